Background: an optimization exercise with open tools, aiming at small area. Do not read the settings as production practice.
Where RTL was checked, it was by simulation tests only, not by an equivalence proof against the original.
Runs are listed by start time; runs that overlapped did not see each other's results, and the first one shown may already differ from the original design.
Not every run is shown, and edits may drop behaviour that the tests do not exercise.
For runs 2 and 3, only the layout was checked, not whether the RTL still works.

$ cat flow/constraint.sdc
create_clock -name core_clock -period 17.0 [get_ports {clk}]
set_input_delay 3.4000 -clock core_clock [delete_from_list [all_inputs] [get_ports {clk}]]
set_output_delay 3.4000 -clock core_clock [all_outputs]
set_load 0.01 [all_outputs]
$ cat flow/config.mk
export PLATFORM = sky130hd
export DESIGN_NAME = fxd
export DESIGN_NICKNAME = fxd
export VERILOG_FILES = /design/flow/design.v
export SDC_FILE = /design/flow/constraint.sdc
export NUM_CORES = 4
export LEC_CHECK = 0
export ABC_AREA = 1
export CAP_MARGIN = 20
export CORE_MARGIN = 2
export CORE_UTILIZATION = 40
export SLEW_MARGIN = 20
$ cat flow/run.sh
#!/bin/bash
# synth_recipe.tcl (not shown) runs the flow's synth.tcl, then flattens the netlist and writes it again
# the make line also repeats each setting of config.mk as NAME=value (left out here)
make -C /OpenROAD-flow-scripts/flow DESIGN_CONFIG=/design/flow/config.mk WORK_HOME=/design/flow/orfs CLKGATE_MAP_FILE= SYNTH_SCRIPT=/design/flow/synth_recipe.tcl finish
$ cat flow/design.v
module fxd #(
    parameter W  = 32,
    parameter K  = 6,
    parameter EW = 8
) (
    input  wire            clk,
    input  wire            rst,
    input  wire            cmd_valid,
    input  wire [W+6:0]    cmd_word,
    output wire            cmd_ready,
    output wire            busy,
    output wire            done,
    output wire [1:0]      result,
    output wire [7:0]      ocount,
    output wire [EW-1:0]   errcode,
    output wire [16+EW-1:0] status,
    output wire            out_valid,
    output wire [7:0]      out_byte,
    output wire [1:0]      out_seg,
    output wire            out_seg_last,
    output wire            out_end,
    input  wire            snk_ready,
    input  wire            snk_err,
    input  wire [EW-1:0]   snk_code
);
    localparam [2:0] IDLE = 3'd0, RESOLVE = 3'd1, INTDIG = 3'd2, FRACDIG = 3'd3,
                     EMIT_SIGN = 3'd4, EMIT_INT = 3'd5, EMIT_POINT = 3'd6,
                     EMIT_FRAC = 3'd7;
    reg [2:0]    phase;
    reg [31:0]   w;
    reg [5:0]    fb;
    reg          pol;
    reg [39:0]   stk;
    reg [2:0]    k;
    reg [7:0]    ocnt;
    reg [1:0]    res;
    reg [EW-1:0] ecode;
    reg          done_q;
    wire [31:0] c_raw = cmd_word[31:0];
    wire [5:0]  c_f   = cmd_word[37:32];
    wire        c_neg = cmd_word[38] & c_raw[31];
    wire        c_legal = ~(c_f[5] & (|c_f[4:0]));
    reg  [31:0] c_mag;
    reg         c_any;
    integer n;
    always @(*) begin
        c_any = 1'b0;
        for (n = 0; n < 32; n = n + 1) begin
            c_mag[n] = c_raw[n] ^ (c_neg & c_any);
            c_any = c_any | c_raw[n];
        end
    end
    wire [4:0]  c_rot = c_f[4:0];
    wire [63:0] c_dbl = {c_mag, c_mag} >> c_rot;
    wire [31:0] c_w   = c_dbl[31:0];
    reg [31:0] lmask;
    integer m;
    always @(*) for (m = 0; m < 32; m = m + 1) lmask[m] = (m + fb < 32);
    wire [31:0] iv = w & lmask;
    reg [31:0] iq;
    reg [3:0]  ir;
    reg        dq;
    integer j;
    always @(*) begin
        ir = 4'd0;
        for (j = 31; j >= 0; j = j - 1) begin
            dq = ir[3] | (ir[2] & (ir[1] | ir[0]));
            iq[j] = dq;
            ir = {(ir[2] & ~ir[1] & ~ir[0]) | (ir[3] & ir[0]),
                  (ir[1] & (~ir[2] | ir[0])) | (ir[3] & ~ir[0]),
                  ir[0] ^ dq, iv[j]};
        end
    end
    wire        pre = (fb > 6'd28);
    reg  [31:0] pmask;
    always @(*) for (m = 0; m < 32; m = m + 1) pmask[m] = pre & (m + fb < 36);
    reg [31:0] fp;
    reg [32:0] fc;       
    reg [31:0] fpp;      
    reg        ca;       
    reg        ta, tb;
    integer b;
    wire [31:0] wa = w & ~pmask;
    always @(*) begin
        fc = 33'd0;
        fpp = 32'd0;
        fp[0] = 1'b0;
        for (b = 1; b < 32; b = b + 1) begin
            ta = (b >= 3) ? w[b-3] : 1'b0;
            tb = w[b-1];
            fpp[b] = ta ^ tb;
            fp[b] = ta ^ tb ^ fc[b];
            fc[b+1] = (ta & tb) | (fc[b] & (ta ^ tb));
        end
        ca = 1'b0;
        for (b = 3; b < 10; b = b + 1)
            ca = (wa[b-3] & wa[b-1]) | (ca & (wa[b-3] ^ wa[b-1]));
    end
    wire        pg   = &fpp[31:10];
    wire        c32a = fc[32] & ~(pg & fc[10] & ~ca);
    wire [3:0]  fdig = {1'b0, w[31:29]} + {3'b000, w[31]} + {3'b000, c32a};
    wire [2:0] kn = k + 3'd1;
    reg fz;
    always @(*) begin
        case (kn)
            3'd1: fz = ~|w[30:0];
            3'd2: fz = ~|w[29:0];
            3'd3: fz = ~|w[28:0];
            3'd4: fz = ~|w[27:0];
            3'd5: fz = ~|w[26:0];
            default: fz = 1'b1;
        endcase
    end
    wire idle = (phase == IDLE);
    assign cmd_ready = idle;
    assign busy      = ~idle;
    assign done      = done_q;
    assign result    = res;
    assign ocount    = ocnt;
    assign errcode   = ecode;
    assign status    = {ecode, ocnt, 4'b0000, res, done_q, ~idle};
    assign out_valid = phase[2];
    assign out_seg   = phase[1:0];
    wire int_last    = (stk[7:4] == 4'hF);
    wire frac_last   = (k == 3'd1);
    assign out_seg_last = (phase == EMIT_INT) ? int_last :
                          (phase == EMIT_FRAC) ? frac_last : 1'b1;
    assign out_end   = (phase == EMIT_FRAC) & frac_last;
    wire [3:0] dig   = phase[1] ? fdig : stk[3:0];
    assign out_byte  = (phase[0]) ? {4'h3, dig} : {4'h2, 2'b11, phase[1], ~phase[1]};
    always @(posedge clk) begin
        if (rst) begin
            phase  <= IDLE;
            ocnt   <= 8'd0;
            res    <= 2'd0;
            ecode  <= {EW{1'b0}};
            done_q <= 1'b0;
        end else begin
            done_q <= 1'b0;
            case (phase)
                IDLE: begin
                    w   <= c_w;
                    fb  <= c_f;
                    pol <= c_neg;
                    stk <= {40{1'b1}};
                    k   <= 3'd0;
                    if (cmd_valid) begin
                        ocnt  <= 8'd0;
                        ecode <= {EW{1'b0}};
                        if (c_legal) begin
                            res   <= 2'd0;
                            phase <= RESOLVE;
                        end else begin
                            res    <= 2'd2;
                            done_q <= 1'b1;
                        end
                    end
                end
                RESOLVE: phase <= INTDIG;
                INTDIG: begin
                    w   <= (w & ~lmask) | iq;
                    stk <= {stk[35:0], ir};
                    if (iq == 32'd0) phase <= FRACDIG;
                end
                FRACDIG: begin
                    k <= kn;
                    if (fz) phase <= pol ? EMIT_SIGN : EMIT_INT;
                end
                default: begin
                    if (snk_err) begin
                        res    <= 2'd3;
                        ecode  <= snk_code;
                        done_q <= 1'b1;
                        phase  <= IDLE;
                    end else if (snk_ready) begin
                        ocnt <= ocnt + 8'd1;
                        case (phase)
                            EMIT_SIGN: phase <= EMIT_INT;
                            EMIT_INT: begin
                                stk <= {4'hF, stk[39:4]};
                                if (int_last) phase <= EMIT_POINT;
                            end
                            EMIT_POINT: phase <= EMIT_FRAC;
                            default: begin
                                w <= fp[31:0];
                                k <= k - 3'd1;
                                if (frac_last) begin
                                    res    <= 2'd1;
                                    done_q <= 1'b1;
                                    phase  <= IDLE;
                                end
                            end
                        endcase
                    end
                end
            endcase
        end
    end
endmodule
==> flow_summary.json, run 1 <==
{
  "crit_path_start_kind": "flip-flop",
  "initial_core_util_pct": 40.3,
  "wl_per_cell_um": 16.2,
  "critPathSlowestCell": "clkdlybuf4s50_1",
  "synth.largest_area_cell": "edfxtp_1",
  "critPathMaxFanout": 4,
  "die_w_um": 176,
  "yosysTopAreaCellShare_pct": 20.8,
  "finalHoldViolCount": 0,
  "drive_gt1_share_pct": 6.74,
  "die_h_um": 176,
  "cts_hold_buffers": 0,
  "viasPerCell": 5.31,
  "hold_path.class": "flip-flop to flip-flop",
  "coreArea_um2": 29400,
  "layout_min_cycle_time_ns": 16.49,
  "fillCellCount": 3059,
  "rrSetupSlack_ns": 4.87,
  "fin_tns_setup_ns": 0,
  "placementRows": 63,
  "overflow": 0,
  "grt_max_degree": 54,
  "synth-edff-count": 82,
  "ys_seq_elements": 104,
  "routed_wl_um": 36500,
  "synth-async-reset-ratio_pct": 0,
  "grt_pass1_vias": 11017,
  "layout.nets": 1992,
  "worstReg2RegEnd": "w[31]",
  "critPathMostFrequentCell": "fa_1",
  "tightest_slew_ns": 0.979,
  "hpwl_um": 28900,
  "finClkSkew_ns": 0.0146,
  "layout_common_cells": "nand2_1, inv_1, o21ai_0",
  "antenna_violating_nets_post_route": 0,
  "min_delay_path_depth": 2,
  "drt_iter0_markers": 786,
  "cts-root-buf": "clkbuf_16",
  "gp_congestion": 0.956,
  "crit_start": "w[0]",
  "clk_latency_ns": 0.36,
  "cts-buffers-inserted": 9,
  "slew_violations": 0,
  "fmaxAchievable_mhz": 60.7,
  "pin_count": 110,
  "slew_headroom_pct": 34.6,
  "rr_startpoint": "w[0]",
  "avgSynthCellArea_um2": 6.51,
  "cts.clk_slew.worst_paths_ns": 0.08,
  "syn2layout_area_growth_pct": 12.7,
  "grt_pass1_wl_um": 57300,
  "portBuffers": 102,
  "critical-path-max-stage-delay_ns": 0.49,
  "cts.sinks": 104,
  "num_antenna_cells": 0,
  "drcViolationCount": 0,
  "min_period_over_period_pct": 97.0,
  "ys_types": 59,
  "crit_arrival_ns": 13.09,
  "synth_area_um2": 11900,
  "setup_viol": 0,
  "clock_path_buffers": 2,
  "rsz0062_at_grt": "no",
  "cp.required_ns": 13.60,
  "yosysWarnings": 1,
  "synth_ff_type": "edfxtp_1",
  "seq_area_frac_synth_pct": 24.5,
  "dieArea_um2": 31000,
  "reg2reg_depth": 33,
  "cts_tree": "built",
  "outcome": "complete, no violations",
  "num_vias": 11996,
  "ys_top_cells_by_area": "edfxtp_1, nand2_1, inv_1, o21ai_0, nand3_1",
  "max_cap_violations": 0,
  "first_pass_iters": 7,
  "final_common_cell": "nand2_1",
  "grt_use_total_pct": 23.1,
  "crit_path_end": "out_byte[3]",
  "htreeDepth": 3,
  "crit_type": "flip-flop to primary output",
  "grt_antenna_before_repair": 0,
  "syn-instance-count": 1821,
  "end_kind": "primary output"
}
-- worst max-delay path, delay by kind of cell, from the launching register on --
family | cells | cell delay, ns
adder cells (fa/ha/maj) | 30 | 11.28
buffers and inverters | 4 | 0.66
flip-flops | 1 | 0.44
AO/OA/AOI/OAI | 2 | 0.24
AND/OR/NAND/NOR | 1 | 0.09
-- registers in the layout, summed over array words and instances, names as in the netlist --
signal / count
stk: 40
w: 32
ecode: 8
ocnt: 8
fb: 6
k: 3
phase: 3
res: 2
done_q: 1
pol: 1
-- per-layer routing --
layer / routed length [µm] / GRT usage [%] / vias up
met2: 17300 / 39.2 / 296
met4: 766 / 6.78 / 0
li1: - / - / 6052
met5: 0 / 0 / -
met1: 17000 / 31.5 / 5605
met3: 1460 / 1.92 / 43
-- through the flow --
step	setup WS, ns	hold WS [ns]	area (µm²)	instances	utilization (%)
after floorplan	1.63	0.490	11900	1826	-
after global placement	0.655	0.481	13000	2240	44.4
after detailed placement	0.464	0.495	13000	2240	44.4
after CTS	0.104	0.508	13300	2256	45.4
after global routing	0.151	0.535	13400	2259	45.5
final	0.513	0.503	13400	2259	45.5
-- Yosys cell counts (all sizes together) (22+ instances only) --
| library cell | number |
|---|---|
| nand2 | 568 |
| inv | 231 |
| o21ai | 177 |
| nand3 | 143 |
| nor2 | 136 |
| edfxtp | 82 |
| a21oi | 81 |
| buf | 52 |
| ha | 47 |
| clkbuf | 39 |
| o211ai | 35 |
| xor2 | 35 |
| fa | 29 |
| mux2i | 26 |
| dfxtp | 22 |
-- kinds of logic (layout without fill, tap and decap cells) --
kind of cell,Yosys count,count (layout),synth area share (%)
compound gates,345,345,16.6
xor+xnor,42,42,3.10
fa+ha+maj,76,76,9.85
buf+inv,326,369,11.5
flops,104,104,24.5
mux,26,26,2.19
other cells,2,7,0.0633
simple gates,900,900,32.2
-- layout make-up --
type | instances | area, µm² | share of cell area (%)
clock buffers | 11 | 254 | 1.90
clock inverters | 5 | 43.8 | 0.328
inverters | 235 | 892 | 6.67
multi-input cells | 1396 | 7650 | 57.2
flip-flops and latches | 104 | 2900 | 21.7
well taps | 390 | 488 | 3.65
repair buffers | 118 | 1140 | 8.55
-- worst min-delay path by stage --
stage          startpoint  endpoint  slack [ns]
2_1_floorplan     stk[32]   stk[36]        0.49
3_3_place_gp       res[0]    res[0]        0.48
3_5_place_dp       res[0]    res[0]        0.49
4_1_cts          ecode[2]  ecode[2]        0.51
5_1_grt          ecode[4]  ecode[4]        0.53
6_report         ecode[2]  ecode[2]        0.50
-- what timing repair did --
item                                    CTS  global route
endpoints found under the setup margin    0             3
setup buffers                             0             3
resized for setup                         0             6
Power of run 1 is not shown: default switching activity piles up to over one toggle a cycle in this logic, so the estimate is an artifact.
==> run 2: changes to the inputs <==
--- a/flow/design.v
+++ b/flow/design.v
@@ -51,11 +51,18 @@
         end
     end
     wire [4:0]  c_rot = c_f[4:0];
-    wire [63:0] c_dbl = {c_mag, c_mag} >> c_rot;
-    wire [31:0] c_w   = c_dbl[31:0];
+    reg  [31:0] c_w;
+    always @(*) begin
+        c_w = c_mag;
+        if (c_rot[4]) c_w = {c_w[15:0], c_w[31:16]};
+        if (c_rot[3]) c_w = {c_w[7:0], c_w[31:8]};
+        if (c_rot[2]) c_w = {c_w[3:0], c_w[31:4]};
+        if (c_rot[1]) c_w = {c_w[1:0], c_w[31:2]};
+        if (c_rot[0]) c_w = {c_w[0], c_w[31:1]};
+    end
     reg [31:0] lmask;
     integer m;
-    always @(*) for (m = 0; m < 32; m = m + 1) lmask[m] = (m + fb < 32);
+    always @(*) lmask = 32'hFFFFFFFF >> fb;
     wire [31:0] iv = w & lmask;
     reg [31:0] iq;
     reg [3:0]  ir;
@@ -72,8 +79,7 @@
         end
     end
     wire        pre = (fb > 6'd28);
-    reg  [31:0] pmask;
-    always @(*) for (m = 0; m < 32; m = m + 1) pmask[m] = pre & (m + fb < 36);
+    wire [31:0] pmask = {25'd0, pre & (fb == 6'd29), pre & (fb < 6'd31), pre & (fb < 6'd32), {4{pre}}};
     reg [31:0] fp;
     reg [32:0] fc;       
     reg [31:0] fpp;      
==> flow/flow/run.sh (new file) <==
#!/bin/bash
# Standard layout, but the port buffers use the smallest plain buffer cell.
set -euo pipefail
export BUFFER_PORTS_ARGS="-buffer_cell sky130_fd_sc_hd__buf_1"
bash standard.sh finish > standard.log 2>&1
==> flow/standard.sh (new file) <==
#!/bin/bash
# synth_recipe.tcl (not shown) runs the flow's synth.tcl, then flattens the netlist and writes it again
# the make line also repeats each setting of config.mk as NAME=value (left out here)
make -C /OpenROAD-flow-scripts/flow DESIGN_CONFIG=/design/flow/config.mk WORK_HOME=/design/flow/orfs CLKGATE_MAP_FILE= SYNTH_SCRIPT=/design/flow/synth_recipe.tcl "${@:-finish}"
removed: flow/run.sh
==> run 2 against run 1 <==
Non-clock buffer count is 2 lower. Still clean. Largest cell class unchanged. Via count down 12%. Area after synthesis decreased by 9.9%. Final cell count shrank 12%.
==> flow_summary.json, run 2 <==
{
  "synth-edff-count": 82,
  "wl_per_cell_um": 15.4,
  "gp_congestion": 0.910,
  "ys_seq_elements": 104,
  "cts_tree": "built",
  "dieArea_um2": 28000,
  "coreArea_um2": 26100,
  "syn2layout_area_growth_pct": 7.73,
  "post-cts-setup-buffers": 0,
  "drcViolationCount": 0,
  "top_regs": "stk x40, w x32",
  "yosysTopAreaCellShare_pct": 23.0,
  "fmaxAchievable_mhz": 60.3,
  "cts.clk_slew.worst_paths_ns": 0.07,
  "drive_gt1_share_pct": 6.14,
  "hpwl_um": 23700,
  "die_w_um": 167,
  "cp.required_ns": 13.60,
  "clock_path_buffers": 2,
  "layout.nets": 1758,
  "worstReg2RegEnd": "w[31]",
  "crit_arrival_ns": 13.17,
  "finalHoldViolCount": 0,
  "regMostFlops": "stk",
  "rr_startpoint": "w[0]",
  "largest_reg_flops": 40,
  "clk_latency_ns": 0.36,
  "layout_common_cells": "nand2_1, inv_1, o21ai_0",
  "rrSetupSlack_ns": 4.85,
  "cts-buffers-inserted": 9,
  "min_period_over_period_pct": 97.5,
  "num_antenna_cells": 0,
  "synth-async-reset-ratio_pct": 0,
  "htreeDepth": 3,
  "cts_hold_buffers": 0,
  "seq_area_frac_synth_pct": 27.2,
  "critical-path-max-stage-delay_ns": 0.44,
  "reg2reg_depth": 33,
  "crit_path_start_kind": "flip-flop",
  "synth.most_common_cell": "nand2_1",
  "grt_max_degree": 61,
  "slew_violations": 0,
  "critPathMaxFanout": 3,
  "die_h_um": 167,
  "avgSynthCellArea_um2": 6.71,
  "cts-root-buf": "clkbuf_16",
  "slew_headroom_pct": 36.3,
  "synth.largest_area_cell": "edfxtp_1",
  "grt_pass1_vias": 9744,
  "portBuffers": 102,
  "num_vias": 10596,
  "max_cap_violations": 0,
  "cts.sinks": 104,
  "fin_tns_setup_ns": 0,
  "outcome": "complete, no violations",
  "routed_wl_um": 30400,
  "whs_ns": 0.497,
  "pin_count": 110,
  "antenna_violating_nets_post_route": 0,
  "crit_type": "flip-flop to primary output",
  "crit_start": "w[0]",
  "grt_use_total_pct": 21.8,
  "crit_path_end": "out_byte[1]",
  "setup_viol": 0,
  "synth_commonest_cells": "nand2_1, inv_1, o21ai_0",
  "grt_antenna_before_repair": 0,
  "finClkSkew_ns": 0.00892,
  "dp.cells": 1961,
  "viasPerCell": 5.35,
  "tightest_slew_ns": 0.954,
  "end_kind": "primary output",
  "critPathSlowestCell": "fa_1",
  "synth_area_um2": 10700,
  "synth_ff_type": "edfxtp_1",
  "dp_slack_ns": 0.734,
  "placementRows": 59,
  "stdcell_count": 1980,
  "first_pass_iters": 18,
  "cts_resized": 0,
  "ys_types": 50,
  "initial_core_util_pct": 40.9,
  "grt_pass1_wl_um": 49900,
  "layout_min_cycle_time_ns": 16.57,
  "final_common_cell": "nand2_1",
  "syn-instance-count": 1592,
  "fin_ws_ns": 0.430,
  "yosysWarnings": 1,
  "drt_iter0_markers": 1010,
  "ys_top_cells_by_area": "edfxtp_1, nand2_1, o21ai_0, inv_1, fa_1",
  "hold_path.class": "flip-flop to flip-flop",
  "critPathMostFrequentCell": "fa_1",
  "overflow": 0
}
## run 2: cell count changes after synthesis, sizes merged, moves of 13 or more
| cell | delta |
|---|---|
| a21oi | -16 |
| a22oi | +25 |
| buf | -13 |
| inv | -23 |
| mux2i | -20 |
| nand2 | -124 |
| nand3 | -46 |
| o211ai | -20 |
| o21ai | +42 |
## run 2: cell families (layout without fill, tap and decap cells)
kind of cell	Yosys count	after routing	share of synthesized area, %
buffers and inverters	295	343	11.4
flip-flops	104	104	27.2
AO/OA/AOI/OAI	378	378	20.1
AND/OR/NAND/NOR	708	708	28.3
multiplexers	6	6	0.562
other	2	7	0.0703
XOR/XNOR	33	33	2.70
adder cells (fa/ha/maj)	66	66	9.77
## run 2: worst max-delay path: cells and delay by family (launching register included)
family	cells	cell delay, ns
adders and majority gates	31	11.71
DFF	1	0.43
AOI/OAI and AO/OA	3	0.38
buffers and inverters	4	0.31
## run 2: area by class of cell
| class | count | area, µm² |
|---|---|---|
| clock buffers | 10 | 250 |
| repair buffers | 116 | 489 |
| well taps | 335 | 419 |
| fillers | 2739 | 14600 |
| multi-input cells | 1198 | 6610 |
| flip-flops and latches | 104 | 2900 |
| inverters | 211 | 792 |
| clock inverters | 6 | 50.0 |
## run 2: worst min-delay path by stage
stage	slack, ns	endpoint	cells past startpoint	from
after floorplan	0.49	stk[36]	2	stk[32]
after global placement	0.48	ecode[7]	2	ecode[7]
after detailed placement	0.49	ecode[7]	2	ecode[7]
after CTS	0.50	ecode[7]	2	ecode[7]
after global routing	0.52	ecode[6]	2	ecode[6]
final	0.50	ecode[3]	2	ecode[3]
## run 2: per-layer routing
metal  share of wire, %  wire length [µm]  vias up  global-route usage, %
li1                   -                 -     5355                      -
met1                 46             13900     4910                   30.2
met2                 47             14300      290                   35.9
met3                5.4              1640       41                   2.91
met4                2.0               605        0                   5.82
met5                  0                 0        -                      0
## run 2: per-stage QoR
step                      util [%]  instance area [µm²]
final                         44.0                11500
after CTS                     44.0                11500
after global routing          44.0                11500
after global placement        42.8                11200
after floorplan                  -                10700
after detailed placement      42.8                11200
Power of run 2 is left out for the same reason.
==> run 3: changes to the inputs <==
==> flow/run.sh (new file) <==
#!/bin/bash
# synth_recipe.tcl (not shown) runs the flow's synth.tcl, then flattens the netlist and writes it again
# the make line also repeats each setting of config.mk as NAME=value (left out here)
make -C /OpenROAD-flow-scripts/flow DESIGN_CONFIG=/design/flow/config.mk WORK_HOME=/design/flow/orfs CLKGATE_MAP_FILE= SYNTH_SCRIPT=/design/flow/synth_recipe.tcl finish
removed: flow/flow/run.sh
removed: flow/standard.sh
==> run 3 against run 2 <==
Still clean. Setup slack lost 0.0048 ns. Count of clock-buffer cells in the layout is the same. Worst hold slack is essentially flat. Non-clock buffer count shrank 2. Area after synthesis is the same. Critical path depth grew 1. Cell area grew 5.3%. Flip-flop and latch count is the same. Sequential share of layout area shrank 1.3 points. Register-to-register slack gained 0.29 ns. Largest cell class unchanged.
==> flow_summary.json, run 3 <==
{
  "synth_ff_type": "edfxtp_1",
  "synth.most_common_cell": "nand2_1",
  "cts.clk_slew.worst_paths_ns": 0.07,
  "grt-busiest-layer": "met2",
  "dieArea_um2": 28000,
  "synth_comb_area_leader": "simple AND/OR/NAND/NOR gates",
  "hold_path.class": "flip-flop to flip-flop",
  "crit_cells": 39,
  "critPathSlowestCell": "clkdlybuf4s50_1",
  "cp.required_ns": 13.60,
  "yosysWarnings": 1,
  "die_w_um": 167,
  "drcViolationCount": 0,
  "crit_arrival_ns": 13.17,
  "viasPerCell": 5.31,
  "fmaxAchievable_mhz": 60.3,
  "crit_type": "flip-flop to primary output",
  "cts-root-buf": "clkbuf_16",
  "synth_commonest_cells": "nand2_1, inv_1, o21ai_0",
  "regMostFlops": "stk",
  "grt_use_total_pct": 21.8,
  "cts.sinks": 104,
  "top_regs": "stk x40, w x32",
  "finalHoldViolCount": 0,
  "final_common_cell": "nand2_1",
  "crit_path_start_kind": "flip-flop",
  "min_period_over_period_pct": 97.5,
  "overflow": 0,
  "antenna_violating_nets_post_route": 0,
  "synth_compound_area_share_pct": 20.1,
  "use_met1_pct": 29.9,
  "tightest_slew_ns": 1.03,
  "syn2layout_area_growth_pct": 13.4,
  "critPathMostFrequentCell": "fa_1",
  "num_vias": 10494,
  "num_antenna_cells": 0,
  "path_buf_inv": 5,
  "rrSetupSlack_ns": 5.14,
  "critPathMaxFanout": 3,
  "slew_violations": 0,
  "final_util_pct": 46.4,
  "clk_latency_ns": 0.37,
  "synth_fa_ha_area_share_pct": 9.77,
  "grt_max_degree": 61,
  "portBuffers": 102,
  "synthXorXnorAreaFrac_pct": 2.70,
  "fillCellCount": 2693,
  "synthMuxAreaShare_pct": 0.562,
  "layout_common_cells": "nand2_1, inv_1, o21ai_0",
  "drive_gt1_share_pct": 6.39,
  "seq_area_frac_synth_pct": 27.2,
  "clock_path_buffers": 2,
  "synth.largest_area_cell": "edfxtp_1",
  "layout_min_cycle_time_ns": 16.57,
  "avgSynthCellArea_um2": 6.71,
  "syn-instance-count": 1592,
  "initial_core_util_pct": 40.9,
  "fin_ws_ns": 0.425,
  "hpwl_um": 24100,
  "use_met2_pct": 36.8,
  "placementRows": 59,
  "routed_wl_um": 30600,
  "dp_slack_ns": 0.498,
  "drt_iter0_markers": 900,
  "layout.nets": 1756,
  "pin_count": 110,
  "grt_pass1_wl_um": 49500,
  "synth-edff-count": 82,
  "reg2reg_depth": 33,
  "cts_tree": "built",
  "end_kind": "primary output",
  "cts-buffers-inserted": 9,
  "die_h_um": 167,
  "gp_congestion": 0.896,
  "coreArea_um2": 26100,
  "ys_seq_elements": 104,
  "use_met3_pct": 1.91,
  "grt_antenna_before_repair": 0,
  "setup_viol": 0,
  "cts_hold_buffers": 0,
  "outcome": "complete, no violations",
  "grt_pass1_vias": 9636,
  "slew_headroom_pct": 30.8,
  "htreeDepth": 3,
  "largest_reg_flops": 40,
  "yosysTopAreaCellShare_pct": 23.0,
  "synth_simple_gate_area_share_pct": 28.3,
  "ys_types": 50,
  "ys_top_cells_by_area": "edfxtp_1, nand2_1, o21ai_0, inv_1, fa_1",
  "finClkSkew_ns": 0.0137,
  "synth-async-reset-ratio_pct": 0,
  "wl_per_cell_um": 15.5,
  "synth_area_um2": 10700,
  "critical-path-max-stage-delay_ns": 0.52,
  "critPathTopFamily": "adder cells",
  "min_delay_path_depth": 2,
  "max_cap_violations": 0,
  "first_pass_iters": 17,
  "whs_ns": 0.497
}
## run 3: layout make-up
type                    instances  area (µm²)  area share (%)
multi-input cells            1198        6620            54.6
flip-flops and latches        104        2900            24.0
repair buffers                114        1110            9.15
inverters                     211         792            6.54
well taps                     335         419            3.46
clock buffers                  10         230            1.90
clock inverters                 6        43.8           0.361
## run 3: worst min-delay path: stages, from the launching register on
cell     delay (ns)
dfxtp_1        0.32
nand3_1        0.08
a21oi_1        0.05
## run 3: stage by stage
stage,cells,area (µm²),TNS [ns]
after floorplan,1597,10700,0
after detailed placement,1959,11800,0
after CTS,1975,12100,0
after global routing,1978,12100,-0.00423
after global placement,1959,11800,0
final,1978,12100,0
## run 3: final timing paths
check,from,to
worst max-delay path,w[0],out_byte[2]
worst min-delay path,ecode[3],ecode[3]
worst max register to register,w[0],w[31]
worst min register to register,ecode[3],ecode[3]
## run 3: cells by family (layout without fill, tap and decap cells)
logic type,Yosys count,count (layout)
compound gates,378,378
xor+xnor,33,33
other cells,2,7
mux,6,6
simple gates,708,708
fa+ha+maj,66,66
flops,104,104
buf+inv,295,341
## run 3: timing repair
item | CTS | global route
setup buffers | 0 | 3
endpoints found under the setup margin | 0 | 3
resized for setup | 0 | 6
## run 3: routing by layer
layer	up-vias	share of wire [%]
met5	-	0
met4	0	1.7
met3	31	4.5
met2	292	47
met1	4819	46
li1	5352	-
Power of run 3 is left out for the same reason.
==> run 4: changes to the inputs <==
--- a/flow/design.v
+++ b/flow/design.v
@@ -32,7 +32,7 @@
     reg          pol;
     reg [39:0]   stk;
     reg [2:0]    k;
-    reg [7:0]    ocnt;
+    reg [4:0]    ocnt;      
     reg [1:0]    res;
     reg [EW-1:0] ecode;
     reg          done_q;
@@ -122,9 +122,9 @@
     assign busy      = ~idle;
     assign done      = done_q;
     assign result    = res;
-    assign ocount    = ocnt;
+    assign ocount    = {3'b000, ocnt};
     assign errcode   = ecode;
-    assign status    = {ecode, ocnt, 4'b0000, res, done_q, ~idle};
+    assign status    = {ecode, 3'b000, ocnt, 4'b0000, res, done_q, ~idle};
     assign out_valid = phase[2];
     assign out_seg   = phase[1:0];
     wire int_last    = (stk[7:4] == 4'hF);
@@ -137,7 +137,7 @@
     always @(posedge clk) begin
         if (rst) begin
             phase  <= IDLE;
-            ocnt   <= 8'd0;
+            ocnt   <= 5'd0;
             res    <= 2'd0;
             ecode  <= {EW{1'b0}};
             done_q <= 1'b0;
@@ -148,10 +148,10 @@
                     w   <= c_w;
                     fb  <= c_f;
                     pol <= c_neg;
-                    stk <= {40{1'b1}};
+                    stk[3:0] <= 4'hF;
                     k   <= 3'd0;
                     if (cmd_valid) begin
-                        ocnt  <= 8'd0;
+                        ocnt  <= 5'd0;
                         ecode <= {EW{1'b0}};
                         if (c_legal) begin
                             res   <= 2'd0;
@@ -179,7 +179,7 @@
                         done_q <= 1'b1;
                         phase  <= IDLE;
                     end else if (snk_ready) begin
-                        ocnt <= ocnt + 8'd1;
+                        ocnt <= ocnt + 5'd1;
                         case (phase)
                             EMIT_SIGN: phase <= EMIT_INT;
                             EMIT_INT: begin
==> flow/flow/run.sh (new file) <==
#!/bin/bash
set -euo pipefail
here=$(pwd)
rm -rf "$here/scripts_alt"
cp -r "$FLOW_HOME/scripts" "$here/scripts_alt"
cp "$here/flow/abc_area.script" "$here/scripts_alt/abc_area.script"
export SCRIPTS_DIR="$here/scripts_alt"
export BUFFER_PORTS_ARGS="-buffer_cell sky130_fd_sc_hd__buf_1"
bash standard.sh finish > "$here/standard.log" 2>&1
==> flow/flow/abc_area.script (new file) <==
strash
&get -n
&deepsyn -T 60
&put
balance
rewrite
refactor
balance
rewrite
rewrite -z
balance
refactor -z
rewrite -z
balance
dch -f
amap
topo
==> flow/standard.sh (new file) <==
#!/bin/bash
# synth_recipe.tcl (not shown) runs the flow's synth.tcl, then flattens the netlist and writes it again
# the make line also repeats each setting of config.mk as NAME=value (left out here)
make -C /OpenROAD-flow-scripts/flow DESIGN_CONFIG=/design/flow/config.mk WORK_HOME=/design/flow/orfs CLKGATE_MAP_FILE= SYNTH_SCRIPT=/design/flow/synth_recipe.tcl "${@:-finish}"
removed: flow/run.sh
==> run 4 against run 3 <==
Core utilization fell by 0.16 points. Fmax rose by 0.19%. Count of clock-buffer cells in the layout fell by 1. Critical path depth fell by 1. Final cell count fell by 19%. Highest routed layer unchanged. Flip-flop and latch count fell by 3. Cell area fell by 11%. Still clean. Global-route usage rose by 2.3 points.
==> flow_summary.json, run 4 <==
{
  "synthXorXnorAreaFrac_pct": 0,
  "final_common_cell": "nor2_1",
  "cts-root-buf": "clkbuf_16",
  "max_cap_violations": 0,
  "cp.required_ns": 13.60,
  "reg2reg_depth": 97,
  "tightest_slew_ns": 0.901,
  "crit_arrival_ns": 13.14,
  "grt_pass1_wl_um": 46600,
  "rr_startpoint": "fb[5]",
  "critPathMostFrequentCell": "fa_1",
  "die_w_um": 157,
  "htreeDepth": 3,
  "critPathMaxFanout": 4,
  "grt_max_degree": 47,
  "first_pass_iters": 7,
  "cts-buffers-inserted": 9,
  "layout.nets": 1387,
  "layout_common_cells": "nor2_1, clkinv_1, o22a_1",
  "viasPerCell": 5.99,
  "synthMuxAreaShare_pct": 0,
  "setup_viol": 0,
  "outcome": "complete, no violations",
  "fmaxAchievable_mhz": 60.4,
  "routed_wl_um": 30200,
  "finClkSkew_ns": 0.00991,
  "placementRows": 56,
  "slew_violations": 0,
  "cts.sinks": 101,
  "grt_use_total_pct": 24.1,
  "layout_min_cycle_time_ns": 16.54,
  "synth-async-reset-ratio_pct": 0,
  "critPathSlowestCell": "edfxtp_1",
  "synth_fa_ha_area_share_pct": 11.1,
  "synth_compound_area_share_pct": 34.1,
  "min_period_over_period_pct": 97.3,
  "synth_area_um2": 9380,
  "placed_area_um2": 10100,
  "overflow": 0,
  "seq_area_frac_synth_pct": 30.3,
  "drcViolationCount": 0,
  "crit_type": "flip-flop to primary output",
  "antenna_violating_nets_post_route": 0,
  "synth_comb_area_leader": "compound AO/OA/AOI/OAI gates",
  "synth_simple_gate_area_share_pct": 17.2,
  "finalInstanceArea_um2": 10800,
  "synth.most_common_cell": "nor2_1",
  "top_regs": "stk x40, w x32, ecode x8",
  "pin_count": 110,
  "grt_antenna_before_repair": 0,
  "cts.clk_slew.worst_paths_ns": 0.08,
  "end_kind": "primary output",
  "clk_latency_ns": 0.36,
  "critical-path-max-stage-delay_ns": 0.45,
  "hpwl_um": 22700,
  "yosysWarnings": 1,
  "critPathTopFamily": "adder cells",
  "clock_path_buffers": 2,
  "crit_start": "w[2]",
  "hold_path.class": "flip-flop to flip-flop",
  "path_buf_inv": 4,
  "initial_core_util_pct": 40.3,
  "portBuffers": 96,
  "synth_ff_type": "edfxtp_1",
  "synth_commonest_cells": "nor2_1, clkinv_1, o22a_1",
  "rrSetupSlack_ns": 1.32,
  "ys_types": 52,
  "fillCellCount": 2365,
  "coreArea_um2": 23300,
  "crit_cells": 38,
  "syn2layout_area_growth_pct": 14.7,
  "crit_path_start_kind": "flip-flop",
  "die_h_um": 157,
  "drive_gt1_share_pct": 7.77,
  "dieArea_um2": 24700,
  "worstReg2RegEnd": "w[0]",
  "avgSynthCellArea_um2": 8.17,
  "grt_pass1_vias": 8505,
  "gp_congestion": 0.970,
  "slew_headroom_pct": 39.3,
  "regMostFlops": "stk",
  "drt_iter0_markers": 979,
  "cts_tree": "built",
  "ys_top_cells_by_area": "edfxtp_1, o22a_1, nor2_1, fa_1, a21oi_1",
  "num_antenna_cells": 0,
  "crit_path_end": "out_byte[2]",
  "synth.largest_area_cell": "edfxtp_1",
  "synth-edff-count": 82,
  "wl_per_cell_um": 18.9,
  "yosysTopAreaCellShare_pct": 26.3,
  "ys_seq_elements": 101,
  "cts_hold_buffers": 0,
  "num_vias": 9549,
  "syn-instance-count": 1148,
  "finalHoldViolCount": 0,
  "largest_reg_flops": 40
}
-- run 4: changes by cell type after synthesis, moves of 32 or more --
cell | previous run | this run
a21oi_1 | 62 | 94
clkbuf_1 | 45 | 0
clkinv_1 | 3 | 116
inv_1 | 191 | 0
nand2_1 | 409 | 63
nand2_2 | 34 | 0
nand3_1 | 94 | 7
nor2_1 | 117 | 213
o21ai_0 | 190 | 67
o22a_1 | 1 | 111
o22ai_1 | 14 | 57
-- run 4: routing by layer --
metal | GRT usage, % | routed length, µm | share of wire, %
met3 | 3.11 | 2050 | 6.8
met1 | 33.7 | 13600 | 45
met2 | 38.5 | 13700 | 45
met5 | 0 | 0 | 0
met4 | 8.14 | 833 | 2.8
-- run 4: how the worst min path moves through the flow --
| stage | cells past startpoint | from | to |
|---|---|---|---|
| final | 2 | res[1] | res[1] |
| after global routing | 1 | ecode[6] | ecode[6] |
| after CTS | 2 | res[1] | res[1] |
| after detailed placement | 1 | ecode[4] | ecode[4] |
| after global placement | 1 | ecode[6] | ecode[6] |
| after floorplan | 2 | res[1] | res[1] |
-- run 4: per-stage QoR --
| stage | hold slack [ns] | utilization (%) | std cells | setup slack [ns] | setup TNS [ns] |
|---|---|---|---|---|---|
| final | 0.482 | 46.2 | 1593 | 0.457 | 0 |
| after detailed placement | 0.478 | 43.2 | 1556 | -0.706 | -2.76 |
| after CTS | 0.492 | 44.6 | 1572 | 0.00316 | 0 |
| after global placement | 0.469 | 43.2 | 1556 | -0.605 | -2.21 |
| after global routing | 0.525 | 46.2 | 1593 | -0.181 | -0.465 |
| after floorplan | 0.492 | - | 1159 | 1.38 | 0 |
-- run 4: area by class of cell --
| type | count | area [µm²] | area share (%) |
|---|---|---|---|
| multi-input combinational | 911 | 6170 | 57.4 |
| sequential | 101 | 2840 | 26.4 |
| timing repair buffer | 130 | 616 | 5.73 |
| inverter | 116 | 437 | 4.06 |
| tap | 319 | 399 | 3.71 |
| clock buffer | 9 | 225 | 2.09 |
| clock inverter | 7 | 62.6 | 0.582 |
-- run 4: kinds of logic (layout without fill, tap and decap cells) --
logic type	after synthesis	in the layout
simple gates	372	372
compound gates	460	460
flops	101	101
fa+ha+maj	66	66
other cells	2	13
buf+inv	147	262
-- run 4: timing repair --
item	in CTS	in global routing
endpoints found under the setup margin	6	13
gates resized for setup	13	53
pin swaps	0	13
setup buffers	0	21
-- run 4: worst min-delay path, delay by kind of cell (launching register included) --
kind / cells / cell delay (ns)
flip-flops: 1 / 0.33
AO/OA/AOI/OAI: 1 / 0.06
AND/OR/NAND/NOR: 1 / 0.05
Power of run 4 is not shown: the default activity estimate is doubtful for this run.
==> run 5: changes to the inputs <==
--- a/flow/flow/run.sh
+++ b/flow/flow/run.sh
@@ -6,4 +6,5 @@
 cp "$here/flow/abc_area.script" "$here/scripts_alt/abc_area.script"
 export SCRIPTS_DIR="$here/scripts_alt"
 export BUFFER_PORTS_ARGS="-buffer_cell sky130_fd_sc_hd__buf_1"
+export CTS_ARGS="-sink_clustering_enable -repair_clock_nets -dont_use_dummy_load -sink_clustering_size 50 -sink_clustering_max_diameter 300"
 bash standard.sh finish > "$here/standard.log" 2>&1
==> run 5 against run 4 <==
Global-route usage shrank 0.062 points. Wire length is essentially flat. Register-to-register slack lost 0.07 ns. Clock skew grew 0.011 ns. Critical path depth is the same. Sequential share of layout area grew 0.20 points. Still clean on timing, DRC and antenna. Flip-flop and latch count is the same. First-iteration DRC count shrank 5.8%. Highest routed layer unchanged. Non-clock buffer count shrank 3. Final cell count shrank 0.63%.
==> flow_summary.json, run 5 <==
{
  "avgSynthCellArea_um2": 8.17,
  "hpwl_um": 22700,
  "initial_core_util_pct": 40.3,
  "grt_pass1_vias": 8487,
  "viasPerCell": 6.00,
  "pin_count": 110,
  "end_kind": "primary output",
  "critical-path-max-stage-delay_ns": 0.45,
  "layout_min_cycle_time_ns": 16.51,
  "min_delay_path_depth": 2,
  "critPathSlowestCell": "edfxtp_1",
  "num_vias": 9494,
  "synth.largest_area_cell": "edfxtp_1",
  "synth-async-reset-ratio_pct": 0,
  "synth-edff-count": 82,
  "ys_seq_elements": 101,
  "cts-root-buf": "clkbuf_16",
  "grt_use_total_pct": 24.0,
  "synth_ff_type": "edfxtp_1",
  "syn2layout_area_growth_pct": 13.8,
  "yosysWarnings": 1,
  "worstReg2RegEnd": "w[0]",
  "largest_reg_flops": 40,
  "drive_gt1_share_pct": 7.04,
  "die_w_um": 157,
  "cts-buffers-inserted": 9,
  "seq_area_frac_synth_pct": 30.3,
  "fmaxAchievable_mhz": 60.6,
  "cts_tree": "built",
  "crit_arrival_ns": 13.11,
  "min_period_over_period_pct": 97.1,
  "clk_latency_ns": 0.36,
  "slew_headroom_pct": 29.4,
  "placementRows": 56,
  "finClkSkew_ns": 0.0214,
  "yosysTopAreaCellShare_pct": 26.3,
  "finalHoldViolCount": 0,
  "worstHoldStart": "res[1]",
  "hold_path.class": "flip-flop to flip-flop",
  "routed_wl_um": 30200,
  "grt_max_degree": 47,
  "first_pass_iters": 6,
  "syn-instance-count": 1148,
  "antenna_violating_nets_post_route": 0,
  "final_common_cell": "nor2_1",
  "htreeDepth": 3,
  "gp_congestion": 0.970,
  "drt_iter0_markers": 922,
  "coreArea_um2": 23300,
  "critPathMaxFanout": 4,
  "fillCellCount": 2375,
  "synth_area_um2": 9380,
  "cts.clk_slew.worst_paths_ns": 0.07,
  "crit_path_start_kind": "flip-flop",
  "drcViolationCount": 0,
  "top_regs": "stk x40, w x32, ecode x8",
  "critPathMostFrequentCell": "fa_1",
  "cts_hold_buffers": 0,
  "reg2reg_depth": 100,
  "ys_top_cells_by_area": "edfxtp_1, o22a_1, nor2_1, fa_1, a21oi_1",
  "regMostFlops": "stk",
  "synth_commonest_cells": "nor2_1, clkinv_1, o22a_1",
  "slew_violations": 0,
  "grt_pass1_wl_um": 46300,
  "ys_types": 52,
  "die_h_um": 157,
  "grt_antenna_before_repair": 0,
  "crit_type": "flip-flop to primary output",
  "num_antenna_cells": 0,
  "path_buf_inv": 4,
  "overflow": 0,
  "final-seq-area_um2": 2840,
  "clock_path_buffers": 2,
  "setup_viol": 0,
  "cp.required_ns": 13.60,
  "rrSetupSlack_ns": 1.25,
  "portBuffers": 96,
  "wl_per_cell_um": 19.1,
  "tightest_slew_ns": 1.05,
  "critPathTopFamily": "adder cells",
  "dieArea_um2": 24700,
  "max_cap_violations": 0,
  "min_to": "res[1]",
  "rr_startpoint": "w[30]",
  "layout.nets": 1384,
  "outcome": "complete, no violations",
  "layout_common_cells": "nor2_1, clkinv_1, o22a_1",
  "fin_tns_setup_ns": 0,
  "cts.sinks": 101,
  "multi_input_area_um2": 6170,
  "synth.most_common_cell": "nor2_1"
}
==> run 5: cell counts after synthesis <==
No cell type changed its count.
==> run 5: layout make-up <==
class | count | area share (%)
clock buffer | 9 | 2.11
inverter | 116 | 4.09
multi-input combinational | 911 | 57.9
sequential | 101 | 26.6
tap | 319 | 3.74
timing repair buffer | 127 | 5.56
==> run 5: stage by stage <==
stage                     instance area (µm²)  utilization (%)  hold WS [ns]  instances  worst slack, ns
after floorplan                          9420                -         0.492       1159             1.38
after global placement                  10100             43.2         0.469       1556           -0.605
after detailed placement                10100             43.2         0.478       1556           -0.706
after CTS                               10300             44.4         0.491       1565           0.0101
after global routing                    10700             45.9         0.523       1583           -0.316
final                                   10700             45.9         0.481       1583            0.493
==> run 5: worst register-to-register path, delay by kind of cell, from the launching register on <==
| kind | cells | cell delay [ns] |
|---|---|---|
| and+or+nand+nor | 42 | 5.40 |
| AOI/OAI and AO/OA | 41 | 7.60 |
| buffers and inverters | 17 | 2.12 |
| DFF | 1 | 0.37 |
==> run 5: worst max-delay path by stage <==
stage          startpoint           to  slack (ns)  depth (start not counted)
3_3_place_gp        fb[5]         w[0]       -0.60                         93
3_5_place_dp        fb[5]       stk[1]       -0.71                         93
2_1_floorplan        w[2]  out_byte[2]        1.38                         37
6_report             w[2]  out_byte[2]        0.49                         38
5_1_grt             w[30]         w[0]       -0.32                        101
4_1_cts             w[30]         w[0]        0.01                         95
==> run 5: routing by layer <==
metal  up-vias  share of wire (%)  global-route usage (%)
li1       4586                  -                       -
met1      4451                 45                    33.4
met2       399                 45                    38.0
met3        58                6.8                    3.83
met4         0                2.9                    8.23
met5         -                  0                       0
==> run 5: cell families (layout without fill, tap and decap cells) <==
kind of cell / Yosys count / count (layout) / synth area share, %
flops: 101 / 101 / 30.3
compound gates: 460 / 460 / 34.1
fa+ha+maj: 66 / 66 / 11.1
simple gates: 372 / 372 / 17.2
other cells: 2 / 13 / 0.0801
buf+inv: 147 / 252 / 7.13
==> run 5: what timing repair did <==
action                     CTS  global route
gates resized for setup     13            53
setup buffers                0            18
setup endpoints to repair    6            11
pin swaps                    0            13
Power of run 5 is not shown: the default activity estimate is doubtful for this run.
==> run 6: changes to the inputs <==
--- a/flow/flow/run.sh
+++ b/flow/flow/run.sh
@@ -7,4 +7,5 @@
 export SCRIPTS_DIR="$here/scripts_alt"
 export BUFFER_PORTS_ARGS="-buffer_cell sky130_fd_sc_hd__buf_1"
 export CTS_ARGS="-sink_clustering_enable -repair_clock_nets -dont_use_dummy_load -sink_clustering_size 50 -sink_clustering_max_diameter 300"
+export RECOVER_POWER=100
 bash standard.sh finish > "$here/standard.log" 2>&1
==> run 6 against run 5 <==
Now fails the layout checks on capacitance limit, slew limit. Sequential share of layout area rose by 0.10 points. Final cell count did not move. Synthesized cell count did not move. Critical path depth did not move. Largest cell class unchanged.
==> flow_summary.json, run 6 <==
{
  "cp.required_ns": 13.60,
  "end_kind": "primary output",
  "layout_common_cells": "nor2_1, clkinv_1, o22a_1",
  "synth-edff-count": 82,
  "grt_use_total_pct": 24.0,
  "critical-path-max-stage-delay_ns": 0.46,
  "grt_max_degree": 47,
  "yosysWarnings": 1,
  "largest_reg_flops": 40,
  "whs_ns": 0.481,
  "cts-root-buf": "clkbuf_16",
  "max_cap_violations": 5,
  "gp_congestion": 0.970,
  "routed_wl_um": 30200,
  "slew_violations": 179,
  "critPathSlowestCell": "edfxtp_1",
  "fin_tns_setup_ns": 0,
  "critPathMostFrequentCell": "fa_1",
  "synth.largest_area_cell": "edfxtp_1",
  "layout_min_cycle_time_ns": 16.50,
  "initial_core_util_pct": 40.3,
  "wl_per_cell_um": 19.1,
  "num_antenna_cells": 0,
  "crit_cells": 38,
  "synth.most_common_cell": "nor2_1",
  "hpwl_um": 22700,
  "min_delay_path_depth": 2,
  "rr_startpoint": "w[30]",
  "syn-instance-count": 1148,
  "clk_latency_ns": 0.36,
  "final-seq-area_um2": 2840,
  "outcome": "complete, but fails checks",
  "final_common_cell": "nor2_1",
  "min_period_over_period_pct": 97.1,
  "rrSetupSlack_ns": 1.22,
  "avgSynthCellArea_um2": 8.17,
  "hold_path.class": "flip-flop to flip-flop",
  "regMostFlops": "stk",
  "drt_iter0_markers": 964,
  "fillCellCount": 2381,
  "tightest_slew_ns": 2.26,
  "critPathMaxFanout": 4,
  "layout.nets": 1384,
  "ys_top_cells_by_area": "edfxtp_1, o22a_1, nor2_1, fa_1, a21oi_1",
  "setup_viol": 0,
  "grt_pass1_wl_um": 46300,
  "yosysTopAreaCellShare_pct": 26.3,
  "cts_tree": "built",
  "num_vias": 9500,
  "min_to": "res[1]",
  "dieArea_um2": 24700,
  "worstHoldStart": "res[1]",
  "drcViolationCount": 0,
  "htreeDepth": 3,
  "first_pass_iters": 6,
  "ys_seq_elements": 101,
  "finClkSkew_ns": 0.0216,
  "path_buf_inv": 4,
  "crit_type": "flip-flop to primary output",
  "clock_path_buffers": 2,
  "top_regs": "stk x40, w x32, ecode x8",
  "worstReg2RegEnd": "w[0]",
  "reg2reg_depth": 100,
  "pin_count": 110,
  "syn2layout_area_growth_pct": 13.4,
  "finalHoldViolCount": 0,
  "slew_headroom_pct": -50.7,
  "synth_area_um2": 9380,
  "die_w_um": 157,
  "seq_area_frac_synth_pct": 30.3,
  "synth_ff_type": "edfxtp_1",
  "synth_commonest_cells": "nor2_1, clkinv_1, o22a_1",
  "overflow": 0,
  "antenna_violating_nets_post_route": 0,
  "finalInstanceArea_um2": 10600,
  "synth-async-reset-ratio_pct": 0,
  "viasPerCell": 6.00,
  "critPathTopFamily": "adder cells",
  "coreArea_um2": 23300,
  "cts.clk_slew.worst_paths_ns": 0.07,
  "ys_types": 52,
  "crit_arrival_ns": 13.10,
  "portBuffers": 96,
  "placed_area_um2": 10100,
  "multi_input_area_um2": 6170,
  "grt_antenna_before_repair": 0,
  "drive_gt1_share_pct": 6.17,
  "cts-buffers-inserted": 9,
  "cts.sinks": 101,
  "check.faults": "capacitance limit, slew limit",
  "grt_pass1_vias": 8487,
  "placementRows": 56,
  "die_h_um": 157,
  "crit_path_start_kind": "flip-flop",
  "fmaxAchievable_mhz": 60.6
}
[run 6: cell count changes in the layout (fill, tap and decap cells not counted)]
cell | previous run | this run
buf_4 | 31 | 20
buf_1 | 96 | 95
clkbuf_1 | 0 | 12
[run 6: layout make-up]
| cell class | count | area share, % |
|---|---|---|
| clock buffer | 9 | 2.12 |
| inverter | 116 | 4.11 |
| multi-input combinational | 911 | 58.1 |
| sequential | 101 | 26.7 |
| tap | 319 | 3.76 |
| timing repair buffer | 127 | 5.19 |
[run 6: logic make-up after synthesis]
logic type	Yosys count	synth area share, %
fa+ha+maj	66	11.1
buf+inv	147	7.13
other cells	2	0.0801
compound gates	460	34.1
flops	101	30.3
simple gates	372	17.2
[run 6: metrics by stage]
step	instances	utilization, %	setup slack, ns
after floorplan	1159	-	1.38
after global placement	1556	43.2	-0.605
after detailed placement	1556	43.2	-0.706
after CTS	1565	44.4	0.0101
after global routing	1583	45.7	-0.316
final	1583	45.7	0.496
[run 6: worst max path at each step]
stage / end / from / slack, ns
2_1_floorplan: out_byte[2] / w[2] / 1.38
3_3_place_gp: w[0] / fb[5] / -0.60
3_5_place_dp: stk[1] / fb[5] / -0.71
4_1_cts: w[0] / w[30] / 0.01
5_1_grt: w[0] / w[30] / -0.32
6_report: out_byte[2] / w[2] / 0.50
[run 6: worst reg2reg max path, delay by kind of cell, from the launching register on]
family,cells,cell delay (ns)
AOI/OAI and AO/OA,41,7.61
buffers and inverters,17,2.11
and+or+nand+nor,42,5.43
DFF,1,0.37
[run 6: what timing repair did]
item                       CTS  global route
pin swaps                    0            13
setup buffers                0            18
hold buffers                 0             0
setup endpoints to repair    6            11
resized for setup           13            53
gates cloned                 0             0
[run 6: layer usage]
layer  vias to the layer above  global-route usage (%)  routed length [µm]
met5                         -                       0                   0
met4                         0                    8.23                 918
met3                        65                    3.83                2070
met2                       369                    38.0               13600
met1                      4477                    33.4               13600
li1                       4589                       -                   -
Power of run 6 is not shown: the default activity estimate is doubtful for this run.
==> run 7: changes to the inputs <==
==> flow/flow/run.sh (replaced) <==
#!/bin/bash
set -euo pipefail
here=$(pwd)
rm -rf "$here/scripts_alt"
cp -r "$FLOW_HOME/scripts" "$here/scripts_alt"
cp "$here/flow/abc_area.script" "$here/scripts_alt/abc_area.script"
export SCRIPTS_DIR="$here/scripts_alt"
export BUFFER_PORTS_ARGS="-buffer_cell sky130_fd_sc_hd__buf_1"
export CTS_ARGS="-sink_clustering_enable -repair_clock_nets -dont_use_dummy_load -sink_clustering_size 25 -buf_list sky130_fd_sc_hd__clkbuf_8"
bash standard.sh finish > "$here/standard.log" 2>&1
==> run 7 against run 6 <==
Now clean on timing, DRC and antenna. Core utilization decreased by 0.23 points. Non-clock buffer count unchanged. Area after synthesis unchanged. Clock skew increased by 0.013 ns. Setup slack improved by 0.0085 ns. Synthesized cell count unchanged. Die area unchanged. Wire length decreased by 0.22%. Via count about the same. Final cell count unchanged. Flip-flop and latch count unchanged. Register-to-register slack improved by 0.17 ns. Critical path type unchanged.
==> flow_summary.json, run 7 <==
{
  "cts-buffers-inserted": 9,
  "cts-root-buf": "clkbuf_8",
  "outcome": "complete, no violations",
  "cts_hold_buffers": 0,
  "ys_seq_elements": 101,
  "cts.clk_slew.worst_paths_ns": 0.10,
  "die_w_um": 157,
  "fin_ws_ns": 0.504,
  "coreArea_um2": 23300,
  "synth_area_um2": 9380,
  "grt_max_degree": 47,
  "critPathMaxFanout": 4,
  "grt_use_total_pct": 24.0,
  "layout_min_cycle_time_ns": 16.50,
  "grt_pass1_vias": 8465,
  "drcViolationCount": 0,
  "fin_tns_setup_ns": 0,
  "antenna_violating_nets_post_route": 0,
  "cts_tree": "built",
  "path_buf_inv": 4,
  "avgSynthCellArea_um2": 8.17,
  "synth_ff_type": "edfxtp_1",
  "initial_core_util_pct": 40.3,
  "min_period_over_period_pct": 97.0,
  "seq_area_frac_synth_pct": 30.3,
  "htreeDepth": 3,
  "finClkSkew_ns": 0.0345,
  "synth-async-reset-ratio_pct": 0,
  "clock_path_buffers": 2,
  "layout_common_cells": "nor2_1, clkinv_1, o22a_1",
  "multi_input_area_um2": 6180,
  "largest_reg_flops": 40,
  "cts.sinks": 101,
  "critPathTopFamily": "adder cells",
  "finalInstanceArea_um2": 10600,
  "tightest_slew_ns": 1.07,
  "ys_top_cells_by_area": "edfxtp_1, o22a_1, nor2_1, fa_1, a21oi_1",
  "crit_type": "flip-flop to primary output",
  "dieArea_um2": 24700,
  "final_common_cell": "nor2_1",
  "setup_viol": 0,
  "synth.largest_area_cell": "edfxtp_1",
  "drive_gt1_share_pct": 7.04,
  "grt_antenna_before_repair": 0,
  "critical-path-max-stage-delay_ns": 0.47,
  "placed_area_um2": 10100,
  "finalHoldViolCount": 0,
  "dp_slack_ns": -0.706,
  "hold_path.class": "flip-flop to flip-flop",
  "yosysTopAreaCellShare_pct": 26.3,
  "num_vias": 9505,
  "synth_commonest_cells": "nor2_1, clkinv_1, o22a_1",
  "crit_arrival_ns": 13.10,
  "yosysWarnings": 1,
  "overflow": 0,
  "placementRows": 56,
  "drt_iter0_markers": 918,
  "critPathSlowestCell": "edfxtp_1",
  "regMostFlops": "stk",
  "viasPerCell": 6.00,
  "max_cap_violations": 0,
  "synth.most_common_cell": "nor2_1",
  "clk_latency_ns": 0.40,
  "pin_count": 110,
  "gp_congestion": 0.970,
  "rrSetupSlack_ns": 1.39,
  "first_pass_iters": 8,
  "fmaxAchievable_mhz": 60.6,
  "fillCellCount": 2378,
  "routed_wl_um": 30100,
  "cp.required_ns": 13.60,
  "grt_pass1_wl_um": 46200,
  "synth-edff-count": 82,
  "critPathMostFrequentCell": "fa_1",
  "num_antenna_cells": 0,
  "final-seq-area_um2": 2840,
  "slew_violations": 0,
  "syn-instance-count": 1148,
  "layout.nets": 1384,
  "syn2layout_area_growth_pct": 12.8,
  "die_h_um": 157,
  "slew_headroom_pct": 27.6,
  "crit_path_start_kind": "flip-flop",
  "ys_types": 52,
  "wl_per_cell_um": 19.0,
  "hpwl_um": 22700,
  "end_kind": "primary output",
  "top_regs": "stk x40, w x32, ecode x8",
  "portBuffers": 96
}
-- run 7: cell counts after synthesis --
Identical to the previous run, type by type.
-- run 7: final timing paths --
check,to,start,depth (start not counted)
max,out_byte[2],w[2],38
min,res[1],res[1],2
max reg2reg,w[0],fb[1],96
min reg2reg,res[1],res[1],2
-- run 7: what timing repair did --
action | in CTS | in global routing
pin swaps | 0 | 13
setup buffers | 1 | 17
endpoints found under the setup margin | 6 | 12
gates resized for setup | 12 | 55
-- run 7: kinds of logic (layout without fill, tap and decap cells) --
kind of cell	after synthesis	in the layout	share of synthesized area, %
AO/OA/AOI/OAI	460	460	34.1
adder cells (fa/ha/maj)	66	66	11.1
buffers and inverters	147	252	7.13
flip-flops	101	101	30.3
other	2	13	0.0801
AND/OR/NAND/NOR	372	372	17.2
-- run 7: metrics by stage --
stage | instances | hold WS, ns | util [%]
final | 1583 | 0.485 | 45.5
after CTS | 1566 | 0.495 | 43.9
after detailed placement | 1556 | 0.478 | 43.2
after global routing | 1583 | 0.532 | 45.5
after global placement | 1556 | 0.469 | 43.2
after floorplan | 1159 | 0.492 | -
-- run 7: area by class of cell --
class	count	share of cell area (%)
Inverter	116	4.13
Clock buffer	9	1.17
Tap cell	319	3.77
Multi-Input combinational cell	911	58.4
Timing Repair Buffer	127	5.61
Sequential cell	101	26.9
-- run 7: metal layers --
metal / up-vias / share of wire (%) / GRT usage [%]
li1: 4590 / - / -
met1: 4474 / 45 / 33.4
met2: 380 / 45 / 37.7
met5: - / 0 / 0
met3: 61 / 6.6 / 3.74
met4: 0 / 3.0 / 8.74
-- run 7: worst reg2reg max path: cells and delay by family (launching register included) --
kind	cells	cell delay [ns]
AOI/OAI and AO/OA	40	7.33
and+or+nand+nor	42	5.89
buffers and inverters	14	1.70
DFF	1	0.49
Power of run 7 is not shown: the default activity estimate is doubtful for this run.
==> run 8: changes to the inputs <==
==> flow/flow/run.sh (replaced) <==
#!/bin/bash
set -euo pipefail
here=$(pwd)
rm -rf "$here/scripts_alt"
cp -r "$FLOW_HOME/scripts" "$here/scripts_alt"
cp "$here/flow/abc_area.script" "$here/scripts_alt/abc_area.script"
export SCRIPTS_DIR="$here/scripts_alt"
export BUFFER_PORTS_ARGS="-buffer_cell sky130_fd_sc_hd__buf_1"
export CTS_ARGS="-sink_clustering_enable -repair_clock_nets -dont_use_dummy_load -buf_list sky130_fd_sc_hd__clkbuf_8"
bash standard.sh finish > "$here/standard.log" 2>&1
==> run 8 against run 7 <==
Still clean on timing, DRC and antenna. Worst hold slack is the same. Via count stayed put. Count of clock-buffer cells in the layout stayed put. Fmax stayed put. Area after synthesis unchanged. Core utilization is the same. Clock skew unchanged. Setup slack stayed put.
==> flow_summary.json, run 8 <==
{
  "outcome": "complete, no violations",
  "synth.most_common_cell": "nor2_1",
  "pin_count": 110,
  "finalInstanceArea_um2": 10600,
  "ys_seq_elements": 101,
  "regMostFlops": "stk",
  "portBuffers": 96,
  "clock_path_buffers": 2,
  "antenna_violating_nets_post_route": 0,
  "synth-async-reset-ratio_pct": 0,
  "synth_comb_area_leader": "compound AO/OA/AOI/OAI gates",
  "finClkSkew_ns": 0.0345,
  "min_period_over_period_pct": 97.0,
  "critPathMaxFanout": 4,
  "fmaxAchievable_mhz": 60.6,
  "synth_fa_ha_area_share_pct": 11.1,
  "hpwl_um": 22700,
  "seq_area_frac_synth_pct": 30.3,
  "layout_min_cycle_time_ns": 16.50,
  "top_regs": "stk x40, w x32, ecode x8",
  "crit_path_start_kind": "flip-flop",
  "routed_wl_um": 30100,
  "grt_max_degree": 47,
  "synth_commonest_cells": "nor2_1, clkinv_1, o22a_1",
  "slew_headroom_pct": 27.6,
  "grt_antenna_before_repair": 0,
  "tightest_slew_ns": 1.07,
  "cts-root-buf": "clkbuf_8",
  "largest_reg_flops": 40,
  "finalHoldViolCount": 0,
  "cts_tree": "built",
  "yosysWarnings": 1,
  "setup_viol": 0,
  "viasPerCell": 6.00,
  "cts-buffers-inserted": 9,
  "grt_pass1_vias": 8465,
  "gp_congestion": 0.970,
  "avgSynthCellArea_um2": 8.17,
  "num_antenna_cells": 0,
  "synth.largest_area_cell": "edfxtp_1",
  "crit_type": "flip-flop to primary output",
  "num_vias": 9505,
  "cts.clk_slew.worst_paths_ns": 0.10,
  "initial_core_util_pct": 40.3,
  "max_cap_violations": 0,
  "ys_top_cells_by_area": "edfxtp_1, o22a_1, nor2_1, fa_1, a21oi_1",
  "fin_ws_ns": 0.504,
  "end_kind": "primary output",
  "die_w_um": 157,
  "clk_latency_ns": 0.40,
  "htreeDepth": 3,
  "critPathMostFrequentCell": "fa_1",
  "drt_iter0_markers": 918,
  "placementRows": 56,
  "dp_slack_ns": -0.706,
  "yosysTopAreaCellShare_pct": 26.3,
  "dieArea_um2": 24700,
  "final_common_cell": "nor2_1",
  "synth_compound_area_share_pct": 34.1,
  "synth_area_um2": 9380,
  "placed_area_um2": 10100,
  "syn-instance-count": 1148,
  "grt_use_total_pct": 24.0,
  "synth_ff_type": "edfxtp_1",
  "slew_violations": 0,
  "synthMuxAreaShare_pct": 0,
  "cts_hold_buffers": 0,
  "final_util_pct": 45.5,
  "drcViolationCount": 0,
  "synth-edff-count": 82,
  "syn2layout_area_growth_pct": 12.8,
  "synth_simple_gate_area_share_pct": 17.2,
  "die_h_um": 157,
  "critPathSlowestCell": "edfxtp_1",
  "overflow": 0,
  "synthXorXnorAreaFrac_pct": 0,
  "crit_arrival_ns": 13.10,
  "wl_per_cell_um": 19.0,
  "cp.required_ns": 13.60,
  "layout_common_cells": "nor2_1, clkinv_1, o22a_1",
  "coreArea_um2": 23300,
  "grt_pass1_wl_um": 46200,
  "first_pass_iters": 8,
  "cts.sinks": 101,
  "hold_path.class": "flip-flop to flip-flop",
  "layout.nets": 1384,
  "drive_gt1_share_pct": 7.04,
  "critical-path-max-stage-delay_ns": 0.47,
  "ys_types": 52
}
==> run 8: cell counts in the layout (fill, tap and decap cells not counted) <==
No cell type changed its count.
==> run 8: cell families (layout without fill, tap and decap cells) <==
logic type	count (synthesis)	count (layout)
compound gates	460	460
buf+inv	147	252
fa+ha+maj	66	66
simple gates	372	372
other cells	2	13
flops	101	101
==> run 8: cell type report <==
class	instances	area [µm²]
inverters	116	437
fillers	2378	12700
clock buffers	9	124
flip-flops and latches	101	2840
multi-input cells	911	6180
repair buffers	127	593
well taps	319	399
==> run 8: critical path: cells and delay by family, from the launching register on <==
family,cells,cell delay [ns]
fa+ha+maj,31,11.42
flops,1,0.47
compound gates,2,0.37
buf+inv,4,0.31
simple gates,1,0.13
==> run 8: routing by layer <==
layer | vias up | routed length [µm] | global-route usage (%)
met5 | - | 0 | 0
met4 | 0 | 908 | 8.74
met3 | 61 | 2000 | 3.74
met2 | 380 | 13600 | 37.7
met1 | 4474 | 13600 | 33.4
li1 | 4590 | - | -
==> run 8: through the flow <==
step                      cells  TNS (ns)  hold slack (ns)
after floorplan            1159         0            0.492
after global placement     1556     -2.21            0.469
after detailed placement   1556     -2.76            0.478
after CTS                  1566         0            0.495
after global routing       1583    -0.587            0.532
final                      1583         0            0.485
==> run 8: what timing repair did <==
action | CTS | global route
gates resized for setup | 12 | 55
setup buffers | 1 | 17
pin swaps | 0 | 13
setup endpoints to repair | 6 | 12
==> run 8: final timing paths <==
path	startpoint	to	slack, ns	cells past startpoint
min reg2reg	res[1]	res[1]	0.49	2
max reg2reg	fb[1]	w[0]	1.39	96
min	res[1]	res[1]	0.49	2
max	w[2]	out_byte[2]	0.50	38
Power of run 8 is not shown: the default activity estimate is doubtful for this run.
==> run 9: changes to the inputs <==
==> flow/flow/run.sh (replaced) <==
#!/bin/bash
set -euo pipefail
here=$(pwd)
rm -rf "$here/scripts_alt"
cp -r "$FLOW_HOME/scripts" "$here/scripts_alt"
cp "$here/flow/abc_area.script" "$here/scripts_alt/abc_area.script"
export SCRIPTS_DIR="$here/scripts_alt"
export BUFFER_PORTS_ARGS="-buffer_cell sky130_fd_sc_hd__buf_1"
export CTS_ARGS="-sink_clustering_enable -repair_clock_nets -dont_use_dummy_load -root_buf sky130_fd_sc_hd__clkbuf_16 -buf_list sky130_fd_sc_hd__clkbuf_8"
bash standard.sh finish > "$here/standard.log" 2>&1
==> run 9 against run 8 <==
Still clean. Flip-flop and latch count stayed put. Global-route usage rose by 0.35 points. Via count increased by 1.3%. First-iteration DRC count is 26% lower. Count of clock-buffer cells in the layout unchanged. Non-clock buffer count up 75. Critical path type unchanged. Highest routed layer unchanged.
==> flow_summary.json, run 9 <==
{
  "viasPerCell": 5.80,
  "yosysTopAreaCellShare_pct": 26.5,
  "worstHoldStart": "res[1]",
  "htreeDepth": 3,
  "slew_violations": 0,
  "gp_congestion": 0.942,
  "ys_top_cells_by_area": "edfxtp_1, nor2_1, o22a_1, fa_1, a21oi_1",
  "synth.largest_area_cell": "edfxtp_1",
  "rr_startpoint": "fb[2]",
  "syn-instance-count": 1185,
  "crit_path_start_kind": "flip-flop",
  "first_pass_iters": 5,
  "coreArea_um2": 22700,
  "placed_area_um2": 10500,
  "cp.required_ns": 13.60,
  "grt_max_degree": 61,
  "antenna_violating_nets_post_route": 0,
  "min_delay_path_depth": 2,
  "drcViolationCount": 0,
  "cts.sinks": 101,
  "synth_commonest_cells": "nor2_1, clkinv_1, a21oi_1",
  "synth-edff-count": 82,
  "top_regs": "stk x40, w x32, ecode x8",
  "placementRows": 55,
  "syn2layout_area_growth_pct": 21.1,
  "critPathSlowestCell": "fa_1",
  "hpwl_um": 23000,
  "end_kind": "primary output",
  "synth.most_common_cell": "nor2_1",
  "hold_path.class": "flip-flop to flip-flop",
  "cts-root-buf": "clkbuf_16",
  "routed_wl_um": 30300,
  "critPathMostFrequentCell": "fa_1",
  "outcome": "complete, no violations",
  "pin_count": 110,
  "seq_area_frac_synth_pct": 30.6,
  "layout.nets": 1496,
  "dieArea_um2": 24500,
  "fillCellCount": 2208,
  "regMostFlops": "stk",
  "finalInstanceArea_um2": 11300,
  "max_cap_violations": 0,
  "layout_min_cycle_time_ns": 16.68,
  "crit_arrival_ns": 13.28,
  "die_h_um": 156,
  "cts-buffers-inserted": 9,
  "fmaxAchievable_mhz": 60.0,
  "reg2reg_depth": 115,
  "cts_tree": "built",
  "worstReg2RegEnd": "phase[0]",
  "yosysWarnings": 1,
  "multi_input_area_um2": 6230,
  "ys_types": 46,
  "grt_use_total_pct": 24.3,
  "finalHoldViolCount": 0,
  "grt_antenna_before_repair": 1,
  "clock_path_buffers": 2,
  "finClkSkew_ns": 0.0247,
  "overflow": 0,
  "drive_gt1_share_pct": 15.1,
  "cts_hold_buffers": 0,
  "ys_seq_elements": 101,
  "crit_type": "flip-flop to primary output",
  "synth_ff_type": "edfxtp_1",
  "drt_iter0_markers": 677,
  "tightest_slew_ns": 0.936,
  "wl_per_cell_um": 18.2,
  "largest_reg_flops": 40,
  "synth_area_um2": 9300,
  "slew_headroom_pct": 36.0,
  "critPathMaxFanout": 2,
  "cts.clk_slew.worst_paths_ns": 0.06,
  "min_to": "res[1]",
  "setup_viol": 0,
  "clk_latency_ns": 0.37,
  "layout_common_cells": "nor2_1, clkinv_1, buf_4",
  "final_common_cell": "nor2_1",
  "grt_pass1_wl_um": 46700,
  "final-seq-area_um2": 2840,
  "min_period_over_period_pct": 98.1,
  "num_antenna_cells": 0,
  "initial_core_util_pct": 40.9,
  "synth-async-reset-ratio_pct": 0,
  "avgSynthCellArea_um2": 7.85,
  "rrSetupSlack_ns": 1.13,
  "grt_pass1_vias": 8789,
  "die_w_um": 156,
  "portBuffers": 96,
  "num_vias": 9632,
  "critical-path-max-stage-delay_ns": 0.42
}
-- run 9: changes by cell type after synthesis, sizes merged, moves of 9 or more --
| cell | change |
|---|---|
| o22a | -44 |
| o21ai | +35 |
| o22ai | +27 |
| nand2 | +21 |
| a21oi | +16 |
| nor2 | +15 |
| and2 | +14 |
| or3 | -13 |
| a22o | +10 |
| nor3 | -10 |
| a31oi | -9 |
-- run 9: worst max path at each step --
stage,start,slack (ns),to,cells after the start
after global routing,fb[5],-0.37,phase[0],117
after detailed placement,fb[4],-1.04,phase[0],111
final,w[2],0.32,out_byte[2],38
after CTS,fb[4],0.06,phase[0],114
after global placement,fb[4],0.04,phase[0],111
after floorplan,fb[5],0.04,phase[0],109
-- run 9: routing by layer --
metal / track usage, % / part of all wire (%)
met5: 0 / 0
met4: 7.86 / 2.2
met3: 5.34 / 7.2
met2: 37.3 / 44
met1: 34.1 / 46
-- run 9: final cells by class --
type                            count  area share, %
Sequential cell                   101           25.3
Clock buffer                        9           2.00
Timing Repair Buffer              202           10.3
Tap cell                          285           3.17
Inverter                          119           3.97
Multi-Input combinational cell    945           55.3
-- run 9: timing repair --
action                                  4_1_cts  5_1_grt
gates resized for setup                      18      121
setup buffers                                 0       20
endpoints found under the setup margin        7       12
pin swaps                                     0       37
-- run 9: cell families after synthesis --
group                      synth area share [%]
buffers and inverters                      7.31
adders and majority gates                  11.2
other                                    0.0808
and+or+nand+nor                            18.7
xor gates and xnor gates                 0.0942
DFF                                        30.6
AOI/OAI and AO/OA                          32.0
-- run 9: metrics by stage --
step	hold slack [ns]	setup WS [ns]	TNS, ns	std cells	util, %
finish	0.482	0.323	0	1661	49.6
global route	0.507	-0.367	-1.15	1661	49.6
CTS	0.481	0.0591	0	1641	47.3
floorplan	0.492	0.0399	0	1196	-
detailed placement	0.473	-1.04	-4.60	1632	46.2
global placement	0.465	0.0358	0	1632	46.2
-- run 9: critical path: cells and delay by family (launching register included) --
| family | cells | cell delay [ns] |
|---|---|---|
| AOI/OAI and AO/OA | 2 | 0.42 |
| adders and majority gates | 31 | 11.67 |
| buffers and inverters | 4 | 0.32 |
| DFF | 1 | 0.41 |
| and+or+nand+nor | 1 | 0.13 |
Power of run 9 is left out: the tool's default activity adds up to more than one toggle a clock period on the data nets, which glitch-free logic cannot reach.
==> run 10: changes to the inputs <==
==> flow/flow/run.sh (replaced) <==
#!/bin/bash
set -euo pipefail
here=$(pwd)
rm -rf "$here/scripts_alt"
cp -r "$FLOW_HOME/scripts" "$here/scripts_alt"
cp "$here/flow/abc_area.script" "$here/scripts_alt/abc_area.script"
export SCRIPTS_DIR="$here/scripts_alt"
export BUFFER_PORTS_ARGS="-buffer_cell sky130_fd_sc_hd__buf_1"
export CTS_ARGS="-sink_clustering_enable -repair_clock_nets -dont_use_dummy_load -sink_clustering_size 50 -sink_clustering_max_diameter 300"
bash standard.sh finish > "$here/standard.log" 2>&1
--- a/flow/config.mk
+++ b/flow/config.mk
@@ -6,7 +6,7 @@
 export NUM_CORES = 4
 export LEC_CHECK = 0
 export ABC_AREA = 1
-export CAP_MARGIN = 20
+export CAP_MARGIN = 0
 export CORE_MARGIN = 2
 export CORE_UTILIZATION = 40
-export SLEW_MARGIN = 20
+export SLEW_MARGIN = 0
==> run 10 against run 9 <==
Still clean on timing, DRC and antenna. Fmax did not move. Die area did not move. Highest routed layer unchanged. Area after synthesis did not move.
==> flow_summary.json, run 10 <==
{
  "outcome": "complete, no violations",
  "slew_violations": 0,
  "met2_wirelength_um": 13500,
  "cts-buffers-inserted": 9,
  "dr.max_layer_used": "met4",
  "finalInstanceArea_um2": 11300,
  "cts-root-buf": "clkbuf_16",
  "syn-instance-count": 1185,
  "grt_max_degree": 61,
  "cts_tree": "built",
  "cts.clk_slew.worst_paths_ns": 0.06,
  "first_pass_iters": 5,
  "viasPerCell": 5.80,
  "portBuffers": 96,
  "crit_type": "flip-flop to primary output",
  "synth_commonest_cells": "nor2_1, clkinv_1, a21oi_1",
  "min_period_over_period_pct": 98.1,
  "critical-path-max-stage-delay_ns": 0.42,
  "num_antenna_cells": 0,
  "drt_iter0_markers": 677,
  "dieArea_um2": 24500,
  "htreeDepth": 3,
  "hpwl_um": 23000,
  "end_kind": "primary output",
  "tightest_slew_ns": 0.936,
  "wl_met3_um": 2170,
  "placementRows": 55,
  "ys_top_cells_by_area": "edfxtp_1, nor2_1, o22a_1, fa_1, a21oi_1",
  "drcViolationCount": 0,
  "avgSynthCellArea_um2": 7.85,
  "yosysWarnings": 1,
  "cts_hold_buffers": 0,
  "syn2layout_area_growth_pct": 21.1,
  "crit_arrival_ns": 13.28,
  "top_regs": "stk x40, w x32, ecode x8",
  "largest_reg_flops": 40,
  "clk_latency_ns": 0.37,
  "layout.nets": 1496,
  "layout_min_cycle_time_ns": 16.68,
  "wl_per_cell_um": 18.2,
  "seq_area_frac_synth_pct": 30.6,
  "cts.sinks": 101,
  "grt_pass1_wl_um": 46700,
  "pin_count": 110,
  "crit_path_start_kind": "flip-flop",
  "grt_use_total_pct": 24.3,
  "fmaxAchievable_mhz": 60.0,
  "synth.most_common_cell": "nor2_1",
  "critPathSlowestCell": "fa_1",
  "overflow": 0,
  "synth-edff-count": 82,
  "clock_path_buffers": 2,
  "fin_tns_setup_ns": 0,
  "max_cap_violations": 0,
  "coreArea_um2": 22700,
  "ys_seq_elements": 101,
  "initial_core_util_pct": 40.9,
  "hold_path.class": "flip-flop to flip-flop",
  "final_util_pct": 49.6,
  "layout_common_cells": "nor2_1, clkinv_1, buf_4",
  "drive_gt1_share_pct": 15.1,
  "setup_viol": 0,
  "synth_ff_type": "edfxtp_1",
  "met1Wirelength_um": 14000,
  "final_common_cell": "nor2_1",
  "synth_area_um2": 9300,
  "cp.required_ns": 13.60,
  "fin_ws_ns": 0.323,
  "synth-async-reset-ratio_pct": 0,
  "critPathMaxFanout": 2,
  "yosysTopAreaCellShare_pct": 26.5,
  "gp_congestion": 0.942,
  "die_h_um": 156,
  "grt_pass1_vias": 8789,
  "dp_slack_ns": -1.04,
  "antenna_violating_nets_post_route": 0,
  "finClkSkew_ns": 0.0247,
  "finalHoldViolCount": 0,
  "routed_wl_um": 30300,
  "regMostFlops": "stk",
  "slew_headroom_pct": 36.0,
  "ys_types": 46,
  "critPathMostFrequentCell": "fa_1",
  "grt_antenna_before_repair": 1,
  "synth.largest_area_cell": "edfxtp_1",
  "die_w_um": 156,
  "placed_area_um2": 10500,
  "num_vias": 9632
}
==> run 10: cell counts in the layout (fill, tap and decap cells not counted) <==
No cell type changed its count.
==> run 10: cell type report <==
type	instances	area [µm²]
well taps	285	357
multi-input cells	945	6230
flip-flops and latches	101	2840
fillers	2208	11500
inverters	119	447
repair buffers	202	1160
clock buffers	9	225
==> run 10: cell families after synthesis <==
| logic type | count (synthesis) | share of synthesized area [%] |
|---|---|---|
| DFF | 101 | 30.6 |
| buffers and inverters | 150 | 7.31 |
| xor gates and xnor gates | 1 | 0.0942 |
| other | 2 | 0.0808 |
| adders and majority gates | 66 | 11.2 |
| and+or+nand+nor | 404 | 18.7 |
| AOI/OAI and AO/OA | 461 | 32.0 |
==> run 10: timing repair <==
action / in CTS / in global routing
resized for setup: 18 / 121
endpoints found under the setup margin: 7 / 12
setup buffers: 0 / 20
pin swaps: 0 / 37
gates cloned: 0 / 0
==> run 10: critical path, delay by kind of cell (launching register included) <==
family | cells | cell delay [ns]
AOI/OAI and AO/OA | 2 | 0.42
buffers and inverters | 4 | 0.32
DFF | 1 | 0.41
and+or+nand+nor | 1 | 0.13
adders and majority gates | 31 | 11.67
==> run 10: metal layers <==
layer / global-route usage (%) / vias to the layer above
met2: 37.3 / 312
met5: 0 / -
met3: 5.34 / 46
li1: - / 4755
met4: 7.86 / 0
met1: 34.1 / 4519
==> run 10: worst paths after layout <==
check               from          end  slack (ns)  cells after the start
setup / recovery    w[2]  out_byte[2]        0.32                     38
hold / removal    res[1]       res[1]        0.48                      2
setup reg to reg   fb[2]     phase[0]        1.13                    115
hold reg to reg   res[1]       res[1]        0.48                      2
==> run 10: metrics by stage <==
stage | instances | hold WS (ns)
6_report | 1661 | 0.482
5_1_grt | 1661 | 0.507
4_1_cts | 1641 | 0.481
3_5_place_dp | 1632 | 0.473
3_3_place_gp | 1632 | 0.465
2_1_floorplan | 1196 | 0.492
Power of run 10 is left out for the same reason.
==> run 11: changes to the inputs <==
--- a/flow/design.v
+++ b/flow/design.v
@@ -132,7 +132,7 @@
     assign out_seg_last = (phase == EMIT_INT) ? int_last :
                           (phase == EMIT_FRAC) ? frac_last : 1'b1;
     assign out_end   = (phase == EMIT_FRAC) & frac_last;
-    wire [3:0] dig   = phase[1] ? fdig : stk[3:0];
+    wire [3:0] dig   = stk[3:0];
     assign out_byte  = (phase[0]) ? {4'h3, dig} : {4'h2, 2'b11, phase[1], ~phase[1]};
     always @(posedge clk) begin
         if (rst) begin
@@ -186,8 +186,13 @@
                                 stk <= {4'hF, stk[39:4]};
                                 if (int_last) phase <= EMIT_POINT;
                             end
-                            EMIT_POINT: phase <= EMIT_FRAC;
+                            EMIT_POINT: begin
+                                stk[3:0] <= fdig;
+                                w <= fp[31:0];
+                                phase <= EMIT_FRAC;
+                            end
                             default: begin
+                                stk[3:0] <= fdig;
                                 w <= fp[31:0];
                                 k <= k - 3'd1;
                                 if (frac_last) begin
--- a/flow/config.mk
+++ b/flow/config.mk
@@ -6,7 +6,7 @@
 export NUM_CORES = 4
 export LEC_CHECK = 0
 export ABC_AREA = 1
-export CAP_MARGIN = 0
+export CAP_MARGIN = 20
 export CORE_MARGIN = 2
 export CORE_UTILIZATION = 40
-export SLEW_MARGIN = 0
+export SLEW_MARGIN = 20
==> run 11 against run 10 <==
Count of clock-buffer cells in the layout is the same. First-iteration DRC count grew 30%. Wire length grew 4.9%. Area after synthesis grew 0.98%. Largest cell class unchanged. Highest routed layer unchanged.
==> flow_summary.json, run 11 <==
{
  "max_cap_violations": 0,
  "cts-buffers-inserted": 9,
  "portBuffers": 96,
  "top_regs": "stk x40, w x32, ecode x8",
  "slew_headroom_pct": 32.3,
  "synth-edff-count": 82,
  "largest_reg_flops": 40,
  "grt_pass1_vias": 8835,
  "rrSetupSlack_ns": 1.72,
  "layout_min_cycle_time_ns": 15.28,
  "fin_tns_setup_ns": 0,
  "cts.sinks": 101,
  "fmaxAchievable_mhz": 65.5,
  "grt_antenna_before_repair": 0,
  "wl_per_cell_um": 19.9,
  "outcome": "complete, no violations",
  "dieArea_um2": 24700,
  "drcViolationCount": 0,
  "critPathSlowestCell": "edfxtp_1",
  "worstReg2RegEnd": "stk[1]",
  "cts.clk_slew.worst_paths_ns": 0.08,
  "synth_area_um2": 9390,
  "routed_wl_um": 31700,
  "drt_iter0_markers": 880,
  "synth.most_common_cell": "nor2_1",
  "layout.nets": 1397,
  "fillCellCount": 2410,
  "num_vias": 9562,
  "tightest_slew_ns": 1.01,
  "overflow": 0,
  "avgSynthCellArea_um2": 7.96,
  "clk_latency_ns": 0.36,
  "end_kind": "flip-flop",
  "critPathMaxFanout": 6,
  "coreArea_um2": 23300,
  "layout_common_cells": "nor2_1, clkinv_1, a21oi_1",
  "min_delay_path_depth": 1,
  "grt_max_degree": 51,
  "min_period_over_period_pct": 89.9,
  "cts-root-buf": "clkbuf_16",
  "final-seq-area_um2": 2840,
  "cp.required_ns": 17.07,
  "multi_input_area_um2": 5970,
  "yosysTopAreaCellShare_pct": 26.2,
  "slew_violations": 0,
  "ys_seq_elements": 101,
  "crit_type": "flip-flop to flip-flop",
  "synth.largest_area_cell": "edfxtp_1",
  "synth-async-reset-ratio_pct": 0,
  "rr_startpoint": "fb[1]",
  "finClkSkew_ns": 0.0227,
  "grt_use_total_pct": 25.5,
  "num_antenna_cells": 0,
  "antenna_violating_nets_post_route": 0,
  "setup_viol": 0,
  "viasPerCell": 5.99,
  "crit_arrival_ns": 15.34,
  "grt_pass1_wl_um": 48500,
  "placementRows": 56,
  "regMostFlops": "stk",
  "hpwl_um": 24900,
  "drive_gt1_share_pct": 3.52,
  "critical-path-max-stage-delay_ns": 0.46,
  "seq_area_frac_synth_pct": 30.3,
  "finalHoldViolCount": 0,
  "rsz0062_at_grt": "no",
  "htreeDepth": 3,
  "first_pass_iters": 5,
  "crit_path_start_kind": "flip-flop",
  "ys_types": 51,
  "reg2reg_depth": 86,
  "min_to": "ecode[6]",
  "hold_path.class": "flip-flop to flip-flop",
  "syn2layout_area_growth_pct": 10.4,
  "initial_core_util_pct": 40.4,
  "worstHoldStart": "ecode[6]",
  "critPathMostFrequentCell": "clkinv_1",
  "die_w_um": 157,
  "gp_congestion": 0.983,
  "ys_top_cells_by_area": "edfxtp_1, nor2_1, o22a_1, fa_1, a21oi_1",
  "final_common_cell": "nor2_1",
  "clock_path_buffers": 2,
  "synth_ff_type": "edfxtp_1",
  "syn-instance-count": 1179,
  "synth_commonest_cells": "nor2_1, clkinv_1, a21oi_1",
  "cts_tree": "built",
  "die_h_um": 157,
  "pin_count": 110,
  "yosysWarnings": 1
}
run 11: changes by cell type after synthesis, moves of 7 or more:
cell / before / now
a21oi_1: 110 / 102
a221oi_1: 9 / 2
a22o_1: 10 / 0
a32o_1: 0 / 8
and2_0: 14 / 1
nand2_1: 84 / 61
nand3_1: 2 / 9
nor2_1: 228 / 236
o21ai_0: 102 / 78
o22a_1: 67 / 95
o22ai_1: 84 / 71
or3_1: 1 / 11
run 11: repair_timing:
| item | CTS | global route |
|---|---|---|
| hold buffers | 0 | 0 |
| cloned | 0 | 0 |
| pin swaps | 0 | 2 |
| setup buffers | 0 | 1 |
| resized for setup | 1 | 27 |
| setup endpoints to repair | 1 | 8 |
run 11: layout make-up:
cell class | count | share of cell area [%]
clock buffers | 9 | 2.17
multi-input cells | 933 | 57.6
well taps | 319 | 3.85
repair buffers | 109 | 4.42
inverters | 125 | 4.53
flip-flops and latches | 101 | 27.4
run 11: kinds of logic (layout without fill, tap and decap cells):
kind of cell	Yosys count	in the layout	synth area share, %
simple gates	394	394	18.0
flops	101	101	30.3
other cells	2	13	0.0800
buf+inv	156	243	7.48
fa+ha+maj	66	66	11.1
compound gates	460	460	33.0
run 11: worst max path at each step:
stage / startpoint / to / slack [ns] / cells after the start
after floorplan: fb[5] / stk[1] / 2.58 / 90
after global placement: fb[5] / stk[1] / 0.91 / 88
after detailed placement: fb[5] / stk[1] / 0.11 / 88
after CTS: fb[5] / stk[1] / 0.21 / 88
after global routing: fb[4] / stk[1] / 0.02 / 90
final: fb[1] / stk[1] / 1.72 / 86
run 11: per-layer routing:
layer	track usage (%)	vias up	part of all wire [%]
met4	11.9	0	4.3
li1	-	4603	-
met3	3.55	80	5.5
met2	42.7	347	47
met1	32.5	4532	43
met5	0	-	0
run 11: stage by stage:
stage / area (µm²) / std cells / hold slack [ns] / util, % / worst slack [ns]
after global placement: 10100 / 1586 / 0.470 / 43.3 / 0.905
after floorplan: 9430 / 1190 / 0.510 / - / 2.58
final: 10400 / 1596 / 0.494 / 44.6 / 1.72
after detailed placement: 10100 / 1586 / 0.481 / 43.3 / 0.114
after global routing: 10400 / 1596 / 0.533 / 44.6 / 0.0167
after CTS: 10300 / 1595 / 0.501 / 44.2 / 0.207
run 11: critical path: cells and delay by family (launching register included):
family                 cells  cell delay [ns]
flip-flops                 1             0.46
buffers and inverters     14             2.11
AND/OR/NAND/NOR           31             4.75
AO/OA/AOI/OAI             41             7.63
Power of run 11 is left out for the same reason.
==> run 12: changes to the inputs <==
==> flow/flow/abc_area.script (replaced) <==
strash
balance
rewrite
refactor
balance
rewrite
rewrite -z
balance
refactor -z
rewrite -z
balance
dch -f
amap
topo
==> run 12 against run 11 <==
Worst hold slack worse by 0.0060 ns. Count of clock-buffer cells in the layout unchanged. Non-clock buffer count up 43. Fmax down 0.96%. Critical path type unchanged.
==> flow_summary.json, run 12 <==
{
  "dieArea_um2": 25100,
  "top_regs": "stk x40, w x32, ecode x8",
  "end_kind": "flip-flop",
  "ys_seq_elements": 101,
  "critPathSlowestCell": "edfxtp_1",
  "met2_wirelength_um": 12800,
  "gp_congestion": 0.891,
  "viasPerCell": 5.81,
  "final_common_cell": "nor2_1",
  "critPathMostFrequentCell": "nor2_1",
  "critPathMaxFanout": 4,
  "synthXorXnorAreaFrac_pct": 0,
  "initial_core_util_pct": 40.7,
  "wl_met3_um": 1110,
  "reg2reg_depth": 122,
  "critical-path-max-stage-delay_ns": 0.50,
  "synth_simple_gate_area_share_pct": 15.0,
  "coreArea_um2": 23500,
  "hold_path.class": "flip-flop to flip-flop",
  "synth-async-reset-ratio_pct": 0,
  "grt_pass1_vias": 8593,
  "regMostFlops": "stk",
  "synth_commonest_cells": "nor2_1, clkinv_1, o22ai_1",
  "met1Wirelength_um": 13300,
  "max_cap_violations": 0,
  "tightest_slew_ns": 0.893,
  "cp.required_ns": 17.22,
  "die_w_um": 158,
  "fmaxAchievable_mhz": 64.8,
  "pin_count": 110,
  "crit_type": "flip-flop to flip-flop",
  "cts.clk_slew.worst_paths_ns": 0.07,
  "synth.most_common_cell": "nor2_1",
  "crit_path_start_kind": "flip-flop",
  "drcViolationCount": 0,
  "min_delay_path_depth": 1,
  "synth_comb_area_leader": "compound AO/OA/AOI/OAI gates",
  "yosysTopAreaCellShare_pct": 25.8,
  "ys_top_cells_by_area": "edfxtp_1, o22a_1, o22ai_1, nor2_1, clkinv_1",
  "grt_max_degree": 65,
  "routed_wl_um": 27800,
  "largest_reg_flops": 40,
  "rrSetupSlack_ns": 1.57,
  "syn2layout_area_growth_pct": 15.7,
  "finalHoldViolCount": 0,
  "syn-instance-count": 1168,
  "synthMuxAreaShare_pct": 0,
  "ys_types": 42,
  "layout_common_cells": "nor2_1, clkinv_1, o22a_1",
  "slew_headroom_pct": 40.1,
  "num_vias": 9456,
  "seq_area_frac_synth_pct": 29.8,
  "slew_violations": 0,
  "grt_antenna_before_repair": 0,
  "grt_use_total_pct": 21.8,
  "portBuffers": 96,
  "clock_path_buffers": 2,
  "overflow": 0,
  "antenna_violating_nets_post_route": 0,
  "synth.largest_area_cell": "edfxtp_1",
  "min_period_over_period_pct": 90.7,
  "num_antenna_cells": 0,
  "layout_min_cycle_time_ns": 15.43,
  "setup_viol": 0,
  "cts-buffers-inserted": 9,
  "dr.max_layer_used": "met4",
  "synth_ff_type": "edfxtp_1",
  "first_pass_iters": 5,
  "die_h_um": 158,
  "whs_ns": 0.488,
  "crit_arrival_ns": 15.64,
  "avgSynthCellArea_um2": 8.17,
  "fin_tns_setup_ns": 0,
  "cts_tree": "built",
  "wl_per_cell_um": 17.1,
  "htreeDepth": 3,
  "synth_compound_area_share_pct": 35.6,
  "drt_iter0_markers": 582,
  "synth_area_um2": 9540,
  "layout.nets": 1429,
  "clk_latency_ns": 0.36,
  "cts.sinks": 101,
  "synth_fa_ha_area_share_pct": 10.9,
  "drive_gt1_share_pct": 10.5,
  "finClkSkew_ns": 0.0262,
  "cts-root-buf": "clkbuf_16",
  "synth-edff-count": 82,
  "placementRows": 56,
  "grt_pass1_wl_um": 43600,
  "hpwl_um": 21400,
  "outcome": "complete, no violations",
  "yosysWarnings": 1
}
run 12: cell count changes in the layout (fill, tap and decap cells not counted), sizes merged, moves of 12 or more:
cell	change
o21ai	-34
clkinv	+23
nor3	-12
nor2	-63
o221ai	+32
o22ai	+36
buf	+43
a22oi	+19
a21oi	-13
run 12: final timing paths:
kind                 from        to
hold / removal    ocnt[4]   ocnt[4]
setup reg to reg    fb[1]  phase[1]
setup / recovery    fb[1]  phase[1]
hold reg to reg   ocnt[4]   ocnt[4]
run 12: cell type report:
type / instances / area (µm²)
sequential: 101 / 2840
multi-input combinational: 891 / 6190
inverter: 156 / 586
tap: 319 / 399
clock buffer: 9 / 225
timing repair buffer: 152 / 801
fill: 2320 / 12400
run 12: timing repair:
item	4_1_cts	5_1_grt
gates resized for setup	3	74
endpoints found under the setup margin	3	11
hold buffers	0	0
hold endpoints to repair	0	0
pin swaps	0	11
setup buffers	0	6
run 12: routing by layer:
layer | vias up | GRT usage, %
met1 | 4462 | 29.6
met4 | 0 | 6.44
met5 | - | 0
met2 | 215 | 36.3
li1 | 4742 | -
met3 | 37 | 2.91
run 12: cell families (layout without fill, tap and decap cells):
kind of cell / after synthesis / in the layout
buf+inv: 187 / 317
simple gates: 325 / 325
flops: 101 / 101
fa+ha+maj: 66 / 66
compound gates: 487 / 487
other cells: 2 / 13
run 12: worst max-delay path, delay by kind of cell, from the launching register on:
kind / cells / cell delay [ns]
flops: 1 / 0.50
buf+inv: 24 / 2.80
simple gates: 42 / 4.32
compound gates: 56 / 7.62
run 12: per-stage QoR:
step                      utilization, %  worst slack [ns]  area (µm²)  instances
after floorplan                        -            0.0649        9580       1179
after global placement              44.7             0.602       10500       1612
after detailed placement            44.7            -0.256       10500       1612
after CTS                           45.7            0.0304       10700       1621
after global routing                47.1            -0.180       11000       1628
final                               47.1              1.57       11000       1628
Power of run 12 is left out for the same reason.
==> run 13: changes to the inputs <==
==> flow/flow/abc_area.script (replaced) <==
strash
dc2
dch -f
amap
strash
dch -f
amap
topo
==> run 13 against run 12 <==
First-iteration DRC count increased by 21%. Sequential share of layout area decreased by 0.28 points. Clock skew decreased by 0.012 ns. Largest cell class unchanged. Fmax decreased by 1.3%. Non-clock buffer count increased by 24. Register-to-register slack got worse by 0.20 ns. Critical path type unchanged. Global-route usage increased by 1.1 points.
==> flow_summary.json, run 13 <==
{
  "outcome": "complete, no violations",
  "layout_min_cycle_time_ns": 15.63,
  "placementRows": 56,
  "drt_iter0_markers": 704,
  "synthMuxAreaShare_pct": 0,
  "die_w_um": 158,
  "end_kind": "flip-flop",
  "portBuffers": 96,
  "cts.clk_slew.worst_paths_ns": 0.07,
  "pin_count": 110,
  "final_util_pct": 47.9,
  "cts_hold_buffers": 0,
  "path_buf_inv": 18,
  "placed_area_um2": 10600,
  "synth_simple_gate_area_share_pct": 15.1,
  "min_period_over_period_pct": 91.9,
  "crit_type": "flip-flop to flip-flop",
  "final_common_cell": "nor2_1",
  "wl_per_cell_um": 17.6,
  "synth-edff-count": 82,
  "ys_types": 44,
  "synth_commonest_cells": "nor2_1, clkinv_1, o22ai_1",
  "seq_area_frac_synth_pct": 30.1,
  "tightest_slew_ns": 0.985,
  "finClkSkew_ns": 0.0139,
  "ys_seq_elements": 101,
  "grt_pass1_wl_um": 45400,
  "critical-path-max-stage-delay_ns": 0.44,
  "final-seq-area_um2": 2840,
  "critPathTopFamily": "compound AO/OA/AOI/OAI gates",
  "syn-instance-count": 1171,
  "finalHoldViolCount": 0,
  "slew_headroom_pct": 33.9,
  "drive_gt1_share_pct": 12.0,
  "grt_use_total_pct": 23.0,
  "multi_input_area_um2": 6200,
  "synthXorXnorAreaFrac_pct": 0,
  "top_regs": "stk x40, w x32, ecode x8",
  "cp.required_ns": 17.23,
  "finalInstanceArea_um2": 11200,
  "synth.largest_area_cell": "edfxtp_1",
  "hpwl_um": 22000,
  "largest_reg_flops": 40,
  "clk_latency_ns": 0.35,
  "cts-buffers-inserted": 9,
  "synth-async-reset-ratio_pct": 0,
  "routed_wl_um": 29200,
  "drcViolationCount": 0,
  "coreArea_um2": 23300,
  "grt_max_degree": 64,
  "avgSynthCellArea_um2": 8.07,
  "first_pass_iters": 5,
  "cts-root-buf": "clkbuf_16",
  "htreeDepth": 3,
  "fillCellCount": 2346,
  "cts_tree": "built",
  "critPathMaxFanout": 5,
  "setup_viol": 0,
  "synth.most_common_cell": "nor2_1",
  "num_antenna_cells": 0,
  "cts.sinks": 101,
  "dieArea_um2": 24900,
  "syn2layout_area_growth_pct": 18.1,
  "viasPerCell": 5.85,
  "synth_comb_area_leader": "compound AO/OA/AOI/OAI gates",
  "antenna_violating_nets_post_route": 0,
  "synth_compound_area_share_pct": 35.8,
  "die_h_um": 158,
  "hold_path.class": "flip-flop to flip-flop",
  "critPathSlowestCell": "edfxtp_1",
  "layout_common_cells": "nor2_1, clkinv_1, o22a_1",
  "layout.nets": 1456,
  "yosysWarnings": 1,
  "synth_fa_ha_area_share_pct": 11.0,
  "synth_ff_type": "edfxtp_1",
  "initial_core_util_pct": 40.5,
  "crit_path_start_kind": "flip-flop",
  "slew_violations": 0,
  "max_cap_violations": 0,
  "clock_path_buffers": 2,
  "fmaxAchievable_mhz": 64.0,
  "overflow": 0,
  "num_vias": 9683,
  "ys_top_cells_by_area": "edfxtp_1, o22a_1, o22ai_1, nor2_1, fa_1",
  "grt_antenna_before_repair": 0,
  "crit_arrival_ns": 15.86,
  "synth_area_um2": 9450,
  "grt_pass1_vias": 8773,
  "regMostFlops": "stk",
  "gp_congestion": 0.912,
  "yosysTopAreaCellShare_pct": 26.0
}
## run 13: cell types whose count changed after synthesis, sizes merged, moves of 9 or more
| cell | before | now |
|---|---|---|
| a21oi | 89 | 100 |
| a22oi | 27 | 40 |
| a31oi | 25 | 13 |
| clkinv | 156 | 137 |
| nand2 | 58 | 77 |
| o21ai | 44 | 57 |
| o221ai | 54 | 18 |
| o22ai | 107 | 118 |
| or3 | 15 | 6 |
## run 13: final cells by class
cell class,instances,share of cell area (%)
inverter,137,4.63
timing repair buffer,176,8.78
tap,319,3.57
multi-input combinational,913,55.5
clock buffer,9,2.02
sequential,101,25.5
## run 13: worst reg2reg max path, delay by kind of cell, from the launching register on
family	cells	cell delay [ns]
buf+inv	18	1.85
compound gates	58	7.73
simple gates	43	5.54
flops	1	0.44
## run 13: worst paths after layout
| kind | to | startpoint | slack [ns] | cells after the start |
|---|---|---|---|---|
| worst max-delay path | phase[2] | fb[3] | 1.37 | 119 |
| worst min-delay path | ocnt[2] | ocnt[2] | 0.50 | 2 |
| worst max register to register | phase[2] | fb[3] | 1.37 | 119 |
| worst min register to register | ocnt[2] | ocnt[2] | 0.50 | 2 |
## run 13: timing repair
item	CTS	global route
pin swaps	0	32
resized for setup	8	80
endpoints found under the setup margin	5	10
setup buffers	0	11
## run 13: per-stage QoR
| step | TNS [ns] | std cells | setup WS (ns) | hold slack (ns) |
|---|---|---|---|---|
| 6_report | 0 | 1655 | 1.37 | 0.498 |
| 5_1_grt | -0.589 | 1655 | -0.237 | 0.527 |
| 4_1_cts | 0 | 1643 | 0.0457 | 0.503 |
| 3_5_place_dp | -1.90 | 1634 | -0.567 | 0.492 |
| 3_3_place_gp | 0 | 1634 | 0.321 | 0.472 |
| 2_1_floorplan | 0 | 1182 | 0.236 | 0.506 |
## run 13: per-layer routing
layer | GRT usage (%) | vias to the layer above | share of wire (%)
li1 | - | 4775 | -
met4 | 7.19 | 0 | 2.2
met2 | 39.2 | 289 | 48
met5 | 0 | - | 0
met1 | 30.5 | 4580 | 45
met3 | 2.44 | 39 | 4.6
## run 13: cell families after synthesis
kind of cell	Yosys count
AO/OA/AOI/OAI	501
AND/OR/NAND/NOR	333
buffers and inverters	168
flip-flops	101
adder cells (fa/ha/maj)	66
other	2
Power of run 13 is left out for the same reason.
==> run 14: changes to the inputs <==
==> flow/flow/abc_area.script (replaced) <==
strash
dc2
dch -f
amap
strash
dch -f
amap
topo
stime -c
buffer -c
upsize -c
dnsize -c
==> run 14 against run 13 <==
Fmax grew 1.2%. Register-to-register slack gained 0.19 ns. Sequential share of layout area grew 0.97 points. Area after synthesis grew 5.8%. Worst hold slack gained 0.026 ns. Global-route usage shrank 1.0 points. Critical path depth shrank 1. Final cell count shrank 3.3%. Wire length grew 0.38%. Clock skew is essentially flat.
==> flow_summary.json, run 14 <==
{
  "synth.most_common_cell": "nor2_1",
  "synth.largest_area_cell": "edfxtp_1",
  "placed_area_um2": 10500,
  "rrSetupSlack_ns": 1.56,
  "regMostFlops": "stk",
  "crit_arrival_ns": 15.68,
  "viasPerCell": 5.89,
  "yosysTopAreaCellShare_pct": 24.6,
  "critPathTopFamily": "compound AO/OA/AOI/OAI gates",
  "tightest_slew_ns": 1.08,
  "outcome": "complete, no violations",
  "cts-buffers-inserted": 9,
  "slew_violations": 0,
  "rr_startpoint": "fb[5]",
  "critPathMaxFanout": 9,
  "placementRows": 57,
  "cts_tree": "built",
  "critical-path-max-stage-delay_ns": 0.51,
  "fin_tns_setup_ns": 0,
  "finClkSkew_ns": 0.0143,
  "grt_pass1_wl_um": 46300,
  "fmaxAchievable_mhz": 64.8,
  "cts_hold_buffers": 0,
  "layout_min_cycle_time_ns": 15.44,
  "die_w_um": 162,
  "clk_latency_ns": 0.35,
  "htreeDepth": 3,
  "yosysWarnings": 1,
  "hpwl_um": 22800,
  "fillCellCount": 2455,
  "reg2reg_depth": 118,
  "ys_types": 60,
  "synth_area_um2": 10000,
  "drive_gt1_share_pct": 9.80,
  "synth-edff-count": 82,
  "cts.sinks": 101,
  "portBuffers": 96,
  "ys_top_cells_by_area": "edfxtp_1, o22a_1, o22ai_1, fa_1, nor2_1",
  "min_to": "res[0]",
  "clock_path_buffers": 2,
  "drcViolationCount": 0,
  "path_buf_inv": 17,
  "whs_ns": 0.524,
  "final_common_cell": "nor2_1",
  "syn2layout_area_growth_pct": 7.54,
  "layout_common_cells": "nor2_1, inv_1, o22a_1",
  "dieArea_um2": 26300,
  "grt_max_degree": 64,
  "synth-async-reset-ratio_pct": 0,
  "ys_seq_elements": 101,
  "synth_ff_type": "edfxtp_1",
  "largest_reg_flops": 40,
  "coreArea_um2": 24500,
  "final_util_pct": 44.0,
  "critPathSlowestCell": "edfxtp_1",
  "avgSynthCellArea_um2": 8.11,
  "initial_core_util_pct": 40.9,
  "grt_pass1_vias": 8875,
  "cts-root-buf": "clkbuf_16",
  "slew_headroom_pct": 27.9,
  "worstHoldStart": "res[0]",
  "min_period_over_period_pct": 90.8,
  "grt_use_total_pct": 21.9,
  "end_kind": "flip-flop",
  "crit_cells": 118,
  "layout.nets": 1396,
  "synth_commonest_cells": "nor2_1, inv_1, o22a_1, o22ai_1, a21oi_1",
  "grt_antenna_before_repair": 0,
  "overflow": 0,
  "worstReg2RegEnd": "phase[0]",
  "hold_path.class": "flip-flop to flip-flop",
  "max_cap_violations": 0,
  "seq_area_frac_synth_pct": 28.4,
  "first_pass_iters": 5,
  "drt_iter0_markers": 926,
  "pin_count": 110,
  "min_delay_path_depth": 2,
  "die_h_um": 162,
  "crit_path_start_kind": "flip-flop",
  "syn-instance-count": 1233,
  "wl_per_cell_um": 18.3,
  "cts.clk_slew.worst_paths_ns": 0.07,
  "rsz0062_at_grt": "no",
  "antenna_violating_nets_post_route": 0,
  "num_vias": 9431,
  "top_regs": "stk x40, w x32, ecode x8",
  "routed_wl_um": 29300,
  "finalHoldViolCount": 0,
  "num_antenna_cells": 0,
  "gp_congestion": 0.908,
  "setup_viol": 0,
  "finalInstanceArea_um2": 10800,
  "cp.required_ns": 17.24,
  "crit_type": "flip-flop to flip-flop"
}
[run 14: changes by cell type in the layout (fill, tap and decap cells not counted), moves of 3 or more]
| cell | previous run | this run |
|---|---|---|
| or2_2 | 0 | 10 |
| and2b_1 | 0 | 6 |
| inv_2 | 11 | 17 |
| nor2_1 | 158 | 150 |
| buf_4 | 79 | 19 |
| or2_0 | 10 | 0 |
| nor2_4 | 5 | 11 |
| clkinv_1 | 125 | 4 |
| a21oi_2 | 2 | 8 |
| nor2b_1 | 9 | 6 |
| a21oi_1 | 97 | 91 |
| inv_1 | 0 | 115 |
[run 14: what timing repair did]
action	4_1_cts	5_1_grt
setup endpoints to repair	0	4
resized for setup	0	1
endpoints found under the hold margin	0	0
setup buffers	0	3
[run 14: final cells by class]
type | instances | area [µm²] | share of cell area, %
well taps | 324 | 405 | 3.77
clock buffers | 9 | 225 | 2.09
flip-flops and latches | 101 | 2840 | 26.4
multi-input cells | 913 | 6240 | 58.0
repair buffers | 116 | 531 | 4.93
inverters | 137 | 517 | 4.80
[run 14: cells by family after synthesis]
family / share of synthesized area [%]
fa+ha+maj: 10.4
other cells: 0.0751
buf+inv: 9.89
compound gates: 35.4
simple gates: 15.8
flops: 28.4
[run 14: worst max-delay path by stage]
stage / startpoint / endpoint / slack (ns)
after global placement: fb[5] / phase[0] / 2.25
after detailed placement: fb[5] / stk[1] / 1.73
after global routing: fb[5] / phase[1] / 0.01
after CTS: fb[5] / phase[0] / 1.69
final: fb[5] / phase[0] / 1.56
after floorplan: fb[5] / phase[0] / 3.50
[run 14: tightest hold or removal path, cell delays in order (launching register included)]
cell and delay (ns):
dfxtp_1 0.33, nor2_1 0.10, nor2_1 0.05
[run 14: metal layers]
layer	global-route usage [%]	part of all wire (%)
met5	0	0
met4	7.16	2.9
met3	2.43	5.4
met2	36.4	46
met1	30.0	45
[run 14: stage by stage]
step / std cells / worst slack (ns)
finish: 1600 / 1.56
global route: 1600 / 0.0145
global placement: 1587 / 2.25
floorplan: 1244 / 3.50
CTS: 1596 / 1.69
detailed placement: 1587 / 1.73
Power of run 14 is left out for the same reason.
==> run 15: changes to the inputs <==
==> flow/flow/abc_area.script (replaced) <==
strash
&get -n
&deepsyn -T 60
&put
balance
rewrite
refactor
balance
rewrite
rewrite -z
balance
refactor -z
rewrite -z
balance
dch -f
amap
topo
stime -c
buffer -c
upsize -c
dnsize -c
==> run 15 against run 14 <==
Critical endpoint is now stk[1]. Flip-flop and latch count did not move. Count of clock-buffer cells in the layout stayed put. Cell area shrank 1.7%. Register-to-register slack better by 1.8 ns. Setup slack improved by 1.8 ns. Synthesized cell count fell by 1.5%. Clock skew is 0.0081 ns higher. Wire length up 8.3%. Non-clock buffer count down 13. Final cell count down 1.3%.
==> flow_summary.json, run 15 <==
{
  "outcome": "complete, no violations",
  "layout_min_cycle_time_ns": 13.66,
  "final_util_pct": 43.5,
  "regMostFlops": "stk",
  "cts_tree": "built",
  "max_cap_violations": 0,
  "yosysTopAreaCellShare_pct": 24.9,
  "final_common_cell": "nor2_1",
  "num_vias": 9679,
  "placed_area_um2": 10300,
  "synth_area_um2": 9880,
  "synth_commonest_cells": "nor2_1, o22a_1, a21oi_1",
  "synth.most_common_cell": "nor2_1",
  "syn-instance-count": 1214,
  "ys_top_cells_by_area": "edfxtp_1, o22a_1, nor2_1, fa_1, ha_1",
  "post-cts-setup-buffers": 0,
  "routed_wl_um": 31700,
  "wl_per_cell_um": 20.1,
  "yosysWarnings": 1,
  "fmaxAchievable_mhz": 73.2,
  "pin_count": 110,
  "slew_violations": 0,
  "cp.required_ns": 17.11,
  "hold_path.class": "flip-flop to flip-flop",
  "dieArea_um2": 26000,
  "fin_tns_setup_ns": 0,
  "grt_use_total_pct": 24.2,
  "end_kind": "flip-flop",
  "htreeDepth": 3,
  "rsz0062_at_grt": "no",
  "crit_type": "flip-flop to flip-flop",
  "finalInstanceArea_um2": 10600,
  "largest_reg_flops": 40,
  "gp_congestion": 0.921,
  "clock_path_buffers": 2,
  "cts.clk_slew.worst_paths_ns": 0.07,
  "viasPerCell": 6.13,
  "cts-buffers-inserted": 9,
  "drt_iter0_markers": 1064,
  "critPathSlowestCell": "edfxtp_1",
  "top_regs": "stk x40, w x32, ecode x8",
  "ys_seq_elements": 101,
  "cts_resized": 0,
  "num_antenna_cells": 0,
  "min_period_over_period_pct": 80.4,
  "synth-async-reset-ratio_pct": 0,
  "die_w_um": 161,
  "finClkSkew_ns": 0.0224,
  "seq_area_frac_synth_pct": 28.8,
  "crit_path_start_kind": "flip-flop",
  "layout.nets": 1376,
  "antenna_violating_nets_post_route": 0,
  "layout_common_cells": "nor2_1, o22a_1, buf_1",
  "cts.sinks": 101,
  "drcViolationCount": 0,
  "synth_ff_type": "edfxtp_1",
  "synth-edff-count": 82,
  "synth.largest_area_cell": "edfxtp_1",
  "coreArea_um2": 24300,
  "hpwl_um": 24700,
  "avgSynthCellArea_um2": 8.14,
  "critPathMostFrequentCell": "nor2_1",
  "critPathMaxFanout": 6,
  "grt_pass1_vias": 8888,
  "slew_headroom_pct": 27.3,
  "clk_latency_ns": 0.37,
  "syn2layout_area_growth_pct": 6.95,
  "whs_ns": 0.496,
  "placementRows": 57,
  "tightest_slew_ns": 1.09,
  "initial_core_util_pct": 40.6,
  "die_h_um": 161,
  "cts_hold_buffers": 0,
  "cts-root-buf": "clkbuf_16",
  "setup_viol": 0,
  "grt_antenna_before_repair": 0,
  "crit_arrival_ns": 13.77,
  "drive_gt1_share_pct": 8.04,
  "grt_max_degree": 51,
  "overflow": 0,
  "first_pass_iters": 6,
  "portBuffers": 96,
  "ys_types": 81,
  "critical-path-max-stage-delay_ns": 0.53,
  "finalHoldViolCount": 0,
  "grt_pass1_wl_um": 49900
}
-- run 15: cell count changes after synthesis, moves of 7 or more --
cell      delta
a22oi_1     -36
a32o_1       +8
clkbuf_1    -13
inv_1       -27
nand3_1      +8
nor2_1      +49
nor2_2       -9
nor2_4       -8
nor3_1       +8
o21ai_1     +10
o22ai_1     -42
o22ai_2     -11
or3_1        +7
-- run 15: worst max-delay path, delay by kind of cell, from the launching register on --
kind | cells | cell delay (ns)
buf+inv | 6 | 0.59
compound gates | 45 | 7.55
simple gates | 35 | 4.77
flops | 1 | 0.53
-- run 15: routing by layer --
metal,vias to the layer above,routed length (µm),global-route usage (%)
li1,4578,-,-
met1,4585,14000,34.4
met2,450,14300,37.9
met3,66,2380,2.95
met4,0,1000,9.25
met5,-,0,0
-- run 15: final timing paths --
| path | slack (ns) | endpoint | from | cells past startpoint |
|---|---|---|---|---|
| min | 0.50 | ecode[5] | ecode[5] | 1 |
| min reg2reg | 0.50 | ecode[5] | ecode[5] | 1 |
| max reg2reg | 3.34 | stk[1] | fb[1] | 86 |
| max | 3.34 | stk[1] | fb[1] | 86 |
-- run 15: cells by family (layout without fill, tap and decap cells) --
group	after synthesis	in the layout	synth area share [%]
AOI/OAI and AO/OA	463	463	33.9
and+or+nand+nor	394	394	18.3
buffers and inverters	188	219	8.40
DFF	101	101	28.8
adders and majority gates	66	66	10.6
other	2	13	0.0760
-- run 15: metrics by stage --
step | worst slack [ns] | instances
global placement | 3.93 | 1571
detailed placement | 3.55 | 1571
finish | 3.34 | 1580
CTS | 3.49 | 1580
global route | 1.90 | 1580
floorplan | 4.57 | 1225
-- run 15: layout make-up --
cell class,count,area (µm²)
inverters,107,410
repair buffers,103,413
well taps,324,405
multi-input cells,936,6270
clock buffers,9,225
flip-flops and latches,101,2840
fillers,2498,13700
Power of run 15 is left out for the same reason.
==> run 16: changes to the inputs <==
--- a/flow/flow/run.sh
+++ b/flow/flow/run.sh
@@ -7,4 +7,5 @@
 export SCRIPTS_DIR="$here/scripts_alt"
 export BUFFER_PORTS_ARGS="-buffer_cell sky130_fd_sc_hd__buf_1"
 export CTS_ARGS="-sink_clustering_enable -repair_clock_nets -dont_use_dummy_load -sink_clustering_size 50 -sink_clustering_max_diameter 300"
+export DONT_USE_CELLS="sky130_fd_sc_hd__buf_4 sky130_fd_sc_hd__buf_6 sky130_fd_sc_hd__buf_8 sky130_fd_sc_hd__buf_12 sky130_fd_sc_hd__buf_16"
 bash standard.sh finish > "$here/standard.log" 2>&1
==> run 16 against run 15 <==
Setup slack worse by 1.2 ns. Wire length is 0.63% lower. Critical endpoint is now phase[0]. Critical path depth grew 11. Fmax is 8.3% lower. Critical path type unchanged. Count of clock-buffer cells in the layout is the same. Flip-flop and latch count unchanged. Clock skew rose by 0.0011 ns. Still clean on timing, DRC and antenna. Worst hold slack better by 0.031 ns. Area after synthesis increased by 0.58%.
==> flow_summary.json, run 16 <==
{
  "outcome": "complete, no violations",
  "largest_reg_flops": 40,
  "wl_per_cell_um": 19.5,
  "synth.largest_area_cell": "edfxtp_1",
  "hpwl_um": 24400,
  "layout_min_cycle_time_ns": 14.89,
  "portBuffers": 96,
  "end_kind": "flip-flop",
  "cts.sinks": 101,
  "crit_cells": 97,
  "final_common_cell": "nor2_1",
  "cts_tree": "built",
  "finClkSkew_ns": 0.0234,
  "fin_tns_setup_ns": 0,
  "syn2layout_area_growth_pct": 7.35,
  "ys_top_cells_by_area": "edfxtp_1, nor2_1, fa_1, a21oi_1, o22ai_1",
  "tightest_slew_ns": 0.981,
  "synth.most_common_cell": "nor2_1",
  "grt_pass1_vias": 8838,
  "drt_iter0_markers": 798,
  "max_cap_violations": 0,
  "grt_antenna_before_repair": 0,
  "clk_latency_ns": 0.35,
  "cp.required_ns": 17.26,
  "grt_pass1_wl_um": 48900,
  "reg2reg_depth": 97,
  "antenna_violating_nets_post_route": 0,
  "regMostFlops": "stk",
  "setup_viol": 0,
  "cts_hold_buffers": 0,
  "overflow": 0,
  "crit_type": "flip-flop to flip-flop",
  "clock_path_buffers": 2,
  "whs_ns": 0.527,
  "top_regs": "stk x40, w x32, ecode x8",
  "ys_types": 84,
  "avgSynthCellArea_um2": 7.98,
  "critPathSlowestCell": "edfxtp_1",
  "slew_headroom_pct": 32.9,
  "ys_seq_elements": 101,
  "post-cts-setup-buffers": 0,
  "yosysTopAreaCellShare_pct": 24.8,
  "multi_input_area_um2": 6290,
  "num_antenna_cells": 0,
  "routed_wl_um": 31500,
  "grt_use_total_pct": 23.7,
  "min_delay_path_depth": 1,
  "seq_area_frac_synth_pct": 28.6,
  "critical-path-max-stage-delay_ns": 0.53,
  "coreArea_um2": 24400,
  "cts.clk_slew.worst_paths_ns": 0.07,
  "synth_area_um2": 9940,
  "slew_violations": 0,
  "die_w_um": 162,
  "gp_congestion": 0.945,
  "syn-instance-count": 1246,
  "fmaxAchievable_mhz": 67.1,
  "initial_core_util_pct": 40.8,
  "finalHoldViolCount": 0,
  "critPathMostFrequentCell": "nor2_1",
  "grt_max_degree": 49,
  "crit_path_start_kind": "flip-flop",
  "critPathMaxFanout": 9,
  "placementRows": 57,
  "layout_common_cells": "nor2_1, a21oi_1, buf_1",
  "final-seq-area_um2": 2840,
  "dieArea_um2": 26100,
  "synth_commonest_cells": "nor2_1, a21oi_1, inv_1",
  "drcViolationCount": 0,
  "cts-buffers-inserted": 9,
  "cts-root-buf": "clkbuf_16",
  "die_h_um": 162,
  "drive_gt1_share_pct": 9.81,
  "min_period_over_period_pct": 87.6,
  "viasPerCell": 5.89,
  "first_pass_iters": 5,
  "path_buf_inv": 11,
  "synth-edff-count": 82,
  "layout.nets": 1415,
  "crit_arrival_ns": 15.16,
  "synth_ff_type": "edfxtp_1",
  "cts_resized": 0,
  "num_vias": 9528,
  "synth-async-reset-ratio_pct": 0,
  "yosysWarnings": 1,
  "pin_count": 110,
  "hold_path.class": "flip-flop to flip-flop",
  "fillCellCount": 2467,
  "critPathTopFamily": "compound AO/OA/AOI/OAI gates",
  "rsz0062_at_grt": "no",
  "htreeDepth": 3
}
## run 16: layout make-up
type	instances	area share, %
flip-flops and latches	101	26.6
multi-input cells	964	58.9
clock buffers	9	2.11
inverters	114	4.22
repair buffers	107	4.34
well taps	324	3.80
## run 16: metrics by stage
| step | instance area [µm²] | utilization [%] | setup slack, ns | cells |
|---|---|---|---|---|
| global placement | 10400 | 42.7 | 2.67 | 1609 |
| detailed placement | 10400 | 42.7 | 2.27 | 1609 |
| CTS | 10600 | 43.6 | 2.19 | 1618 |
| finish | 10700 | 43.8 | 2.11 | 1619 |
| global route | 10700 | 43.8 | 0.622 | 1619 |
| floorplan | 9980 | - | 4.08 | 1257 |
## run 16: cell families (layout without fill, tap and decap cells)
family | Yosys count | after routing | share of synthesized area (%)
simple gates | 433 | 433 | 20.1
flops | 101 | 101 | 28.6
compound gates | 452 | 452 | 32.0
buf+inv | 192 | 230 | 8.77
fa+ha+maj | 66 | 66 | 10.5
other cells | 2 | 13 | 0.0755
## run 16: path summary, 6_finish.rpt
check        slack (ns)  startpoint        to
max                2.11       fb[5]  phase[0]
min                0.53     ocnt[4]   ocnt[4]
min reg2reg        0.53     ocnt[4]   ocnt[4]
max reg2reg        2.11       fb[5]  phase[0]
## run 16: routing by layer
layer | vias to the layer above | GRT usage (%) | wire length [µm]
met5 | - | 0 | 0
met4 | 0 | 8.45 | 988
met3 | 51 | 2.43 | 1550
met2 | 317 | 38.8 | 14500
met1 | 4515 | 32.7 | 14500
li1 | 4645 | - | -
Power of run 16 is left out for the same reason.
==> run 17: changes to the inputs <==
--- a/flow/design.v
+++ b/flow/design.v
@@ -65,19 +65,21 @@
     always @(*) lmask = 32'hFFFFFFFF >> fb;
     wire [31:0] iv = w & lmask;
     reg [31:0] iq;
-    reg [3:0]  ir;
-    reg        dq;
+    reg [2:0]  dv;
+    reg        db;
     integer j;
     always @(*) begin
-        ir = 4'd0;
-        for (j = 31; j >= 0; j = j - 1) begin
-            dq = ir[3] | (ir[2] & (ir[1] | ir[0]));
-            iq[j] = dq;
-            ir = {(ir[2] & ~ir[1] & ~ir[0]) | (ir[3] & ir[0]),
-                  (ir[1] & (~ir[2] | ir[0])) | (ir[3] & ~ir[0]),
-                  ir[0] ^ dq, iv[j]};
-        end
-    end
+        dv = 3'b000;
+        iq[31] = 1'b0;
+        for (j = 30; j >= 0; j = j - 1) begin
+            db = iv[j+1];
+            iq[j] = (db | dv[0]) & (dv[1] | dv[2]);
+            dv = {(~db & ~dv[0] & dv[1]) | (db & dv[2]),
+                  dv[0] & (db ? ~dv[2] : ~dv[1]),
+                  (db ^ dv[1]) | dv[2]};
+        end
+    end
+    wire [3:0] ir = {dv[2], dv[1], dv[0] & ~dv[2], iv[0]};
     wire        pre = (fb > 6'd28);
     wire [31:0] pmask = {25'd0, pre & (fb == 6'd29), pre & (fb < 6'd31), pre & (fb < 6'd32), {4{pre}}};
     reg [31:0] fp;
==> flow/flow/run.sh (replaced) <==
#!/bin/bash
set -euo pipefail
here=$(pwd)
rm -rf "$here/scripts_alt"
cp -r "$FLOW_HOME/scripts" "$here/scripts_alt"
cp "$here/flow/abc_area.script" "$here/scripts_alt/abc_area.script"
export SCRIPTS_DIR="$here/scripts_alt"
export BUFFER_PORTS_ARGS="-buffer_cell sky130_fd_sc_hd__buf_1"
export CTS_ARGS="-sink_clustering_enable -repair_clock_nets -dont_use_dummy_load -sink_clustering_size 50 -sink_clustering_max_diameter 300"
bash standard.sh finish > "$here/standard.log" 2>&1
==> run 17 against run 16 <==
Count of clock-buffer cells in the layout unchanged. Global-route usage shrank 1.1 points. Clock skew down 0.0088 ns. Register-to-register slack improved by 1.8 ns. Cell area fell by 0.86%. Largest cell class unchanged. Highest routed layer unchanged.
==> flow_summary.json, run 17 <==
{
  "outcome": "complete, no violations",
  "whs_ns": 0.483,
  "hold_path.class": "flip-flop to flip-flop",
  "cts-root-buf": "clkbuf_16",
  "critical-path-max-stage-delay_ns": 0.51,
  "layout_common_cells": "nor2_1, inv_1, a21oi_1",
  "synth_ff_type": "edfxtp_1",
  "first_pass_iters": 9,
  "overflow": 0,
  "avgSynthCellArea_um2": 7.95,
  "cts.sinks": 101,
  "finalInstanceArea_um2": 10600,
  "portBuffers": 96,
  "synth.most_common_cell": "nor2_1",
  "pin_count": 110,
  "yosysWarnings": 1,
  "cts_resized": 0,
  "num_antenna_cells": 0,
  "ys_seq_elements": 101,
  "critPathMostFrequentCell": "fa_1",
  "grt_antenna_before_repair": 0,
  "ys_top_cells_by_area": "edfxtp_1, nor2_1, fa_1, o22a_1, a21oi_1",
  "drt_iter0_markers": 966,
  "final_util_pct": 43.6,
  "grt_pass1_vias": 8615,
  "finClkSkew_ns": 0.0146,
  "dieArea_um2": 26000,
  "seq_area_frac_synth_pct": 28.8,
  "max_cap_violations": 0,
  "critPathSlowestCell": "edfxtp_1",
  "syn2layout_area_growth_pct": 7.16,
  "synth.largest_area_cell": "edfxtp_1",
  "fmaxAchievable_mhz": 76.3,
  "drive_gt1_share_pct": 9.24,
  "crit_arrival_ns": 13.19,
  "cts.clk_slew.worst_paths_ns": 0.07,
  "antenna_violating_nets_post_route": 0,
  "layout.nets": 1409,
  "syn-instance-count": 1242,
  "synth-async-reset-ratio_pct": 0,
  "slew_headroom_pct": 29.0,
  "die_w_um": 161,
  "grt_pass1_wl_um": 46700,
  "crit_type": "flip-flop to flip-flop",
  "drcViolationCount": 0,
  "finalHoldViolCount": 0,
  "regMostFlops": "stk",
  "htreeDepth": 3,
  "fillCellCount": 2495,
  "clock_path_buffers": 2,
  "min_period_over_period_pct": 77.1,
  "largest_reg_flops": 40,
  "top_regs": "stk x40, w x32, ecode x8",
  "hpwl_um": 23200,
  "slew_violations": 0,
  "synth-edff-count": 82,
  "cts-buffers-inserted": 9,
  "gp_congestion": 0.934,
  "num_vias": 9380,
  "fin_tns_setup_ns": 0,
  "initial_core_util_pct": 40.7,
  "tightest_slew_ns": 1.06,
  "crit_path_start_kind": "flip-flop",
  "ys_types": 79,
  "final_common_cell": "nor2_1",
  "placed_area_um2": 10400,
  "routed_wl_um": 29900,
  "viasPerCell": 5.82,
  "layout_min_cycle_time_ns": 13.10,
  "grt_use_total_pct": 22.5,
  "wl_per_cell_um": 18.6,
  "cts_hold_buffers": 0,
  "grt_max_degree": 47,
  "clk_latency_ns": 0.36,
  "coreArea_um2": 24200,
  "critPathMaxFanout": 6,
  "post-cts-setup-buffers": 0,
  "synth_area_um2": 9870,
  "cts_tree": "built",
  "placementRows": 57,
  "die_h_um": 161,
  "setup_viol": 0,
  "rsz0062_at_grt": "no",
  "yosysTopAreaCellShare_pct": 24.9,
  "synth_commonest_cells": "nor2_1, inv_1, a21oi_1",
  "end_kind": "flip-flop",
  "cp.required_ns": 17.09
}
-- run 17: final timing paths --
kind                 end    from  depth (start not counted)  slack (ns)
setup / recovery  stk[1]    w[2]                         37        3.90
hold / removal    res[1]  res[1]                          2        0.48
setup reg to reg  stk[1]    w[2]                         37        3.90
hold reg to reg   res[1]  res[1]                          2        0.48
-- run 17: kinds of logic (layout without fill, tap and decap cells) --
logic type	after synthesis	count (layout)	synth area share [%]
other	2	13	0.0761
AOI/OAI and AO/OA	438	438	31.2
and+or+nand+nor	426	426	20.1
buffers and inverters	208	243	9.10
DFF	101	101	28.8
adders and majority gates	67	67	10.7
-- run 17: area by class of cell --
| class | count | area [µm²] | area share [%] |
|---|---|---|---|
| Timing Repair Buffer | 106 | 435 | 4.11 |
| Sequential cell | 101 | 2840 | 26.9 |
| Tap cell | 324 | 405 | 3.83 |
| Multi-Input combinational cell | 944 | 6190 | 58.5 |
| Clock buffer | 9 | 225 | 2.13 |
| Inverter | 128 | 480 | 4.54 |
-- run 17: metal layers --
layer	part of all wire, %	vias up	track usage (%)
li1	-	4600	-
met1	47	4415	31.9
met2	45	316	35.7
met3	6.0	49	3.52
met4	2.3	0	6.49
met5	0	-	0
-- run 17: metrics by stage --
step | worst slack [ns] | cells
after floorplan | 4.72 | 1253
after global routing | 2.87 | 1612
after global placement | 4.32 | 1603
after detailed placement | 4.06 | 1603
after CTS | 4.02 | 1612
final | 3.90 | 1612
-- run 17: critical path: cells and delay by family, from the launching register on --
family / cells / cell delay (ns)
AOI/OAI and AO/OA: 2 / 0.48
DFF: 1 / 0.51
and+or+nand+nor: 1 / 0.08
adders and majority gates: 31 / 11.61
buffers and inverters: 3 / 0.16
Power of run 17 is left out for the same reason.
==> run 18: changes to the inputs <==
--- a/flow/design.v
+++ b/flow/design.v
@@ -65,21 +65,19 @@
     always @(*) lmask = 32'hFFFFFFFF >> fb;
     wire [31:0] iv = w & lmask;
     reg [31:0] iq;
-    reg [2:0]  dv;
-    reg        db;
+    reg [3:0]  ir;
+    reg        dq;
     integer j;
     always @(*) begin
-        dv = 3'b000;
-        iq[31] = 1'b0;
-        for (j = 30; j >= 0; j = j - 1) begin
-            db = iv[j+1];
-            iq[j] = (db | dv[0]) & (dv[1] | dv[2]);
-            dv = {(~db & ~dv[0] & dv[1]) | (db & dv[2]),
-                  dv[0] & (db ? ~dv[2] : ~dv[1]),
-                  (db ^ dv[1]) | dv[2]};
-        end
-    end
-    wire [3:0] ir = {dv[2], dv[1], dv[0] & ~dv[2], iv[0]};
+        ir = 4'd0;
+        for (j = 31; j >= 0; j = j - 1) begin
+            dq = ir[3] | (ir[2] & (ir[1] | ir[0]));
+            iq[j] = dq;
+            ir = {(ir[2] & ~ir[1] & ~ir[0]) | (ir[3] & ir[0]),
+                  (ir[1] & (~ir[2] | ir[0])) | (ir[3] & ~ir[0]),
+                  ir[0] ^ dq, iv[j]};
+        end
+    end
     wire        pre = (fb > 6'd28);
     wire [31:0] pmask = {25'd0, pre & (fb == 6'd29), pre & (fb < 6'd31), pre & (fb < 6'd32), {4{pre}}};
     reg [31:0] fp;
==> flow/flow/abc_area.script (replaced) <==
strash
&get -n
&deepsyn -T 60
&put
balance
rewrite
refactor
balance
rewrite
rewrite -z
balance
refactor -z
rewrite -z
balance
dch -f
amap
topo
==> run 18 against run 17 <==
Worst hold slack gained 0.0096 ns. Largest cell class unchanged. Global-route usage grew 4.3 points. Critical path type unchanged. Fmax shrank 14%. Highest routed layer unchanged.
==> flow_summary.json, run 18 <==
{
  "drt_iter0_markers": 1030,
  "drive_gt1_share_pct": 4.27,
  "synth_area_um2": 9390,
  "viasPerCell": 6.09,
  "antenna_violating_nets_post_route": 0,
  "cp.required_ns": 17.13,
  "synth.most_common_cell": "nor2_1",
  "fmaxAchievable_mhz": 65.5,
  "final_common_cell": "nor2_1",
  "max_cap_violations": 0,
  "drcViolationCount": 0,
  "slew_headroom_pct": 31.4,
  "critPathMaxFanout": 7,
  "outcome": "complete, no violations",
  "synth_ff_type": "edfxtp_1",
  "min_delay_path_depth": 1,
  "grt_pass1_wl_um": 50300,
  "clk_latency_ns": 0.37,
  "cts-root-buf": "clkbuf_16",
  "critPathMostFrequentCell": "nor2_1",
  "min_to": "ecode[7]",
  "syn2layout_area_growth_pct": 11.4,
  "cts.clk_slew.worst_paths_ns": 0.08,
  "grt_pass1_vias": 8847,
  "top_regs": "stk x40, w x32, ecode x8",
  "initial_core_util_pct": 40.4,
  "end_kind": "flip-flop",
  "overflow": 0,
  "whs_ns": 0.493,
  "crit_type": "flip-flop to flip-flop",
  "layout.nets": 1386,
  "min_period_over_period_pct": 89.8,
  "final_util_pct": 45.0,
  "cts.sinks": 101,
  "hold_path.class": "flip-flop to flip-flop",
  "crit_arrival_ns": 15.40,
  "largest_reg_flops": 40,
  "gp_congestion": 1.02,
  "cts-buffers-inserted": 9,
  "avgSynthCellArea_um2": 8.07,
  "cts_tree": "built",
  "pin_count": 110,
  "num_antenna_cells": 0,
  "rrSetupSlack_ns": 1.73,
  "num_vias": 9648,
  "portBuffers": 96,
  "dieArea_um2": 24700,
  "ys_types": 51,
  "coreArea_um2": 23300,
  "stdcell_count": 1585,
  "reg2reg_depth": 94,
  "yosysTopAreaCellShare_pct": 26.2,
  "crit_path_start_kind": "flip-flop",
  "grt_use_total_pct": 26.8,
  "layout_min_cycle_time_ns": 15.27,
  "finClkSkew_ns": 0.0265,
  "rr_startpoint": "fb[4]",
  "yosysWarnings": 1,
  "slew_violations": 0,
  "syn-instance-count": 1164,
  "routed_wl_um": 33400,
  "synth_commonest_cells": "nor2_1, clkinv_1, o22a_1",
  "critPathSlowestCell": "edfxtp_1",
  "regMostFlops": "stk",
  "synth.largest_area_cell": "edfxtp_1",
  "grt_antenna_before_repair": 0,
  "clock_path_buffers": 2,
  "layout_common_cells": "nor2_1, clkinv_1, o22a_1",
  "grt_max_degree": 54,
  "synth-async-reset-ratio_pct": 0,
  "critical-path-max-stage-delay_ns": 0.44,
  "htreeDepth": 3,
  "ys_seq_elements": 101,
  "die_h_um": 157,
  "tightest_slew_ns": 1.02,
  "hpwl_um": 26000,
  "dp.cells": 1572,
  "setup_viol": 0,
  "ys_top_cells_by_area": "edfxtp_1, o22a_1, nor2_1, fa_1, a21oi_1",
  "fin_tns_setup_ns": 0,
  "synth-edff-count": 82,
  "seq_area_frac_synth_pct": 30.3,
  "wl_per_cell_um": 21.1,
  "worstReg2RegEnd": "stk[1]",
  "die_w_um": 157,
  "finalHoldViolCount": 0,
  "first_pass_iters": 9,
  "placementRows": 56,
  "worstHoldStart": "ecode[7]"
}
-- run 18: changes by cell type in the layout (fill, tap and decap cells not counted), sizes merged, moves of 6 or more --
cell and change:
o21ai +9, buf +7, nor2 -29, inv -121, a21oi -6, clkinv +100, o22ai -19, o22a +39
nand3 +7, a31oi +7
-- run 18: worst max-delay path, delay by kind of cell (launching register included) --
family	cells	cell delay, ns
buffers and inverters	11	1.39
flip-flops	1	0.44
AND/OR/NAND/NOR	32	4.09
AO/OA/AOI/OAI	51	9.14
-- run 18: routing by layer --
metal  part of all wire [%]  vias up  global-route usage (%)  routed length, µm
met4                    4.8        0                    12.3               1590
met2                     46      431                    42.9              15300
met3                    6.9       98                    4.63               2320
met5                      0        -                       0                  0
met1                     43     4524                    35.5              14300
li1                       -     4595                       -                  -
-- run 18: what timing repair did --
item / CTS / global route
cloned: 0 / 0
hold buffers: 0 / 0
resized for setup: 4 / 32
setup buffers: 0 / 3
endpoints found under the setup margin: 6 / 9
pin swaps: 0 / 1
endpoints found under the hold margin: 0 / 0
-- run 18: how the worst max path moves through the flow --
| stage | cells past startpoint | slack [ns] | from | end |
|---|---|---|---|---|
| floorplan | 89 | 2.36 | fb[5] | stk[1] |
| global placement | 88 | 0.36 | fb[5] | stk[1] |
| detailed placement | 86 | -0.35 | fb[5] | stk[1] |
| CTS | 85 | 0.01 | fb[5] | stk[2] |
| global route | 94 | -0.00006 | fb[4] | stk[1] |
| finish | 94 | 1.73 | fb[4] | stk[1] |
-- run 18: cell families after synthesis --
family                   Yosys count  synth area share, %
AO/OA/AOI/OAI                    463                 33.7
other                              2               0.0800
adder cells (fa/ha/maj)           66                 11.1
buffers and inverters            138                 6.76
AND/OR/NAND/NOR                  394                 18.1
flip-flops                       101                 30.3
-- run 18: layout make-up --
| class | count | area [µm²] |
|---|---|---|
| fillers | 2418 | 12800 |
| clock buffers | 9 | 225 |
| inverters | 107 | 402 |
| multi-input cells | 936 | 6080 |
| well taps | 319 | 399 |
| flip-flops and latches | 101 | 2840 |
| repair buffers | 113 | 508 |
-- run 18: metrics by stage --
step | setup slack [ns] | instance area (µm²)
floorplan | 2.36 | 9430
global placement | 0.363 | 10100
detailed placement | -0.352 | 10100
CTS | 0.0125 | 10300
global route | -0.0000568 | 10500
finish | 1.73 | 10500
Power of run 18 is left out for the same reason.

[what the ideal ports hide]
In the flow no input, the clock included, has a driving cell. The finished layouts below were timed again as built, in two steps.
Step 1 (the two cells are an assumption about what drives the block):
set clk [get_ports {clk}]
set_driving_cell -lib_cell sky130_fd_sc_hd__clkbuf_16 $clk
set_driving_cell -lib_cell sky130_fd_sc_hd__buf_2 [delete_from_list [all_inputs] $clk]
Step 2 adds t to the input delays and takes it off the output delays; t is the mean of the earliest and latest rising clock arrival at the registers after step 1. Input paths then give back, and output paths get back, about the clock's delay inside the block.
Slacks: no drivers / after step 1 / after step 2; pairs: no drivers / after step 1.
| run | t, ns | setup slack, ns | clock arrival spread, ns | slew at the worst register clock pin (ns) |
|---|---|---|---|---|
| run 1 | 0.399 | 0.513 / 0.470 / 0.869 | 0.016 / 0.016 | 0.08 / 0.08 |
| run 2 | 0.404 | 0.430 / 0.381 / 0.785 | 0.010 / 0.009 | 0.08 / 0.08 |
| run 3 | 0.401 | 0.425 / 0.381 / 0.782 | 0.015 / 0.016 | 0.08 / 0.08 |
| run 4 | 0.399 | 0.457 / 0.414 / 0.812 | 0.011 / 0.011 | 0.08 / 0.08 |
| run 5 | 0.393 | 0.493 / 0.447 / 0.841 | 0.027 / 0.027 | 0.08 / 0.08 |
| run 6 | 0.395 | 0.496 / 0.451 / 0.846 | 0.027 / 0.027 | 0.08 / 0.08 |
| run 7 | 0.418 | 0.504 / 0.462 / 0.881 | 0.045 / 0.045 | 0.12 / 0.12 |
| run 8 | 0.418 | 0.504 / 0.462 / 0.881 | 0.045 / 0.045 | 0.12 / 0.12 |
| run 9 | 0.402 | 0.323 / 0.275 / 0.677 | 0.025 / 0.025 | 0.08 / 0.08 |
| run 10 | 0.402 | 0.323 / 0.275 / 0.677 | 0.025 / 0.025 | 0.08 / 0.08 |
| run 11 | 0.392 | 1.723 / 1.723 / 1.723 | 0.024 / 0.024 | 0.08 / 0.08 |
| run 12 | 0.388 | 1.575 / 1.575 / 1.575 | 0.027 / 0.027 | 0.08 / 0.08 |
| run 13 | 0.392 | 1.371 / 1.371 / 1.371 | 0.016 / 0.016 | 0.07 / 0.07 |
| run 14 | 0.393 | 1.561 / 1.561 / 1.561 | 0.026 / 0.026 | 0.08 / 0.08 |
| run 15 | 0.401 | 3.338 / 3.338 / 3.338 | 0.028 / 0.027 | 0.09 / 0.09 |
| run 16 | 0.391 | 2.106 / 2.106 / 2.106 | 0.026 / 0.026 | 0.08 / 0.08 |
| run 17 | 0.398 | 3.899 / 3.899 / 3.899 | 0.020 / 0.020 | 0.08 / 0.08 |
| run 18 | 0.404 | 1.734 / 1.734 / 1.734 | 0.031 / 0.030 | 0.08 / 0.08 |
